What follows belongs to an exercise in optimizing a design on an open flow for a short achievable clock period and few clock cycles per item; a production flow would make more cautious choices.
Function was checked by simulation only, so behaviour that the tests miss may differ from the original.
The runs stand in the order in which they began. Some may have run side by side, so a run need not build on the results above it, and the first need not be the original design.
Some runs may be left out. An edit can pass the tests and still lose a function that they never use.
No activity file was given, so power comes from the tool's default toggle rates.

==> design.v <==
module sp8_core (
    input  wire        clk,
    input  wire        rst,           
    output reg  [15:0] bus_addr,
    output reg  [7:0]  bus_wdata,
    output reg         mem_we,
    output reg         disp_we,
    output reg         io_we,
    input  wire [7:0]  mem_rdata,
    output reg         retire,
    output reg  [2:0]  cost,
    output reg         halted,
    output reg         faulted,
    output reg  [7:0]  fault_op,
    output wire [15:0] pc,
    output wire [7:0]  sp,
    output wire [7:0]  a,
    output wire [7:0]  x,
    output wire [7:0]  y,
    output wire [7:0]  p
);
    localparam [7:0] OP_LDA_IMM = 8'hA9;
    localparam [7:0] OP_LDA_ZP  = 8'hA5;
    localparam [7:0] OP_STA_ZP  = 8'h85;
    localparam [7:0] OP_STA_ABS = 8'h8D;
    localparam [7:0] OP_ADC_IMM = 8'h69;
    localparam [7:0] OP_SBC_IMM = 8'hE9;
    localparam [7:0] OP_INC_ZP  = 8'hE6;
    localparam [7:0] OP_CMP_IMM = 8'hC9;
    localparam [7:0] OP_BNE     = 8'hD0;
    localparam [7:0] OP_SEC     = 8'h38;
    localparam [7:0] OP_HLT     = 8'hFF;
    localparam [2:0] T_NONE = 3'd0;    
    localparam [2:0] T_IB   = 3'd1;    
    localparam [2:0] T_DATA = 3'd2;    
    localparam [2:0] T_VLO  = 3'd3;    
    localparam [2:0] T_VHI  = 3'd4;    
    localparam [1:0] D_OPC = 2'd0;
    localparam [1:0] D_OP1 = 2'd1;
    localparam [1:0] D_OP2 = 2'd2;
    reg [2:0]  bt;           
    reg [2:0]  rt;           
    reg [15:0] ria;          
    reg [15:0] fa;           
    reg [1:0]  ds;
    reg [7:0]  lo;           
    reg [15:0] pc_pend;      
    reg        pend_inc;     
    reg [7:0]  zaddr;        
    reg i_ldai, i_ldaz, i_staz, i_staa, i_adc, i_sbc, i_inc, i_cmp, i_bne;
    reg [15:0] pc_r;
    reg [7:0]  a_r;
    reg        flag_c, flag_z, flag_v, flag_n;
    assign pc = pc_r;
    assign sp = 8'hFF;
    assign a  = a_r;
    assign x  = 8'h00;
    assign y  = 8'h00;
    assign p  = {flag_n, flag_v, 1'b1, 1'b0, 1'b0, 1'b0, flag_z, flag_c};
    wire [7:0] b = mem_rdata;
    wire stopped = halted | faulted;
    wire d_ldai = (b == OP_LDA_IMM);
    wire d_ldaz = (b == OP_LDA_ZP);
    wire d_staz = (b == OP_STA_ZP);
    wire d_staa = (b == OP_STA_ABS);
    wire d_adc  = (b == OP_ADC_IMM);
    wire d_sbc  = (b == OP_SBC_IMM);
    wire d_inc  = (b == OP_INC_ZP);
    wire d_cmp  = (b == OP_CMP_IMM);
    wire d_bne  = (b == OP_BNE);
    wire d_sec  = (b == OP_SEC);
    wire d_hlt  = (b == OP_HLT);
    wire d_multi = d_ldai | d_ldaz | d_staz | d_staa | d_adc | d_sbc |
                   d_inc | d_cmp | d_bne;
    wire       alu_sub = i_sbc | i_cmp;
    wire [7:0] alu_b   = alu_sub ? ~b : b;
    wire       alu_cin = i_cmp ? 1'b1 : flag_c;
    wire [8:0] alu_sum = {1'b0, a_r} + {1'b0, alu_b} + {8'd0, alu_cin};
    wire [7:0] alu_r   = alu_sum[7:0];
    wire       alu_v   = (a_r[7] == alu_b[7]) && (alu_r[7] != a_r[7]);
    wire [15:0] ria1 = ria + 16'd1;
    wire [15:0] br_target = ria1 + {{8{b[7]}}, b};
    wire [7:0]  inc_val = b + 8'd1;
    wire haz = mem_we && ((bus_addr == pc_r) || ((rt == T_IB) && (bus_addr == ria)));
    wire ib   = (rt == T_IB) && !stopped && !haz;
    wire dat  = (rt == T_DATA) && !stopped;
    wire opc  = ib && (ds == D_OPC);
    wire op1  = ib && (ds == D_OP1);
    wire op2  = ib && (ds == D_OP2);
    wire replay_pend = opc && !d_multi && (bt == T_DATA);
    wire br_taken = op1 && i_bne && !flag_z;
    wire stop_now = opc && !d_multi && !replay_pend && !d_sec;
    always @(posedge clk) begin
        if (rst) begin
            bus_addr  <= 16'hFFFC;
            bus_wdata <= 8'h00;
            mem_we    <= 1'b0;
            disp_we   <= 1'b0;
            io_we     <= 1'b0;
            bt        <= T_VLO;
            rt        <= T_NONE;
            ds        <= D_OPC;
            flag_c    <= 1'b0;
            flag_z    <= 1'b0;
            flag_v    <= 1'b0;
            flag_n    <= 1'b0;
            retire    <= 1'b0;
            cost      <= 3'd0;
            halted    <= 1'b0;
            faulted   <= 1'b0;
        end else begin
            bus_wdata <= a_r;
            mem_we    <= 1'b0;
            disp_we   <= 1'b0;
            io_we     <= 1'b0;
            if (stopped || stop_now) begin
                bt <= T_NONE;
            end else if (bt == T_VLO) begin
                bus_addr <= 16'hFFFD;
                bt       <= T_VHI;
            end else if (rt == T_VLO) begin
                bt <= T_NONE;
            end else if (rt == T_VHI) begin
                bus_addr <= {b, lo};
                fa       <= {b, lo};
                bt       <= T_IB;
            end else if (op1 && (i_ldaz || i_inc)) begin
                bus_addr <= {8'h00, b};
                bt       <= T_DATA;
            end else if (op1 && i_staz) begin
                bus_addr <= {8'h00, b};
                mem_we   <= 1'b1;
                bt       <= T_NONE;
            end else if (op2) begin
                bus_addr <= {b, lo};
                disp_we  <= (b[7:4] == 4'h4);
                io_we    <= (b[7:4] == 4'h5);
                mem_we   <= (b[7:4] != 4'h4) && (b[7:4] != 4'h5);
                bt       <= T_NONE;
            end else if (dat && pend_inc) begin
                bus_addr  <= {8'h00, zaddr};
                bus_wdata <= inc_val;
                mem_we    <= 1'b1;
                bt        <= T_NONE;
            end else if (br_taken) begin
                bus_addr <= br_target;
                fa       <= br_target;
                bt       <= T_IB;
            end else if (replay_pend) begin
                bus_addr <= ria;
                fa       <= ria;
                bt       <= T_IB;
            end else if (haz) begin
                bus_addr <= pc_r;
                fa       <= pc_r;
                bt       <= T_IB;
            end else begin
                bus_addr <= fa + 16'd1;
                fa       <= fa + 16'd1;
                bt       <= T_IB;
            end
            if ((bt == T_IB) && (stopped || stop_now || br_taken || replay_pend || haz))
                rt <= T_NONE;
            else
                rt <= bt;
            ria <= bus_addr;
            retire <= 1'b0;
            if (haz)
                ds <= D_OPC;
            if (opc) begin
                if (replay_pend) begin
                end else if (d_multi) begin
                    ds     <= d_staa ? D_OP1 : D_OP1;
                    i_ldai <= d_ldai;
                    i_ldaz <= d_ldaz;
                    i_staz <= d_staz;
                    i_staa <= d_staa;
                    i_adc  <= d_adc;
                    i_sbc  <= d_sbc;
                    i_inc  <= d_inc;
                    i_cmp  <= d_cmp;
                    i_bne  <= d_bne;
                end else begin
                    retire <= 1'b1;
                    pc_r   <= ria1;
                    if (d_sec) begin
                        flag_c <= 1'b1;
                        cost   <= 3'd2;
                    end else if (d_hlt) begin
                        halted <= 1'b1;
                    end else begin
                        faulted  <= 1'b1;
                        fault_op <= b;
                    end
                end
            end
            if (op1) begin
                ds <= D_OPC;
                if (i_ldai) begin
                    a_r    <= b;
                    flag_z <= (b == 8'h00);
                    flag_n <= b[7];
                    retire <= 1'b1;
                    cost   <= 3'd2;
                    pc_r   <= ria1;
                end
                if (i_adc || i_sbc) begin
                    a_r    <= alu_r;
                    flag_c <= alu_sum[8];
                    flag_v <= alu_v;
                    flag_z <= (alu_r == 8'h00);
                    flag_n <= alu_r[7];
                    retire <= 1'b1;
                    cost   <= 3'd2;
                    pc_r   <= ria1;
                end
                if (i_cmp) begin
                    flag_c <= alu_sum[8];
                    flag_z <= (alu_r == 8'h00);
                    flag_n <= alu_r[7];
                    retire <= 1'b1;
                    cost   <= 3'd2;
                    pc_r   <= ria1;
                end
                if (i_ldaz || i_inc) begin
                    pend_inc <= i_inc;
                    zaddr    <= b;
                    pc_pend  <= ria1;
                end
                if (i_staz) begin
                    retire <= 1'b1;
                    cost   <= 3'd3;
                    pc_r   <= ria1;
                end
                if (i_staa) begin
                    lo <= b;
                    ds <= D_OP2;
                end
                if (i_bne) begin
                    retire <= 1'b1;
                    if (!flag_z) begin
                        cost <= 3'd3;
                        pc_r <= br_target;
                    end else begin
                        cost <= 3'd2;
                        pc_r <= ria1;
                    end
                end
            end
            if (op2) begin
                ds     <= D_OPC;
                retire <= 1'b1;
                cost   <= 3'd4;
                pc_r   <= ria1;
            end
            if (dat) begin
                retire <= 1'b1;
                pc_r   <= pc_pend;
                if (pend_inc) begin
                    flag_z <= (inc_val == 8'h00);
                    flag_n <= inc_val[7];
                    cost   <= 3'd5;
                end else begin
                    a_r    <= b;
                    flag_z <= (b == 8'h00);
                    flag_n <= b[7];
                    cost   <= 3'd3;
                end
            end
            if (rt == T_VLO)
                lo <= b;
        end
    end
endmodule
==> run.sh <==
#!/bin/bash
# synth_recipe.tcl (not shown) runs the flow's synth.tcl, then flattens the netlist and writes it again
# the make line also repeats each setting of config.mk as NAME=value (left out here)
make -C /OpenROAD-flow-scripts/flow DESIGN_CONFIG=/design/flow/config.mk WORK_HOME=/design/flow/orfs CLKGATE_MAP_FILE= SYNTH_SCRIPT=/design/flow/synth_recipe.tcl finish
==> config.mk <==
export PLATFORM = sky130hd
export DESIGN_NAME = sp8_core
export DESIGN_NICKNAME = sp8_core
export VERILOG_FILES = /design/flow/design.v
export SDC_FILE = /design/flow/constraint.sdc
export NUM_CORES = 4
export LEC_CHECK = 0
export CAP_MARGIN = 20
export CORE_MARGIN = 2
export CORE_UTILIZATION = 40
export PLACE_DENSITY = 0.6
export SLEW_MARGIN = 20
==> constraint.sdc <==
create_clock -name core_clock -period 5.0 [get_ports {clk}]
set_input_delay 1.0000 -clock core_clock [delete_from_list [all_inputs] [get_ports {clk}]]
set_output_delay 1.0000 -clock core_clock [all_outputs]
set_load 0.01 [all_outputs]
==> results.toml, run 1 <==
[run_status]
status = "no timing/DRC/antenna violations"

[final_layout]
final_cells = 1375
multi_input_area_um2 = 4850
area.growth.synth_to_final_pct = 18.5
nFillCells = 2163
final_area_um2 = 11100
fin_nets = 1090
antenna_cells = 0
seqCellArea_um2 = 4080
drive_gt1_share_pct = 9.13

[yosys]
yosysTopAreaCell = "edfxtp_1"
netlist_top_cells_area = "edfxtp_1, dfxtp_1, xnor2_1"
synth_ff_type = "edfxtp_1"
synth_top_area_share_pct = 34.1
netlist_area_um2 = 9340
synth-xor-area-share_pct = 8.81
synth_cell_type_count = 78
netlist_instances = 963
ys_warn_count = 1
ys_async_sr_fraction_pct = 0
yosys.area_share.simple_pct = 17.6
synth_edf_count = 106
synth-seq-area-share_pct = 43.7
synth-adder-area-share_pct = 4.39
synthMuxAreaShare_pct = 2.95
syn_avg_cell_area_um2 = 9.70
synth_comb_area_leader = "simple AND/OR/NAND/NOR gates"
synth.ff_latch_count = 151
synth_compound_area_share_pct = 16.8

[setup_path]
critical_path.cell_chain = "clkdlybuf4s50_1 > ha_1 > o211ai_1 > o211a_1 > o311ai_0 > a21oi_1 > o221ai_1 > a21oi_1 > nor3b_1 > nor2b_1 > mux2_2"
critPathArrivalTime_ns = 4.29
cp_common_cell = "a21oi_1"
worstPathRequired_ns = 5.19
critPathSlowestCell = "clkdlybuf4s50_1"
critPathKind = "input port to flip-flop"
crit_fanout = 9
crit_path_start_kind = "input port"
cp_slowest_stage_delay_ns = 0.68
r2r_cells = 13
end_kind = "flip-flop"

[drt]
postRouteAntennaNets = 0
vias = 8052
vias_per_cell = 5.86
firstDrtPassIters = 5
wl_mm = 30.9
wl_per_cell_um = 22.5
drtIter0Drc = 842
drcViolationCount = 0

[hold_path]
hold_class = "flip-flop to flip-flop"
whs_path_depth = 2

[power_and_ir_drop]
power_frac_comb_pct = 29.1
ir_worst_vdd_mv = 0.243
p_total_w = 0.00414
p_clk_share_pct = 30.1
pwr-share-seq_pct = 40.8
p_int_w = 0.00269
p_switching_w = 0.00145
leakagePower_nw = 4.12
power_per_cell_area_nw_per_um2 = 374
swShare_pct = 35.0

[place]
dpl_cell_area_um2 = 10500
port_buffers = 78
dp_hpwl_mm = 23.0
placedCellCount = 1343
gp_congestion = 0.954
post-place-ws_ns = 0.484

[sta]
setup_violations = 0
rsz0062_at_grt = "no"
tightestPinTransition_ns = 1.18
fin_ws_ns = 0.905
fin_crit_sh_pct = 81.9
slew_viol_final = 0
hold_viol = 0
fmax_ghz = 0.244
period_needed_ns = 4.10
clock_skew_ns = 0.0120
slew_headroom_pct = 20.6
fin_setup_tns_ns = 0

[floorplan]
initial_core_util_pct = 41.0
coreArea_um2 = 22800
rows = 55
io_pins = 107
dieWidth_um = 157
die-height_um = 157
dieArea_um2 = 24600

[global_routing]
grt_util_met3_pct = 4.35
antenna_found_initial = 0
grt_util_met1_pct = 34.6
grt_pass1_wl_mm = 46.9
grt_max_degree = 34
grt_pass1_vias = 7753
grt-ovfl-total = 0
grt-busiest-layer = "met2"
grt_use_met2_pct = 41.2
gr-usage-all-layers_pct = 25.7

[clocking]
cts_made_buffers = 17
root_buffer = "clkbuf_16"
cts.sinks = 151
clock_latency_ns = 0.44
cts_setup_buffers = 0
clk_pin_slew_worst_paths_ns = 0.07
cts_tree = "built"
htree_levels = 4
cts_buffer_depth = 2
cts_hold_buf = 0
cts_resized = 0

[run]
max-cap-violations = 0
kinds of logic after synthesis:
kind of cell	count (synthesis)
and+or+nand+nor	325
AOI/OAI and AO/OA	232
DFF	151
buffers and inverters	101
xor gates and xnor gates	94
adders and majority gates	31
muxes	27
other	2
stage by stage:
step | utilization, % | hold WS (ns)
after floorplan | - | 0.450
after CTS | 48.6 | 0.496
final | 48.6 | 0.486
after global placement | 46.1 | 0.472
after detailed placement | 46.1 | 0.485
after global routing | 48.6 | 0.512
worst max-delay path, delay by kind of cell:
family                   cells  cell delay, ns
buffers and inverters        1            0.68
multiplexers                 1            0.27
adder cells (fa/ha/maj)      1            0.50
AND/OR/NAND/NOR              2            0.47
AO/OA/AOI/OAI                6            1.38
layout by cell type (no fill, tap or decap), types with 9 or more instances in the layout:
| master | Yosys | layout |
|---|---|---|
| nand3_1 | 27 | 27 |
| nand2b_1 | 9 | 9 |
| clkdlybuf4s50_1 | 0 | 78 |
| conb_1 | 2 | 28 |
| clkbuf_16 | 0 | 17 |
| a211oi_1 | 19 | 19 |
| a21oi_1 | 50 | 50 |
| dfxtp_1 | 45 | 45 |
| nand2_1 | 65 | 65 |
| buf_4 | 33 | 38 |
| nor3_1 | 29 | 28 |
| xnor2_1 | 56 | 56 |
| nor2_1 | 94 | 93 |
| mux2i_1 | 23 | 23 |
| o211ai_1 | 13 | 13 |
| inv_1 | 24 | 24 |
| xor2_1 | 38 | 38 |
| and3_1 | 16 | 16 |
| edfxtp_1 | 106 | 106 |
| nand4_1 | 10 | 10 |
| ha_1 | 28 | 28 |
| nor4_1 | 15 | 13 |
| o21ai_0 | 46 | 46 |
| o22ai_1 | 15 | 15 |
cell usage after synthesis (27+ instances only):
cell,instances
a21oi_1,50
buf_4,33
clkbuf_1,27
dfxtp_1,45
edfxtp_1,106
ha_1,28
nand2_1,65
nand3_1,27
nor2_1,94
nor3_1,29
o21ai_0,46
xnor2_1,56
xor2_1,38
cell type report:
class / count / share of cell area, %
clock inverter: 14 / 1.20
tap: 313 / 3.54
clock buffer: 18 / 3.88
sequential: 151 / 36.9
timing repair buffer: 117 / 9.81
multi-input combinational: 737 / 43.8
inverter: 25 / 0.848
flip-flops by register name, indices dropped and copies added, names as in the netlist, 2 cells and up:
name       count
ria           16
fault_op       8
bt             3
ds             2
zaddr          8
pc_r          16
cost           3
bus_wdata      8
rt             3
a_r            8
pc_pend       16
bus_addr      16
fa            16
lo             8
path summary, 6_finish.rpt:
check | startpoint | slack (ns) | end
max | mem_rdata[4] | 0.90 | fa[15]
max reg2reg | ria[0] | 0.92 | pc_r[13]
min reg2reg | flag_v | 0.49 | flag_v
min | flag_v | 0.49 | flag_v
power groups by stage:
stage               combinational [W]  clock, W  sequential [W]
finish                        0.00120   0.00125         0.00169
global route                  0.00130   0.00131         0.00171
CTS                           0.00119   0.00126         0.00169
detailed placement            0.00118         0         0.00171
global placement              0.00118         0         0.00172
floorplan                    0.000743         0         0.00168
metal layers:
layer | routed length (µm) | up-vias
li1 | - | 3692
met1 | 13100 | 3877
met2 | 14400 | 404
met3 | 2250 | 79
met4 | 1170 | 0
met5 | 0 | -
Testbench counts, summed over its fixed seeds: cycles 116,046, instrs 42,223.
==> inputs of run 2 (changes only) <==
--- a/config.mk
+++ b/config.mk
@@ -11,2 +11,4 @@
 export PLACE_DENSITY = 0.6
+export SETUP_SLACK_MARGIN = 2.5
 export SLEW_MARGIN = 20
+export TNS_END_PERCENT = 10
==> run 2 against run 1 <==
Net effect:
- register-to-register slack improved by 0.86 ns
- die area unchanged
- critical endpoint is now pc_r[11]
- clock skew increased by 0.0037 ns
- largest power group unchanged
- via count increased by 13%
- critical path depth unchanged
- sequential share of layout area decreased by 6.3 points
- cell count increased by 9.9%
- synthesized cell count unchanged
- non-clock buffer count increased by 135
- design area increased by 21%
==> results.toml, run 2 <==
[place]
port_buffers = 78
gp_congestion = 0.945
dp_hpwl_mm = 23.6

[drt]
vias = 9090
wl_met1_mm = 14.2
vias_per_cell = 6.02
highest_layer = "met4"
postRouteAntennaNets = 0
firstDrtPassIters = 6
met2WireLength_mm = 16.6
drcViolationCount = 0
wl_per_cell_um = 24.0
detailroute.wirelength.met3_mm = 3.46
drtIter0Drc = 1093
wl_mm = 36.3

[floorplan]
die-height_um = 157
dieArea_um2 = 24600
initial_core_util_pct = 41.0
coreArea_um2 = 22800
io_pins = 107
rows = 55
dieWidth_um = 157

[power_and_ir_drop]
ir_worst_vdd_mv = 0.217
leakagePower_nw = 5.12
p_total_w = 0.00467
power_per_cell_area_nw_per_um2 = 350

[setup_path]
critPathKind = "input port to flip-flop"
worstPathRequired_ns = 5.19
crit_fanout = 10
reg2reg_slack_ns = 1.78
crit_path_start_kind = "input port"
end_kind = "flip-flop"
critPathArrivalTime_ns = 3.44

[global_routing]
antenna_found_initial = 0
grt-ovfl-total = 0
grt_max_degree = 48
gr-usage-all-layers_pct = 29.3
grt_pass1_vias = 8656
grt_pass1_wl_mm = 53.0

[sta]
hold_viol = 0
fin_crit_sh_pct = 65.0
slew_headroom_pct = 38.9
setup_violations = 0
slew_viol_final = 0
fmax_ghz = 0.308
tightestPinTransition_ns = 0.908
period_needed_ns = 3.25
rsz0062_at_grt = "yes"
fin_setup_tns_ns = 0
clock_skew_ns = 0.0157

[clocking]
clk_pin_slew_worst_paths_ns = 0.07
cts.sinks = 151
root_buffer = "clkbuf_16"
cts_made_buffers = 17
htree_levels = 4
cts_tree = "built"
cts_buffer_depth = 2
cts_hold_buf = 0
clock_latency_ns = 0.44

[final_layout]
layout_commonest_cell = "buf_4"
area.growth.synth_to_final_pct = 43.0
layout_common_cells = "buf_4, edfxtp_1, nor2_1, clkdlybuf4s50_1, nand2_1"
antenna_cells = 0
drive_gt1_share_pct = 31.3
fin_nets = 1226

[yosys]
synth_ff_type = "edfxtp_1"
synth-seq-area-share_pct = 43.7
yosysTopAreaCell = "edfxtp_1"
ys_warn_count = 1
synth_top_area_share_pct = 34.1
synth_edf_count = 106
syn_avg_cell_area_um2 = 9.70
netlist_area_um2 = 9340
netlist_top_cells_area = "edfxtp_1, dfxtp_1, xnor2_1"
synth_cell_type_count = 78
yosysMostFrequentCell = "edfxtp_1"
ys_async_sr_fraction_pct = 0
synthTopCellsByCount = "edfxtp_1, nor2_1, nand2_1"
synth.ff_latch_count = 151
netlist_instances = 963

[run_status]
status = "no timing/DRC/antenna violations"

[run]
max-cap-violations = 0

[hold_path]
hold_class = "flip-flop to flip-flop"
[run 2: changes by cell type in the layout (fill, tap and decap cells not counted), moves of 10 or more]
cell / previous run / this run
buf_4: 38 / 130
buf_6: 0 / 35
ha_1: 28 / 16
ha_4: 0 / 11
nor2_1: 93 / 83
o21ai_0: 46 / 36
xnor2_1: 56 / 41
xnor2_2: 0 / 11
[run 2: routing by layer]
metal | vias to the layer above | GRT usage, %
li1 | 3967 | -
met5 | - | 0
met3 | 129 | 6.04
met2 | 591 | 46.0
met4 | 0 | 14.6
met1 | 4403 | 38.3
[run 2: critical path: stages]
cell and delay [ns]:
buf_4 0.18, nand3b_1 0.24, nor4_4 0.32, a221o_1 0.24
buf_6 0.13, nor3_1 0.06, o211ai_1 0.58, inv_1 0.21
a221o_1 0.33, o21ai_0 0.07, o21ai_1 0.08
[run 2: cells by family after synthesis]
| kind of cell | after synthesis | share of synthesized area (%) |
|---|---|---|
| adders and majority gates | 31 | 4.39 |
| muxes | 27 | 2.95 |
| DFF | 151 | 43.7 |
| xor gates and xnor gates | 94 | 8.81 |
| buffers and inverters | 101 | 5.61 |
| and+or+nand+nor | 325 | 17.6 |
| AOI/OAI and AO/OA | 232 | 16.8 |
| other | 2 | 0.0804 |
[run 2: path summary, 6_finish.rpt]
| path | cells past startpoint | to | start |
|---|---|---|---|
| min reg2reg | 2 | flag_v | flag_v |
| max | 11 | pc_r[11] | mem_rdata[5] |
| min | 2 | flag_v | flag_v |
| max reg2reg | 12 | pc_r[13] | ria[0] |
[run 2: area by class of cell]
type	instances	area (µm²)
clock inverters	12	97.6
repair buffers	252	2350
inverters	25	105
well taps	313	392
flip-flops and latches	151	4090
multi-input cells	738	5840
clock buffers	20	489
fillers	1864	9420
[run 2: metrics by stage]
step / cells / worst slack [ns] / area (µm²) / hold slack, ns / utilization (%)
after floorplan: 989 / 1.63 / 9540 / 0.450 / -
after global placement: 1343 / 0.525 / 10600 / 0.456 / 46.4
after detailed placement: 1343 / 0.526 / 10600 / 0.469 / 46.4
after CTS: 1489 / 1.65 / 12800 / 0.482 / 56.1
after global routing: 1511 / 1.63 / 13400 / 0.508 / 58.6
final: 1511 / 1.75 / 13400 / 0.480 / 58.6
[run 2: timing repair]
action                                  CTS  global route
pin swaps                                67            30
resized for setup                       206            82
endpoints found under the setup margin  166           227
setup buffers                           111            22
cloned                                    3             0
hold endpoints to repair                  0             0
[run 2: where the power goes]
part           internal [W]  switching [W]  total [W]
Clock              0.000722       0.000582    0.00130
Combinational      0.000794       0.000873    0.00167
Sequential          0.00151       0.000197    0.00170
Total               0.00302        0.00165    0.00467
==> inputs of run 3 (changes only) <==
==> design.v (replaced) <==
module sp8_core (
    input  wire        clk,
    input  wire        rst,           
    output reg  [15:0] bus_addr,
    output reg  [7:0]  bus_wdata,
    output reg         mem_we,
    output reg         disp_we,
    output reg         io_we,
    input  wire [7:0]  mem_rdata,
    output reg         retire,
    output reg  [2:0]  cost,
    output reg         halted,
    output reg         faulted,
    output reg  [7:0]  fault_op,
    output wire [15:0] pc,
    output wire [7:0]  sp,
    output wire [7:0]  a,
    output wire [7:0]  x,
    output wire [7:0]  y,
    output wire [7:0]  p
);
    localparam [7:0] OP_LDA_IMM = 8'hA9;
    localparam [7:0] OP_LDA_ZP  = 8'hA5;
    localparam [7:0] OP_STA_ZP  = 8'h85;
    localparam [7:0] OP_STA_ABS = 8'h8D;
    localparam [7:0] OP_ADC_IMM = 8'h69;
    localparam [7:0] OP_SBC_IMM = 8'hE9;
    localparam [7:0] OP_INC_ZP  = 8'hE6;
    localparam [7:0] OP_CMP_IMM = 8'hC9;
    localparam [7:0] OP_BNE     = 8'hD0;
    localparam [7:0] OP_SEC     = 8'h38;
    localparam [7:0] OP_HLT     = 8'hFF;
    localparam [2:0] T_NONE = 3'd0;    
    localparam [2:0] T_IB   = 3'd1;    
    localparam [2:0] T_DATA = 3'd2;    
    localparam [2:0] T_VLO  = 3'd3;    
    localparam [2:0] T_VHI  = 3'd4;    
    localparam [15:0] PF_WIN = 16'd16;
    reg [15:0] pc_r;
    reg [7:0]  a_r;
    reg        flag_c, flag_z, flag_v, flag_n;
    assign pc = pc_r;
    assign sp = 8'hFF;
    assign a  = a_r;
    assign x  = 8'h00;
    assign y  = 8'h00;
    assign p  = {flag_n, flag_v, 1'b1, 1'b0, 1'b0, 1'b0, flag_z, flag_c};
    wire stopped = halted | faulted;
    reg [2:0]  bt;           
    reg [2:0]  rt;           
    reg [15:0] ria;          
    reg [15:0] fa;           
    reg [7:0]  vlo;          
    reg [255:0] icd;         
    reg [31:0] icv;         
    reg [63:0] ict;         
    reg [31:0] icl2;        
    reg [127:0] icc;        
    reg [31:0] icl3;        
    reg [31:0] icbn;        
    localparam ZN = 8;
    reg [ZN-1:0]   zcv;
    reg [8*ZN-1:0] zca;      
    reg [8*ZN-1:0] zcd;      
    reg [8*ZN-1:0] zci;      
    reg [ZN-1:0]   zcz, zcn, zciz, zcin;
    reg [2:0]      zrr;      
    reg [15:0] btb_pc0, btb_pc1, btb_pc01, btb_pc11, btb_tg0, btb_tg1;
    reg [31:0] btb_toh0, btb_toh1;    
    reg [31:0] btb_poh0, btb_poh1;    
    reg        btb_v0, btb_v1;
    function [16:0] ks16(input [15:0] a, input [15:0] b, input cin);
        reg [16:0] g, pp;
        integer d, i;
        begin
            g  = {a & b, cin};
            pp = {a ^ b, 1'b0};
            for (d = 1; d < 17; d = d * 2)
                for (i = 16; i >= d; i = i - 1) begin
                    g[i]  = g[i] | (pp[i] & g[i-d]);
                    pp[i] = pp[i] & pp[i-d];
                end
            ks16 = {g[16], (a ^ b) ^ g[15:0]};
        end
    endfunction
    function [8:0] ks8(input [7:0] a, input [7:0] b, input cin);
        reg [8:0] g, pp;
        integer d, i;
        begin
            g  = {a & b, cin};
            pp = {a ^ b, 1'b0};
            for (d = 1; d < 9; d = d * 2)
                for (i = 8; i >= d; i = i - 1) begin
                    g[i]  = g[i] | (pp[i] & g[i-d]);
                    pp[i] = pp[i] & pp[i-d];
                end
            ks8 = {g[8], (a ^ b) ^ g[7:0]};
        end
    endfunction
    function [15:0] inc16(input [15:0] x);
        integer i;
        for (i = 0; i < 16; i = i + 1)
            inc16[i] = x[i] ^ (&(x | ~((16'd1 << i) - 16'd1)));
    endfunction
    function [15:0] dec16(input [15:0] x);
        integer i;
        for (i = 0; i < 16; i = i + 1)
            dec16[i] = x[i] ^ ~(|(x & ((16'd1 << i) - 16'd1)));
    endfunction
    function [15:0] addk(input [15:0] x, input [1:0] k);
        reg [2:0]  lo;
        reg [13:0] hi1;
        begin
            lo   = {1'b0, x[1:0]} + {1'b0, k};
            hi1  = inc16({2'b00, x[15:2]});
            addk = {lo[2] ? hi1 : x[15:2], lo[1:0]};
        end
    endfunction
    function [31:0] onehot6(input [4:0] v);
        onehot6 = 32'd1 << v;
    endfunction
    function pd_l2(input [7:0] o);
        pd_l2 = (o == OP_LDA_IMM) || (o == OP_LDA_ZP) || (o == OP_STA_ZP) ||
                (o == OP_STA_ABS) || (o == OP_ADC_IMM) || (o == OP_SBC_IMM) ||
                (o == OP_INC_ZP) || (o == OP_CMP_IMM) || (o == OP_BNE);
    endfunction
    function [2:0] pd_code(input [7:0] o);
        case (o)
            OP_LDA_IMM, OP_SEC: pd_code = 3'd0;
            OP_ADC_IMM, OP_HLT: pd_code = 3'd1;
            OP_SBC_IMM:         pd_code = 3'd2;
            OP_CMP_IMM:         pd_code = 3'd3;
            OP_LDA_ZP:          pd_code = 3'd4;
            OP_STA_ZP:          pd_code = 3'd5;
            OP_INC_ZP:          pd_code = 3'd6;
            default:            pd_code = 3'd2;    
        endcase
    endfunction
    function pd_l3(input [7:0] o);
        pd_l3 = (o == OP_STA_ABS);
    endfunction
    reg [10:0] pch;
    reg [31:0] foh;
    reg [4:0]  foh_b;
    integer qe;
    always @(*) begin
        foh_b = 5'd0;
        for (qe = 0; qe < 32; qe = qe + 1)
            if (foh[qe]) foh_b = foh_b | qe[4:0];
    end
    wire [15:0] pcf = {pch, foh_b};
    reg [7:0] fb0, fb1, fb2;
    reg       fv0, f_l2, f_l3, f_bn;
    reg [2:0] f_code;
    wire [31:0] iok;
    genvar gq;
    generate
        for (gq = 0; gq < 32; gq = gq + 1) begin : g_iok
            assign iok[gq] = icv[gq] && (!icl2[gq] || icv[(gq+1)%32]) &&
                             (!icl3[gq] || icv[(gq+2)%32]);
        end
    endgenerate
    integer q;
    always @(*) begin
        fb0 = 8'd0; fb1 = 8'd0; fb2 = 8'd0;
        fv0 = 1'b0;
        f_l2 = 1'b0; f_l3 = 1'b0; f_bn = 1'b0; f_code = 3'd0;
        for (q = 0; q < 32; q = q + 1) begin
            fb0  = fb0 | ({8{foh[q]}} & icd[8*q +: 8]);
            fb1  = fb1 | ({8{foh[q]}} & icd[8*((q+1)%32) +: 8]);
            fb2  = fb2 | ({8{foh[q]}} & icd[8*((q+2)%32) +: 8]);
            fv0  = fv0 | (foh[q] & iok[q]);
            f_l2 = f_l2 | (foh[q] & icl2[q]);
            f_l3 = f_l3 | (foh[q] & icl3[q]);
            f_bn = f_bn | (foh[q] & icbn[q]);
            f_code = f_code | ({3{foh[q]}} & icc[4*q +: 3]);
        end
    end
    wire f_ok = fv0;
    wire [4:0] i0 = pcf[4:0];
    wire [4:0] i1 = i0 + 5'd1;
    wire [4:0] i2 = i0 + 5'd2;
    wire [15:0] pch1x = inc16({5'd0, pch});
    wire [10:0] pch1 = pch1x[10:0];
    wire [31:0] fwin = foh | {foh[30:0], foh[31]} | {foh[29:0], foh[31:30]};
    wire [3:0] lm;
    genvar gl;
    generate
        for (gl = 0; gl < 4; gl = gl + 1) begin : g_lm
            assign lm[gl] = (ict[gl*16 +: 11] == pch);
        end
    endgenerate
    wire lm0n = (ict[10:0] == pch1);
    wire f_tok0 = lm[i0[4:3]];
    wire f_tok1 = (i0 == 5'd31) ? lm0n : lm[i1[4:3]];
    wire f_tok2 = (i0[4:1] == 4'b1111) ? lm0n : lm[i2[4:3]];
    wire f_tagok = f_tok0 && (!f_l2 || f_tok1) && (!f_l3 || f_tok2);
    wire f_sub = f_l2 && !f_l3 && !f_bn && (f_code[2:1] == 2'b01);
    wire [15:0] pcf1 = addk(pcf, 2'd1);
    wire [15:0] pcf2 = addk(pcf, 2'd2);
    wire [15:0] pcf3 = addk(pcf, 2'd3);
    wire [15:0] f_seq = f_l3 ? pcf3 : f_l2 ? pcf2 : pcf1;
    wire btb_isbn0 = |(icbn & btb_poh0), btb_ok0 = |(iok & btb_poh0);
    wire btb_isbn1 = |(icbn & btb_poh1), btb_ok1 = |(iok & btb_poh1);
    wire f_bh0 = btb_v0 && (btb_pc0[15:5] == pch) && (btb_pc0[4:0] == foh_b) && btb_isbn0 && btb_ok0;
    wire f_bh1 = btb_v1 && (btb_pc1[15:5] == pch) && (btb_pc1[4:0] == foh_b) && btb_isbn1 && btb_ok1;
    wire f_pred = f_bh0 || f_bh1;
    wire [31:0] il1 = ~icl2, il2 = icl2 & ~icl3, il3 = icl3;
    wire [31:0] mv1 = foh & iok & il1, mv2 = foh & iok & il2, mv3 = foh & iok & il3;
    wire [31:0] seq_oh = {mv1[30:0], mv1[31]} | {mv2[29:0], mv2[31:30]} | {mv3[28:0], mv3[31:29]} |
                         (foh & ~iok);
    wire        seq_cy = mv1[31] | mv2[31] | mv2[30] | mv3[31] | mv3[30] | mv3[29];
    reg        ir_v;
    reg        ir_l2, ir_l3, ir_bn;
    reg [2:0]  ir_code;
    wire       ir_grp = ir_l2 && !ir_l3 && !ir_bn;
    wire c_staa = ir_l3;
    wire c_bne  = ir_bn && !ir_l3;
    wire c_ldai = ir_grp && (ir_code == 3'd0);
    wire c_adc  = ir_grp && (ir_code == 3'd1);
    wire c_sbc  = ir_grp && (ir_code == 3'd2);
    wire c_cmp  = ir_grp && (ir_code == 3'd3);
    wire c_ldaz = ir_grp && (ir_code == 3'd4);
    wire c_staz = ir_grp && (ir_code == 3'd5);
    wire c_inc  = ir_grp && (ir_code == 3'd6);
    wire c_sec  = !ir_l2 && (ir_code == 3'd0);
    wire c_hlt  = !ir_l2 && (ir_code == 3'd1);
    wire c_ill  = !ir_l2 && (ir_code[2:1] != 2'b00);
    reg [7:0]  ir_b0, ir_b1, ir_b2;
    reg [15:0] ir_pc;        
    reg [15:0] ir_pc1;       
    reg        ir_pred;      
    reg [7:0]  ir_alub;      
    reg        ir_tagok;     
    reg [1:0]  ir_la, ir_l1, ir_lb;    
    reg        ir_bad0, ir_bad1, ir_bad2;
    reg        xw;           
    reg [15:0] ic_wa;
    reg [7:0]  ic_wd;
    reg        ic_l2, ic_l3, ic_bn;
    reg [2:0]  ic_code;
    wire       zfwd = mem_we && (ic_wa == {8'h00, ir_b1});
    wire [15:0] bw_incx = inc16({8'd0, ic_wd});
    wire [7:0] bw_inc = bw_incx[7:0];
    reg  [ZN-1:0] zm;
    reg  [7:0] zm_d, zm_i;
    reg        zm_z, zm_n, zm_iz, zm_in;
    integer k;
    always @(*) begin
        zm_d = 8'd0; zm_i = 8'd0; zm_z = 1'b0; zm_n = 1'b0; zm_iz = 1'b0; zm_in = 1'b0;
        for (k = 0; k < ZN; k = k + 1) begin
            zm[k] = zcv[k] && (zca[8*k +: 8] == ir_b1);
            if (zm[k]) begin
                zm_d  = zm_d | zcd[8*k +: 8];
                zm_i  = zm_i | zci[8*k +: 8];
                zm_z  = zm_z | zcz[k];
                zm_n  = zm_n | zcn[k];
                zm_iz = zm_iz | zciz[k];
                zm_in = zm_in | zcin[k];
            end
        end
    end
    wire       zhit = zfwd || (|zm);
    wire [7:0] zd   = zfwd ? ic_wd : zm_d;
    wire [7:0] zdi  = zfwd ? bw_inc : zm_i;
    wire       zd_z  = zfwd ? (ic_wd == 8'h00) : zm_z;
    wire       zd_n  = zfwd ? ic_wd[7] : zm_n;
    wire       zdi_z = zfwd ? (bw_inc == 8'h00) : zm_iz;
    wire       zdi_n = zfwd ? bw_inc[7] : zm_in;
    reg  [ZN-1:0] zw;
    always @(*)
        for (k = 0; k < ZN; k = k + 1)
            zw[k] = zcv[k] && (zca[8*k +: 8] == ic_wa[7:0]);
    reg        mz_inc;
    reg [7:0]  mz_addr;
    reg [15:0] mz_seq;
    wire x_go      = ir_v && ir_tagok && !xw && !stopped;
    wire x_tfail   = ir_v && !ir_tagok && !xw && !stopped;
    wire x_zp      = c_ldaz | c_inc;
    wire x_cn      = x_go && !x_zp;            
    wire x_czh     = x_go && x_zp && zhit;     
    wire x_needrd  = x_go && x_zp && !zhit;
    wire x_data    = xw && (rt == T_DATA);     
    wire x_czp     = x_czh || x_data;
    wire x_commit  = x_cn || x_czp;
    wire       zp_inc  = x_data ? mz_inc : c_inc;
    wire [7:0] zp_addr = x_data ? mz_addr : ir_b1;
    wire [15:0] md_incx = inc16({8'd0, mem_rdata});
    wire [7:0] md_inc  = md_incx[7:0];
    wire [7:0] x_zval  = x_data ? mem_rdata : zd;
    wire [7:0] x_incv  = x_data ? md_inc : zdi;
    wire       x_zval_z = x_data ? (mem_rdata == 8'h00) : zd_z;
    wire       x_zval_n = x_data ? mem_rdata[7] : zd_n;
    wire       x_incv_z = x_data ? (md_inc == 8'h00) : zdi_z;
    wire       x_incv_n = x_data ? md_inc[7] : zdi_n;
    wire [7:0] alu_b   = ir_alub;
    wire       alu_cin = c_cmp ? 1'b1 : flag_c;
    wire [8:0] alu_s0  = ks8(a_r, alu_b, 1'b0);
    wire [8:0] alu_s1  = ks8(a_r, alu_b, 1'b1);
    wire [8:0] alu_sum = alu_cin ? alu_s1 : alu_s0;
    wire [7:0] alu_p   = a_r ^ alu_b;
    wire       alu_zr  = &(alu_p[7:1] ~^ (a_r[6:0] | alu_b[6:0]));
    wire       alu_z   = alu_zr && (alu_p[0] == alu_cin);
    wire [7:0] alu_r   = alu_sum[7:0];
    wire       alu_v   = (a_r[7] == alu_b[7]) && (alu_r[7] != a_r[7]);
    wire [15:0] ir_pc2 = addk(ir_pc, 2'd2);
    wire [15:0] ir_pc3 = addk(ir_pc, 2'd3);
    wire [15:0] ir_seq = ir_l3 ? ir_pc3 : ir_l2 ? ir_pc2 : ir_pc1;
    wire [8:0]  x_tlo = ks8(ir_seq[7:0], ir_b1, 1'b0);
    wire [15:0] x_hi1 = inc16({8'd0, ir_seq[15:8]});
    wire [15:0] x_hm1 = dec16({8'd0, ir_seq[15:8]});
    wire [7:0]  x_thi = (x_tlo[8] == ir_b1[7]) ? ir_seq[15:8] : x_tlo[8] ? x_hi1[7:0] : x_hm1[7:0];
    wire [15:0] x_tgt = {x_thi, x_tlo[7:0]};
    wire        x_taken = !flag_z;
    wire [15:0] x_bnpc  = x_taken ? x_tgt : ir_seq;
    wire        x_redirect = x_go && c_bne && (x_taken != ir_pred);
    wire        x_stop  = x_go && (c_hlt || c_ill);
    wire        x_wr   = (x_go && (c_staz || c_staa)) || (x_czp && zp_inc);
    wire [15:0] x_wa   = x_czp ? {8'h00, zp_addr} : c_staa ? {ir_b2, ir_b1} : {8'h00, ir_b1};
    wire [7:0]  x_wd   = x_czp ? x_incv : a_r;
    wire        x_disp = !x_czp && c_staa && (ir_b2[7:4] == 4'h4);
    wire        x_io   = !x_czp && c_staa && (ir_b2[7:4] == 4'h5);
    wire        x_raw  = x_wr && !x_disp && !x_io;
    wire [15:0] ir_wa   = c_staa ? {ir_b2, ir_b1} : {8'h00, ir_b1};
    wire wh_ir  = (|(onehot6(ir_wa[4:0]) & fwin)) && ((ir_wa[15:5] == pch) || (ir_wa[15:5] == pch1));
    wire wh_bus = (|(onehot6(ic_wa[4:0]) & fwin)) && ((ic_wa[15:5] == pch) || (ic_wa[15:5] == pch1));
    wire        x_flush = x_go && (c_staz || c_inc ||
                          (c_staa && (ir_b2[7:4] != 4'h4) && (ir_b2[7:4] != 4'h5))) &&
                          wh_ir;
    wire [16:0] ir_zdx = ks16({8'h00, ir_b1}, ~ir_seq, 1'b1);
    wire [15:0] ir_zdist = ir_zdx[15:0];
    reg         mz_near;     
    wire        x_mzflush = x_data && mz_inc && mz_near;
    reg  [15:0] pcf_r;
    wire [8:0] pf_dx = ks8(fa[7:0], ~pcf_r[7:0], 1'b1);
    wire [7:0] pf_d = pf_dx[7:0];
    wire [15:0] fa1 = inc16(fa);
    wire pf_behind = pf_d[7];
    wire pf_far = !pf_behind && (pf_d >= PF_WIN[7:0]);
    reg  [2:0] pf_miss;
    reg        f_ok_r;       
    wire pf_stuck = (pf_miss == 3'd7);
    wire        bw_hit  = mem_we && wh_bus;
    wire        f_other = (rt == T_VHI) || x_redirect || x_mzflush || x_tfail;
    wire [15:0] o_pc    = (rt == T_VHI) ? {mem_rdata, vlo} : x_redirect ? x_bnpc :
                          x_mzflush ? mz_seq : ir_pc;
    wire ir_free = !ir_v || x_go || x_tfail;
    wire f_go    = ir_free && !x_redirect && !x_flush && !x_stop && !x_mzflush && !x_tfail && !bw_hit && !stopped;
    wire f_take  = f_ok && f_go;
    wire        fill     = (rt == T_IB);
    wire [1:0]  fl_line  = ria[4:3];
    reg         fl_retag_r;
    wire        fl_retag = fill && fl_retag_r;
    wire        rt_next  = (fl_retag && (fl_line == bus_addr[4:3])) ? (ria[15:5] != bus_addr[15:5]) :
                           (ict[{bus_addr[4:3], 4'b0000} +: 11] != bus_addr[15:5]);
    wire [7:0]  fl_data  = (mem_we && (ic_wa == ria)) ? ic_wd : mem_rdata;
    wire [1:0]  wr_line  = ic_wa[4:3];
    wire        wr_ic    = mem_we && bw_icok && !(fl_retag && (fl_line == wr_line));
    wire [15:0] lh_wz = {8'h00, zp_addr};
    wire        lh_zp = (fl_retag && (fl_line == lh_wz[4:3])) ? (ria[15:5] == lh_wz[15:5]) :
                        (ict[{lh_wz[4:3], 4'b0000} +: 11] == lh_wz[15:5]);
    wire        lh_ir = (fl_retag && (fl_line == ir_wa[4:3])) ? (ria[15:5] == ir_wa[15:5]) :
                        (ict[{ir_wa[4:3], 4'b0000} +: 11] == ir_wa[15:5]);
    reg         bw_icok;
    wire        wr_zc    = mem_we && (ic_wa[15:8] == 8'h00);
    integer j;
    always @(posedge clk) begin
        begin
            bus_wdata <= x_wd;
            if (x_raw) begin
                ic_wa   <= x_wa;
                ic_wd   <= x_wd;
                ic_l2   <= pd_l2(x_wd);
                ic_l3   <= pd_l3(x_wd);
                ic_bn   <= (x_wd == OP_BNE);
                ic_code <= pd_code(x_wd);
            end
            bw_icok   <= x_czp ? lh_zp : lh_ir;
            mem_we    <= 1'b0;
            disp_we   <= 1'b0;
            io_we     <= 1'b0;
            if (stopped || x_stop) begin
                bt <= T_NONE;
            end else if (bt == T_VLO) begin
                bus_addr <= 16'hFFFD;
                bt       <= T_VHI;
            end else if (rt == T_VLO) begin
                bt <= T_NONE;
            end else if (rt == T_VHI) begin
                bus_addr <= {mem_rdata, vlo};
                fa       <= {mem_rdata, vlo};
                bt       <= T_IB;
            end else if (x_needrd) begin
                bus_addr <= {8'h00, ir_b1};
                bt       <= T_DATA;
            end else if (x_wr) begin
                bus_addr <= x_wa;
                disp_we  <= x_disp;
                io_we    <= x_io;
                mem_we   <= x_raw;
                bt       <= T_NONE;
            end else if (x_redirect) begin
                bus_addr <= x_bnpc;
                fa       <= x_bnpc;
                bt       <= T_IB;
            end else if (x_tfail) begin
                bus_addr <= ir_pc;
                fa       <= ir_pc;
                bt       <= T_IB;
            end else if (pf_behind || pf_stuck || (pf_far && !f_ok_r)) begin
                bus_addr <= pcf_r;
                fa       <= pcf_r;
                bt       <= T_IB;
            end else if (!pf_far) begin
                bus_addr <= fa1;
                fa       <= fa1;
                bt       <= T_IB;
            end else begin
                bt <= T_NONE;
            end
            f_ok_r <= f_ok;
            pcf_r  <= (rt == T_VHI) ? {mem_rdata, vlo} : pcf;
            if (!f_ok_r && !pf_stuck)
                pf_miss <= pf_miss + 3'd1;
            else
                pf_miss <= 3'd0;
            rt  <= bt;
            ria <= bus_addr;
            fl_retag_r <= rt_next;
            if (rt == T_VLO)
                vlo <= mem_rdata;
            if (f_other) begin
                pch <= o_pc[15:5];
                foh <= onehot6(o_pc[4:0]);
            end else if (f_go) begin
                if (f_pred) begin
                    pch <= f_bh0 ? btb_tg0[15:5] : btb_tg1[15:5];
                    foh <= f_bh0 ? btb_toh0 : btb_toh1;
                end else begin
                    if (seq_cy)
                        pch <= pch1;
                    foh <= seq_oh;
                end
            end
            if (f_take)
                ir_v <= 1'b1;
            else if (ir_free || x_stop || x_mzflush || x_tfail)
                ir_v <= 1'b0;
            if (ir_free) begin
                ir_l2   <= f_l2;
                ir_l3   <= f_l3;
                ir_bn   <= f_bn;
                ir_code <= f_code;
                ir_b0   <= fb0;
                ir_b1   <= fb1;
                ir_alub <= f_sub ? ~fb1 : fb1;
                ir_b2   <= fb2;
                ir_pc   <= pcf;
                ir_pc1  <= pcf1;
                ir_pred <= f_pred;
                ir_tagok <= f_tagok;
                ir_la   <= i0[4:3];
                ir_l1   <= i1[4:3];
                ir_lb   <= i2[4:3];
                ir_bad0 <= !f_tok0;
                ir_bad1 <= f_l2 && !f_tok1;
                ir_bad2 <= f_l3 && !f_tok2;
            end
            retire <= x_commit;
            if (x_needrd) begin
                xw      <= 1'b1;
                mz_inc  <= c_inc;
                mz_addr <= ir_b1;
                mz_seq  <= ir_seq;
                mz_near <= (ir_zdist < 16'd6);
            end
            if (x_data)
                xw <= 1'b0;
            if (x_cn) begin
                pc_r <= c_bne ? x_bnpc : ir_seq;
                if (c_sec) begin
                    flag_c <= 1'b1;
                    cost   <= 3'd2;
                end
                if (c_ldai) begin
                    a_r    <= ir_b1;
                    flag_z <= (ir_b1 == 8'h00);
                    flag_n <= ir_b1[7];
                    cost   <= 3'd2;
                end
                if (c_adc || c_sbc) begin
                    a_r    <= alu_r;
                    flag_c <= alu_sum[8];
                    flag_v <= alu_v;
                    flag_z <= alu_z;
                    flag_n <= alu_r[7];
                    cost   <= 3'd2;
                end
                if (c_cmp) begin
                    flag_c <= alu_sum[8];
                    flag_z <= alu_z;
                    flag_n <= alu_r[7];
                    cost   <= 3'd2;
                end
                if (c_staz)
                    cost <= 3'd3;
                if (c_staa)
                    cost <= 3'd4;
                if (c_bne)
                    cost <= x_taken ? 3'd3 : 3'd2;
                if (c_hlt)
                    halted <= 1'b1;
                if (c_ill) begin
                    faulted  <= 1'b1;
                    fault_op <= ir_b0;
                end
            end
            if (x_czp) begin
                pc_r <= x_data ? mz_seq : ir_seq;
                if (zp_inc) begin
                    flag_z <= x_incv_z;
                    flag_n <= x_incv_n;
                    cost   <= 3'd5;
                end else begin
                    a_r    <= x_zval;
                    flag_z <= x_zval_z;
                    flag_n <= x_zval_n;
                    cost   <= 3'd3;
                end
            end
            if (x_go && c_bne) begin
                if (x_taken) begin
                    if (ir_b1[7]) begin
                        btb_v0   <= 1'b1;
                        btb_pc0  <= ir_pc;
                        btb_poh0 <= onehot6(ir_pc[4:0]);
                        btb_pc01 <= ir_pc1;
                        btb_tg0  <= x_tgt;
                        btb_toh0 <= onehot6(x_tgt[4:0]);
                    end else begin
                        btb_v1   <= 1'b1;
                        btb_pc1  <= ir_pc;
                        btb_poh1 <= onehot6(ir_pc[4:0]);
                        btb_pc11 <= ir_pc1;
                        btb_tg1  <= x_tgt;
                        btb_toh1 <= onehot6(x_tgt[4:0]);
                    end
                end else begin
                    if (btb_pc01 == ir_pc1)
                        btb_v0 <= 1'b0;
                    if (btb_pc11 == ir_pc1)
                        btb_v1 <= 1'b0;
                end
            end
            if (mem_we) begin
                if (ic_wa == btb_pc01)
                    btb_v0 <= 1'b0;
                if (ic_wa == btb_pc11)
                    btb_v1 <= 1'b0;
            end
            if (fill) begin
                if (fl_retag) begin
                    ict[{fl_line, 4'b0000} +: 11] <= ria[15:5];
                    for (j = 0; j < 8; j = j + 1)
                        icv[{fl_line, j[2:0]}] <= 1'b0;
                end
                icv[ria[4:0]] <= 1'b1;
                icd[{ria[4:0], 3'b000} +: 8] <= fl_data;
                icl2[ria[4:0]] <= pd_l2(fl_data);
                icl3[ria[4:0]] <= pd_l3(fl_data);
                icc[{ria[4:0], 2'b00} +: 3] <= pd_code(fl_data);
                icbn[ria[4:0]] <= (fl_data == OP_BNE);
            end
            if (x_tfail)
                for (j = 0; j < 8; j = j + 1) begin
                    if (ir_bad0) icv[{ir_la, j[2:0]}] <= 1'b0;
                    if (ir_bad1) icv[{ir_l1, j[2:0]}] <= 1'b0;
                    if (ir_bad2) icv[{ir_lb, j[2:0]}] <= 1'b0;
                end
            if (wr_ic) begin
                icd[{ic_wa[4:0], 3'b000} +: 8] <= ic_wd;
                icl2[ic_wa[4:0]] <= ic_l2;
                icl3[ic_wa[4:0]] <= ic_l3;
                icc[{ic_wa[4:0], 2'b00} +: 3] <= ic_code;
                icbn[ic_wa[4:0]] <= ic_bn;
            end
            if (wr_zc) begin
                for (k = 0; k < ZN; k = k + 1)
                    if ((|zw) ? zw[k] : (zrr == k)) begin
                        zcv[k]        <= 1'b1;
                        zca[8*k +: 8] <= ic_wa[7:0];
                        zcd[8*k +: 8] <= ic_wd;
                        zci[8*k +: 8] <= bw_inc;
                        zcz[k]        <= (ic_wd == 8'h00);
                        zcn[k]        <= ic_wd[7];
                        zciz[k]       <= (bw_inc == 8'h00);
                        zcin[k]       <= bw_inc[7];
                    end
                if (!(|zw))
                    zrr <= zrr + 3'd1;
            end else if (x_data) begin
                for (k = 0; k < ZN; k = k + 1)
                    if (zrr == k) begin
                        zcv[k]        <= 1'b1;
                        zca[8*k +: 8] <= mz_addr;
                        zcd[8*k +: 8] <= mem_rdata;
                        zci[8*k +: 8] <= md_inc;
                        zcz[k]        <= (mem_rdata == 8'h00);
                        zcn[k]        <= mem_rdata[7];
                        zciz[k]       <= (md_inc == 8'h00);
                        zcin[k]       <= md_inc[7];
                    end
                zrr <= zrr + 3'd1;
            end
        end
        if (rst) begin
            bus_addr  <= 16'hFFFC;
            mem_we    <= 1'b0;
            disp_we   <= 1'b0;
            io_we     <= 1'b0;
            bt        <= T_VLO;
            rt        <= T_NONE;
            ir_v      <= 1'b0;
            xw        <= 1'b0;
            pf_miss   <= 3'd0;
            icv       <= 32'd0;
            zcv       <= {ZN{1'b0}};
            zrr       <= 3'd0;
            btb_v0    <= 1'b0;
            btb_v1    <= 1'b0;
            flag_c    <= 1'b0;
            flag_z    <= 1'b0;
            flag_v    <= 1'b0;
            flag_n    <= 1'b0;
            retire    <= 1'b0;
            cost      <= 3'd0;
            halted    <= 1'b0;
            faulted   <= 1'b0;
        end
    end
endmodule
--- a/config.mk
+++ b/config.mk
@@ -11,4 +11,4 @@
 export PLACE_DENSITY = 0.6
-export SETUP_SLACK_MARGIN = 2.5
+export SETUP_SLACK_MARGIN = 2.0
 export SLEW_MARGIN = 20
-export TNS_END_PERCENT = 10
+export TNS_END_PERCENT = 5
==> run 3 against run 2 <==
Net effect:
- clock power grew to 8.8 times the previous value
- synthesized area grew to 7.5 times the previous value
- non-clock buffer count grew 457
- setup slack lost 0.55 ns
- still clean on timing, DRC and antenna
- highest routed layer is now met5
==> results.toml, run 3 <==
[drt]
postRouteAntennaNets = 0
drtIter0Drc = 10440
firstDrtPassIters = 11
wl_per_cell_um = 33.7
vias_per_cell = 6.61
drcViolationCount = 0
vias = 68468
wl_mm = 349

[setup_path]
r2r-end = "ic_wd[5]"
critPathArrivalTime_ns = 4.26
cp_slowest_stage_delay_ns = 0.55
crit_path_start_kind = "flip-flop"
cp_common_cell = "buf_4"
worstPathRequired_ns = 5.46
r2r_cells = 14
critPathKind = "flip-flop to flip-flop"
r2r_start = "ir_l2"
critical_path.cell_chain = "buf_4 > buf_6 > nor3b_1 > buf_4 > nand2_1 > nor2_1 > nand2_2 > a31oi_4 > buf_12 > nor2_2 > nand3_1 > nor3_1 > buf_4 > nor2_4"
crit_fanout = 22
worstSetupStartpoint = "ir_l2"
critPathSlowestCell = "nor2_4"
reg2reg_slack_ns = 1.20
end_kind = "flip-flop"
crit_end = "ic_wd[5]"

[global_routing]
grt_pass1_wl_mm = 481
grt_max_degree = 76
antenna_found_initial = 12
grt-ovfl-total = 0
grt_pass1_vias = 63015
gr-usage-all-layers_pct = 37.3

[sta]
setup_violations = 0
hold-worst-slack_ns = 0.419
clock_skew_ns = 0.0411
fin_crit_sh_pct = 76.0
period_needed_ns = 3.80
slew_viol_final = 0
tightestPinTransition_ns = 1.19
rsz0062_at_grt = "yes"
fmax_ghz = 0.263
fin_setup_tns_ns = 0
hold_viol = 0
fin_ws_ns = 1.20
slew_headroom_pct = 20.5

[clocking]
htree_levels = 4
cts_hold_buf = 0
clock_latency_ns = 0.85
cts_tree = "built"
clk_pin_slew_worst_paths_ns = 0.06
cts.sinks = 1276
root_buffer = "clkbuf_16"
cts_buffer_depth = 3
cts_made_buffers = 146

[floorplan]
dieWidth_um = 423
dieArea_um2 = 179000
rows = 153
die-height_um = 423
initial_core_util_pct = 40.3
io_pins = 107
coreArea_um2 = 174000

[place]
port_buffers = 78
post-place-ws_ns = 0.419
placedCellCount = 9836
gp_congestion = 1.02
dp_hpwl_mm = 238

[run_status]
status = "no timing/DRC/antenna violations"

[yosys]
synth.ff_latch_count = 1276
synth_edf_count = 692
netlist_instances = 7679
syn_avg_cell_area_um2 = 9.15
netlist_area_um2 = 70300
synthTopCellsByCount = "nand2_1, edfxtp_1, nor2_1"
synth_cell_type_count = 103
ys_warn_count = 1
synth_ff_type = "edfxtp_1"
synth_top_area_share_pct = 29.6
synth-seq-area-share_pct = 46.2
netlist_top_cells_area = "edfxtp_1, dfxtp_1, nand2_1"
yosysTopAreaCell = "edfxtp_1"
ys_async_sr_fraction_pct = 0
yosysMostFrequentCell = "nand2_1"

[power_and_ir_drop]
p_total_w = 0.0456
ir_worst_vdd_mv = 0.607
leakagePower_nw = 30.6
power_per_cell_area_nw_per_um2 = 540

[hold_path]
whs_path_depth = 0
hold_class = "flip-flop to flip-flop"

[final_layout]
area.growth.synth_to_final_pct = 20.1
final_cells = 10362
layout_common_cells = "nand2_1, edfxtp_1, nor2_1, dfxtp_1, buf_4"
nFillCells = 16086
layout_commonest_cell = "nand2_1"
largest_reg_flops = 256
fin_nets = 8017
drive_gt1_share_pct = 16.0

[run]
max-cap-violations = 0
-- run 3: through the flow --
stage / cell area, µm² / utilization (%)
4_1_cts: 82800 / 47.5
2_1_floorplan: 70500 / -
3_3_place_gp: 74700 / 42.9
5_1_grt: 84400 / 48.4
6_report: 84400 / 48.5
3_5_place_dp: 74700 / 42.9
-- run 3: what timing repair did --
item,in CTS,in global routing
endpoints found under the hold margin,0,0
setup buffers,164,67
pin swaps,83,77
resized for setup,321,180
endpoints found under the setup margin,1118,1101
cloned,14,9
-- run 3: worst min path at each step --
stage | slack (ns) | start | to
4_1_cts | 0.42 | ir_b0[0] | fault_op[0]
5_1_grt | 0.43 | ir_b0[1] | fault_op[1]
3_3_place_gp | 0.41 | ir_b0[0] | fault_op[0]
2_1_floorplan | 0.39 | bus_addr[1] | ria[1]
6_report | 0.42 | ir_b0[0] | fault_op[0]
3_5_place_dp | 0.41 | ir_b0[5] | fault_op[5]
-- run 3: layout make-up --
type	count	area (µm²)	area share (%)
Clock inverter	69	976	1.16
Timing Repair Buffer	709	6600	7.82
Inverter	180	703	0.833
Clock buffer	197	4050	4.80
Multi-Input combinational cell	5600	36700	43.5
Tap cell	2325	2910	3.45
Antenna cell	6	15.0	0.0178
Sequential cell	1276	32500	38.5
-- run 3: power breakdown --
group	switching, W	internal (W)	total [W]
Combinational	0.0115	0.00723	0.0187
Clock	0.00478	0.00663	0.0114
Sequential	0.00237	0.0131	0.0154
Total	0.0186	0.0269	0.0456
-- run 3: cells by family (layout without fill, tap and decap cells) --
kind of cell | Yosys count | count (layout) | share of synthesized area, %
xor+xnor | 474 | 474 | 5.91
simple gates | 2599 | 2601 | 17.4
other cells | 2 | 34 | 0.0107
fa+ha+maj | 94 | 94 | 1.68
flops | 1276 | 1276 | 46.2
mux | 242 | 242 | 3.96
compound gates | 2160 | 2161 | 20.1
buf+inv | 832 | 1155 | 4.82
-- run 3: worst max-delay path: cells and delay by family (launching register included) --
| family | cells | cell delay (ns) |
|---|---|---|
| AOI/OAI and AO/OA | 1 | 0.27 |
| buffers and inverters | 5 | 0.91 |
| DFF | 1 | 0.46 |
| and+or+nand+nor | 8 | 1.72 |
-- run 3: metal layers --
metal,wire length (µm),vias to the layer above,global-route usage (%)
met2,146000,5194,54.5
met5,158,-,0
met1,130000,32983,47.5
li1,-,28788,-
met4,29800,18,25.3
met3,43400,1485,10.8
Testbench counts for the RTL of run 3, summed over its fixed seeds: cycles 66,228, instrs 42,223.
==> inputs of run 4 (changes only) <==
==> design.v (replaced) <==
module sp8_core (
    input  wire        clk,
    input  wire        rst,           
    output reg  [15:0] bus_addr,
    output reg  [7:0]  bus_wdata,
    output reg         mem_we,
    output reg         disp_we,
    output reg         io_we,
    input  wire [7:0]  mem_rdata,
    output reg         retire,
    output reg  [2:0]  cost,
    output reg         halted,
    output reg         faulted,
    output reg  [7:0]  fault_op,
    output wire [15:0] pc,
    output wire [7:0]  sp,
    output wire [7:0]  a,
    output wire [7:0]  x,
    output wire [7:0]  y,
    output wire [7:0]  p
);
    localparam [7:0] OP_LDA_IMM = 8'hA9;
    localparam [7:0] OP_LDA_ZP  = 8'hA5;
    localparam [7:0] OP_STA_ZP  = 8'h85;
    localparam [7:0] OP_STA_ABS = 8'h8D;
    localparam [7:0] OP_ADC_IMM = 8'h69;
    localparam [7:0] OP_SBC_IMM = 8'hE9;
    localparam [7:0] OP_INC_ZP  = 8'hE6;
    localparam [7:0] OP_CMP_IMM = 8'hC9;
    localparam [7:0] OP_BNE     = 8'hD0;
    localparam [7:0] OP_SEC     = 8'h38;
    localparam [7:0] OP_HLT     = 8'hFF;
    localparam [2:0] T_NONE = 3'd0;    
    localparam [2:0] T_IB   = 3'd1;    
    localparam [2:0] T_DATA = 3'd2;    
    localparam [2:0] T_VLO  = 3'd3;    
    localparam [2:0] T_VHI  = 3'd4;    
    localparam [1:0] D_OPC = 2'd0;
    localparam [1:0] D_OP1 = 2'd1;
    localparam [1:0] D_OP2 = 2'd2;
    reg [2:0]  bt;           
    reg [2:0]  rt;           
    reg [15:0] ria;          
    reg [15:0] fa;           
    reg [1:0]  ds;
    reg [7:0]  lo;           
    reg [15:0] pc_pend;      
    reg        pend_inc;     
    reg [7:0]  zaddr;        
    reg i_ldai, i_ldaz, i_staz, i_staa, i_adc, i_sbc, i_inc, i_cmp, i_bne;
    reg [15:0] pc_r;
    reg [7:0]  a_r;
    reg        flag_c, flag_z, flag_v, flag_n;
    assign pc = pc_r;
    assign sp = 8'hFF;
    assign a  = a_r;
    assign x  = 8'h00;
    assign y  = 8'h00;
    assign p  = {flag_n, flag_v, 1'b1, 1'b0, 1'b0, 1'b0, flag_z, flag_c};
    wire [7:0] b = mem_rdata;
    wire stopped = halted | faulted;
    wire d_ldai = (b == OP_LDA_IMM);
    wire d_ldaz = (b == OP_LDA_ZP);
    wire d_staz = (b == OP_STA_ZP);
    wire d_staa = (b == OP_STA_ABS);
    wire d_adc  = (b == OP_ADC_IMM);
    wire d_sbc  = (b == OP_SBC_IMM);
    wire d_inc  = (b == OP_INC_ZP);
    wire d_cmp  = (b == OP_CMP_IMM);
    wire d_bne  = (b == OP_BNE);
    wire d_sec  = (b == OP_SEC);
    wire d_hlt  = (b == OP_HLT);
    wire d_multi = d_ldai | d_ldaz | d_staz | d_staa | d_adc | d_sbc |
                   d_inc | d_cmp | d_bne;
    wire       alu_sub = i_sbc | i_cmp;
    wire [7:0] alu_b   = alu_sub ? ~b : b;
    wire       alu_cin = i_cmp ? 1'b1 : flag_c;
    wire [8:0] alu_s0  = {1'b0, a_r} + {1'b0, alu_b};
    wire [8:0] alu_s1  = {1'b0, a_r} + {1'b0, alu_b} + 9'd1;
    wire [8:0] alu_sum = alu_cin ? alu_s1 : alu_s0;
    wire [7:0] alu_p   = a_r ^ alu_b;
    wire       alu_z   = (&(alu_p[7:1] ~^ (a_r[6:0] | alu_b[6:0]))) && (alu_p[0] == alu_cin);
    wire [7:0] alu_r   = alu_sum[7:0];
    wire       alu_v   = (a_r[7] == alu_b[7]) && (alu_r[7] != a_r[7]);
    reg  [15:0] ria1;
    wire [7:0]  r1h  = ria1[15:8];
    wire [7:0]  r1hp = r1h + 8'd1;
    wire [7:0]  r1hm = r1h - 8'd1;
    wire [8:0]  br_lo = {1'b0, ria1[7:0]} + {1'b0, b};
    wire [7:0]  br_hi = (br_lo[8] == b[7]) ? r1h : br_lo[8] ? r1hp : r1hm;
    wire [15:0] br_target = {br_hi, br_lo[7:0]};
    wire [7:0]  inc_val = b + 8'd1;
    wire haz = mem_we && ((bus_addr == pc_r) || ((rt == T_IB) && (bus_addr == ria)));
    wire ib   = (rt == T_IB) && !stopped && !haz;
    wire dat  = (rt == T_DATA) && !stopped;
    wire opc  = ib && (ds == D_OPC);
    wire op1  = ib && (ds == D_OP1);
    wire op2  = ib && (ds == D_OP2);
    wire replay_pend = opc && !d_multi && (bt == T_DATA);
    wire br_taken = op1 && i_bne && !flag_z;
    wire stop_now = opc && !d_multi && !replay_pend && !d_sec;
    always @(posedge clk) begin
        if (rst) begin
            bus_addr  <= 16'hFFFC;
            bus_wdata <= 8'h00;
            mem_we    <= 1'b0;
            disp_we   <= 1'b0;
            io_we     <= 1'b0;
            bt        <= T_VLO;
            rt        <= T_NONE;
            ds        <= D_OPC;
            flag_c    <= 1'b0;
            flag_z    <= 1'b0;
            flag_v    <= 1'b0;
            flag_n    <= 1'b0;
            retire    <= 1'b0;
            cost      <= 3'd0;
            halted    <= 1'b0;
            faulted   <= 1'b0;
        end else begin
            bus_wdata <= a_r;
            mem_we    <= 1'b0;
            disp_we   <= 1'b0;
            io_we     <= 1'b0;
            if (stopped || stop_now) begin
                bt <= T_NONE;
            end else if (bt == T_VLO) begin
                bus_addr <= 16'hFFFD;
                bt       <= T_VHI;
            end else if (rt == T_VLO) begin
                bt <= T_NONE;
            end else if (rt == T_VHI) begin
                bus_addr <= {b, lo};
                fa       <= {b, lo};
                bt       <= T_IB;
            end else if (op1 && (i_ldaz || i_inc)) begin
                bus_addr <= {8'h00, b};
                bt       <= T_DATA;
            end else if (op1 && i_staz) begin
                bus_addr <= {8'h00, b};
                mem_we   <= 1'b1;
                bt       <= T_NONE;
            end else if (op2) begin
                bus_addr <= {b, lo};
                disp_we  <= (b[7:4] == 4'h4);
                io_we    <= (b[7:4] == 4'h5);
                mem_we   <= (b[7:4] != 4'h4) && (b[7:4] != 4'h5);
                bt       <= T_NONE;
            end else if (dat && pend_inc) begin
                bus_addr  <= {8'h00, zaddr};
                bus_wdata <= inc_val;
                mem_we    <= 1'b1;
                bt        <= T_NONE;
            end else if (br_taken) begin
                bus_addr <= br_target;
                fa       <= br_target;
                bt       <= T_IB;
            end else if (replay_pend) begin
                bus_addr <= ria;
                fa       <= ria;
                bt       <= T_IB;
            end else if (haz) begin
                bus_addr <= pc_r;
                fa       <= pc_r;
                bt       <= T_IB;
            end else begin
                bus_addr <= fa + 16'd1;
                fa       <= fa + 16'd1;
                bt       <= T_IB;
            end
            if ((bt == T_IB) && (stopped || stop_now || br_taken || replay_pend || haz))
                rt <= T_NONE;
            else
                rt <= bt;
            ria  <= bus_addr;
            ria1 <= bus_addr + 16'd1;
            retire <= 1'b0;
            if (haz)
                ds <= D_OPC;
            if (opc) begin
                if (replay_pend) begin
                end else if (d_multi) begin
                    ds     <= d_staa ? D_OP1 : D_OP1;
                    i_ldai <= d_ldai;
                    i_ldaz <= d_ldaz;
                    i_staz <= d_staz;
                    i_staa <= d_staa;
                    i_adc  <= d_adc;
                    i_sbc  <= d_sbc;
                    i_inc  <= d_inc;
                    i_cmp  <= d_cmp;
                    i_bne  <= d_bne;
                end else begin
                    retire <= 1'b1;
                    pc_r   <= ria1;
                    if (d_sec) begin
                        flag_c <= 1'b1;
                        cost   <= 3'd2;
                    end else if (d_hlt) begin
                        halted <= 1'b1;
                    end else begin
                        faulted  <= 1'b1;
                        fault_op <= b;
                    end
                end
            end
            if (op1) begin
                ds <= D_OPC;
                if (i_ldai) begin
                    a_r    <= b;
                    flag_z <= (b == 8'h00);
                    flag_n <= b[7];
                    retire <= 1'b1;
                    cost   <= 3'd2;
                    pc_r   <= ria1;
                end
                if (i_adc || i_sbc) begin
                    a_r    <= alu_r;
                    flag_c <= alu_sum[8];
                    flag_v <= alu_v;
                    flag_z <= alu_z;
                    flag_n <= alu_r[7];
                    retire <= 1'b1;
                    cost   <= 3'd2;
                    pc_r   <= ria1;
                end
                if (i_cmp) begin
                    flag_c <= alu_sum[8];
                    flag_z <= alu_z;
                    flag_n <= alu_r[7];
                    retire <= 1'b1;
                    cost   <= 3'd2;
                    pc_r   <= ria1;
                end
                if (i_ldaz || i_inc) begin
                    pend_inc <= i_inc;
                    zaddr    <= b;
                    pc_pend  <= ria1;
                end
                if (i_staz) begin
                    retire <= 1'b1;
                    cost   <= 3'd3;
                    pc_r   <= ria1;
                end
                if (i_staa) begin
                    lo <= b;
                    ds <= D_OP2;
                end
                if (i_bne) begin
                    retire <= 1'b1;
                    if (!flag_z) begin
                        cost <= 3'd3;
                        pc_r <= br_target;
                    end else begin
                        cost <= 3'd2;
                        pc_r <= ria1;
                    end
                end
            end
            if (op2) begin
                ds     <= D_OPC;
                retire <= 1'b1;
                cost   <= 3'd4;
                pc_r   <= ria1;
            end
            if (dat) begin
                retire <= 1'b1;
                pc_r   <= pc_pend;
                if (pend_inc) begin
                    flag_z <= (b == 8'hFF);
                    flag_n <= b[7] ^ (&b[6:0]);
                    cost   <= 3'd5;
                end else begin
                    a_r    <= b;
                    flag_z <= (b == 8'h00);
                    flag_n <= b[7];
                    cost   <= 3'd3;
                end
            end
            if (rt == T_VLO)
                lo <= b;
        end
    end
endmodule
--- a/config.mk
+++ b/config.mk
@@ -11,4 +11,4 @@
 export PLACE_DENSITY = 0.6
-export SETUP_SLACK_MARGIN = 2.0
+export SETUP_SLACK_MARGIN = 2.5
 export SLEW_MARGIN = 20
-export TNS_END_PERCENT = 5
+export TNS_END_PERCENT = 10
==> run 4 against run 3 <==
Net effect:
- still clean
- design area is 84% lower
- maximum frequency is 3.0% higher
- cell count down 85%
- critical path type is now input port to flip-flop
==> results.toml, run 4 <==
[run_status]
status = "no timing/DRC/antenna violations"

[yosys]
syn_avg_cell_area_um2 = 9.92
synthTopCellsByCount = "edfxtp_1, nor2_1, xnor2_1"
ys_async_sr_fraction_pct = 0
synth_cell_type_count = 75
synth_compound_area_share_pct = 17.1
netlist_top_cells_area = "edfxtp_1, dfxtp_1, xnor2_1"
synth.ff_latch_count = 167
netlist_area_um2 = 10200
ys_warn_count = 1
synth-seq-area-share_pct = 44.7
synth-adder-area-share_pct = 5.00
synth_edf_count = 122
synth_top_area_share_pct = 35.9
synth_comb_area_leader = "compound AO/OA/AOI/OAI gates"
yosysMostFrequentCell = "edfxtp_1"
synth-xor-area-share_pct = 9.09
synthMuxAreaShare_pct = 2.51
yosys.area_share.simple_pct = 15.2
yosysTopAreaCell = "edfxtp_1"
synth_ff_type = "edfxtp_1"
netlist_instances = 1030

[setup_path]
crit_fanout = 5
worstPathRequired_ns = 5.17
critPathKind = "input port to flip-flop"
crit_path_start_kind = "input port"
critPathArrivalTime_ns = 3.87
end_kind = "flip-flop"

[place]
dp_hpwl_mm = 23.2
gp_congestion = 0.919
port_buffers = 78

[sta]
tightestPinTransition_ns = 0.898
slew_viol_final = 0
rsz0062_at_grt = "yes"
fin_setup_tns_ns = 0
period_needed_ns = 3.69
fmax_ghz = 0.271
hold_viol = 0
slew_headroom_pct = 39.5
hold-worst-slack_ns = 0.497
fin_crit_sh_pct = 73.8
setup_violations = 0
clock_skew_ns = 0.0140

[run]
max-cap-violations = 0

[power_and_ir_drop]
ir_worst_vdd_mv = 0.216
leakagePower_nw = 4.95
power_per_cell_area_nw_per_um2 = 362

[global_routing]
grt_pass1_wl_mm = 52.0
grt_pass1_vias = 8690
antenna_found_initial = 0
gr-usage-all-layers_pct = 26.0
grt-ovfl-total = 0
grt_max_degree = 46

[floorplan]
dieArea_um2 = 26800
initial_core_util_pct = 40.7
dieWidth_um = 164
coreArea_um2 = 25100
die-height_um = 164
rows = 58
io_pins = 107

[hold_path]
hold_class = "flip-flop to flip-flop"

[clocking]
htree_levels = 4
cts_hold_buf = 0
cts_made_buffers = 17
clk_pin_slew_worst_paths_ns = 0.07
cts.sinks = 167
cts_tree = "built"
root_buffer = "clkbuf_16"
clock_latency_ns = 0.44
cts_buffer_depth = 2

[final_layout]
antenna_cells = 0
layout_commonest_cell = "edfxtp_1"
area.growth.synth_to_final_pct = 32.0
multi_input_area_um2 = 5870
nFillCells = 2198
layout_common_cells = "edfxtp_1, buf_4, clkdlybuf4s50_1, nor2_1"
fin_nets = 1229
drive_gt1_share_pct = 22.9
seqCellArea_um2 = 4570

[drt]
wl_mm = 35.6
wl_per_cell_um = 23.4
drtIter0Drc = 844
vias = 9072
firstDrtPassIters = 6
drcViolationCount = 0
postRouteAntennaNets = 0
vias_per_cell = 5.96
==> run 4: cell types whose count changed in the layout (fill, tap and decap cells not counted), moves of 438 or more <==
cell      change
dfxtp_1     -533
buf_4       -438
o21ai_0     -445
nor2_1      -548
edfxtp_1    -570
nand2_1     -839
==> run 4: logic make-up (layout without fill, tap and decap cells) <==
kind of cell,after synthesis,in the layout
XOR/XNOR,106,106
adder cells (fa/ha/maj),39,39
AND/OR/NAND/NOR,293,294
buffers and inverters,134,269
multiplexers,25,25
flip-flops,167,167
AO/OA/AOI/OAI,264,265
other,2,28
==> run 4: path summary, 6_finish.rpt <==
kind                              startpoint     end  slack [ns]  depth (start not counted)
worst max-delay path            mem_rdata[0]  fa[15]        1.31                         19
worst min-delay path                   bt[0]   rt[0]        0.50                          2
worst max register to register       ria1[0]  fa[15]        1.47                         18
worst min register to register         bt[0]   rt[0]        0.50                          2
==> run 4: through the flow <==
stage / area, µm² / util [%] / instances / power, W / setup WS (ns)
after floorplan: 10400 / - / 1056 / 0.00270 / 1.18
after global placement: 11400 / 45.4 / 1407 / 0.00316 / 0.320
after detailed placement: 11400 / 45.4 / 1407 / 0.00317 / 0.283
after CTS: 12900 / 51.6 / 1489 / 0.00471 / 1.26
after global routing: 13500 / 53.7 / 1523 / 0.00507 / 1.24
final: 13500 / 53.7 / 1523 / 0.00488 / 1.31
==> run 4: final cells by class <==
type	instances	area share, %
well taps	330	3.06
flip-flops and latches	167	33.9
inverters	39	1.16
clock inverters	13	1.07
repair buffers	198	14.1
multi-input cells	757	43.5
clock buffers	19	3.21
==> run 4: metal layers <==
metal / wire [µm] / global-route usage [%] / up-vias
met5: 0 / 0 / -
met3: 3600 / 6.41 / 100
li1: - / - / 4051
met1: 15100 / 35.7 / 4426
met4: 1450 / 10.8 / 0
met2: 15500 / 39.3 / 495
==> run 4: where the power goes <==
part | leakage, nW | internal, W | switching, W
Combinational | 3.21 | 0.000811 | 0.000839
Sequential | 1.46 | 0.00168 | 0.000210
Clock | 0.278 | 0.000743 | 0.000601
==> run 4: what timing repair did <==
item | in CTS | in global routing
setup buffers | 48 | 30
pin swaps | 59 | 40
setup endpoints to repair | 174 | 226
cloned | 2 | 4
gates resized for setup | 137 | 69
==> run 4: worst max-delay path, stage by stage <==
cell and delay, ns:
buf_8 0.08, ha_4 0.13, inv_2 0.03, fa_2 0.36, nor2b_4 0.15, o2111ai_2 0.12, and3_4 0.20, nor2_4 0.12
inv_4 0.06, buf_6 0.12, ha_4 0.20, a21o_1 0.17, nand4_1 0.08, nand4b_1 0.14, a31o_2 0.25, mux2i_2 0.15
xnor2_1 0.17, o21ai_1 0.21, a21oi_1 0.10
Testbench counts for the RTL of run 4, summed over its fixed seeds: cycles 116,046, instrs 42,223.

re-timing with driven ports:
Ports are ideal in the flow. The routed layouts listed here were re-timed in OpenROAD.
Step 1 sets driving cells, clkbuf_16 on the clock port and buf_2 on the other inputs (assumed; they add their load-dependent delay and slew).
Step 2 moves the port delays by t, midway between the first and last clock arrival at a register: inputs arrive t later, outputs are due t later. That takes back most of the time a late clock gives input paths.
a / b / c = ideal / step 1 / step 2; a / b = the first two.
run | t (ns) | setup WS [ns] | worst setup path at the end | slew at the worst register clock pin (ns)
run 1 | 0.485 | 0.905 / 0.924 / 0.447 | input to register | 0.07 / 0.07
run 2 | 0.481 | 1.748 / 1.773 / 1.292 | input to register | 0.07 / 0.07
run 3 | 0.923 | 1.199 / 1.199 / 0.534 | input to register | 0.07 / 0.07
run 4 | 0.482 | 1.310 / 1.299 / 0.817 | input to register | 0.07 / 0.07
After both steps every run listed still meets setup and hold. For run 3, which loses most, drivers alone change the setup slack by 0.000 ns; drivers and shift together by -0.665 ns.
